This design comes from an exercise in tuning for small area on the open sky130 flow, not from production work. Function was checked by simulation only, so behaviour that the tests miss may differ from the original. Runs are listed by start time; runs that overlapped did not see each other's results, and the first one shown may already differ from the original design. Some runs may be left out. An edit can pass the tests and still lose a function that they never use. The flow treats the clock pin as an ideal source, which a real chip does not have. Power figures rest on the tool's default switching activity, not on a simulated workload.

File: flow/run.sh
#!/bin/bash
# synth_recipe.tcl (not shown) runs the flow's synth.tcl, then flattens the netlist and writes it again
# the make line also repeats each setting of config.mk as NAME=value (left out here)
make -C /OpenROAD-flow-scripts/flow DESIGN_CONFIG=/design/flow/config.mk WORK_HOME=/design/flow/orfs CLKGATE_MAP_FILE= SYNTH_SCRIPT=/design/flow/synth_recipe.tcl finish
File: flow/constraint.sdc
create_clock -name core_clock -period 10.0 [get_ports {clk}]
set_input_delay 2.0000 -clock core_clock [delete_from_list [all_inputs] [get_ports {clk}]]
set_output_delay 2.0000 -clock core_clock [all_outputs]
set_load 0.01 [all_outputs]
File: flow/design.v
module ticseq (
    input  wire        clk,
    input  wire        rst,         
    input  wire        wr_en,
    input  wire [4:0]  addr,
    input  wire [15:0] wdata,
    output reg  [15:0] rdata,
    output wire        data_o,
    output wire        srclk_o,
    output wire        rclk_o,
    output wire        data_oe,
    output wire        srclk_oe,
    output wire        rclk_oe,
    output wire        irq_o
);
    localparam [31:0] CLOCK_HZ = 32'd15998976;
    localparam [4:0]  LATCH_L  = 5'd16;
    localparam [2:0] PH_IDLE   = 3'd0,
                     PH_DATA   = 3'd1,
                     PH_SHI    = 3'd2,
                     PH_SLO    = 3'd3,
                     PH_RHI    = 3'd4,
                     PH_RWAIT1 = 3'd5,
                     PH_RLO    = 3'd6,
                     PH_RWAIT2 = 3'd7;
    reg [3:0]  psel;
    reg        ten, ctc, cmie, gie, seqen, patlock;
    reg        cmf, ovr, cfgerr, rej;
    reg [15:0] count;
    reg [15:0] cmp;
    reg [2:0]  pindir;           
    reg [2:0]  pinout;           
    reg [7:0]  pat [0:7];
    reg [9:0]  p;
    reg [2:0]  phase;
    reg [2:0]  bitcnt;
    reg [4:0]  dcnt;
    reg [7:0]  shreg;
    reg        src;              
    reg [2:0]  idx;
    wire [9:0] ctrl_rd = {patlock, seqen, gie, cmie, ctc, ten, psel};
    always @* begin
        case (addr)
            5'h00, 5'h01, 5'h02: rdata = {6'b0, ctrl_rd};
            5'h03: rdata = {8'b0, idx, (phase != PH_IDLE), rej, cfgerr, ovr, cmf};
            5'h04: rdata = count;
            5'h05: rdata = cmp;
            5'h06: rdata = {13'b0, pindir};
            5'h07: rdata = {13'b0, pinout};
            5'h10, 5'h11, 5'h12, 5'h13,
            5'h14, 5'h15, 5'h16, 5'h17: rdata = {8'b0, pat[addr[2:0]]};
            default: rdata = 16'h0000;
        endcase
    end
    assign data_o   = pinout[0];
    assign srclk_o  = pinout[1];
    assign rclk_o   = pinout[2];
    assign data_oe  = pindir[0];
    assign srclk_oe = pindir[1];
    assign rclk_oe  = pindir[2];
    assign irq_o    = cmf & cmie & gie & ~seqen;
    reg [3:0]  n_psel;
    reg        n_ten, n_ctc, n_cmie, n_gie, n_seqen, n_patlock;
    reg        n_cmf, n_ovr, n_cfgerr, n_rej;
    reg [15:0] n_count, n_cmp;
    reg [2:0]  n_pindir, n_pinout;
    reg [7:0]  n_pat [0:7];
    reg [9:0]  n_p;
    reg [2:0]  n_phase, n_bitcnt, n_idx;
    reg [4:0]  n_dcnt;
    reg [7:0]  n_shreg;
    reg        n_src;
    reg [15:0] ctrl_d;           
    reg        ctrl_wr;
    reg [7:0]  cmd_op, cmd_arg;
    reg [31:0] cfg_c;
    reg [9:0]  p_limit;
    integer    i;
    always @* begin
        n_psel = psel;   n_ten = ten;     n_ctc = ctc;   n_cmie = cmie;
        n_gie = gie;     n_seqen = seqen; n_patlock = patlock;
        n_cmf = cmf;     n_ovr = ovr;     n_cfgerr = cfgerr; n_rej = rej;
        n_count = count; n_cmp = cmp;
        n_pindir = pindir; n_pinout = pinout;
        for (i = 0; i < 8; i = i + 1) n_pat[i] = pat[i];
        n_p = p;         n_phase = phase; n_bitcnt = bitcnt;
        n_dcnt = dcnt;   n_shreg = shreg; n_src = src; n_idx = idx;
        ctrl_d  = 16'h0000;
        ctrl_wr = 1'b0;
        cmd_op  = wdata[7:0];
        cmd_arg = wdata[15:8];
        cfg_c   = CLOCK_HZ >> cmd_arg[3:0];
        if (wr_en) begin
            case (addr)
                5'h00: begin ctrl_wr = 1'b1; ctrl_d = wdata; end
                5'h01: begin ctrl_wr = 1'b1; ctrl_d = {6'b0, ctrl_rd} | wdata; end
                5'h02: begin ctrl_wr = 1'b1; ctrl_d = {6'b0, ctrl_rd} & ~wdata; end
                5'h03: begin
                    n_cmf    = cmf    & ~wdata[0];
                    n_ovr    = ovr    & ~wdata[1];
                    n_cfgerr = cfgerr & ~wdata[2];
                    n_rej    = rej    & ~wdata[3];
                end
                5'h04: n_count = wdata;
                5'h05: n_cmp = wdata;
                5'h06: n_pindir = wdata[2:0];
                5'h08: begin
                    case (cmd_op)
                        8'h00: ;                                   
                        8'h01: n_pindir = 3'b111;                  
                        8'h02: begin                               
                            if (cmd_arg > 8'd10 || cfg_c > 32'h0000FFFF) begin
                                n_cfgerr = 1'b1;
                            end else begin
                                n_cmp   = cfg_c[15:0];
                                ctrl_wr = 1'b1;
                                ctrl_d  = {6'b0, patlock, seqen, gie, 1'b1, 1'b1, 1'b1, cmd_arg[3:0]};
                                n_count = 16'h0000;
                                n_p     = 10'd0;
                            end
                        end
                        8'h03: begin                               
                            if (phase != PH_IDLE) begin
                                n_rej = 1'b1;
                            end else begin
                                n_shreg  = cmd_arg;
                                n_src    = 1'b1;
                                n_bitcnt = 3'd7;
                                n_phase  = PH_DATA;
                            end
                        end
                        8'h04: begin                               
                            if (phase != PH_IDLE) n_rej = 1'b1;
                            else                  n_idx = 3'd0;
                        end
                        default: n_rej = 1'b1;                     
                    endcase
                end
                5'h10, 5'h11, 5'h12, 5'h13,
                5'h14, 5'h15, 5'h16, 5'h17: begin
                    if (patlock) n_rej = 1'b1;
                    else         n_pat[addr[2:0]] = wdata[7:0];
                end
                default: ;                                         
            endcase
        end
        if (ctrl_wr) begin
            if (ctrl_d[3:0] <= 4'd10) n_psel = ctrl_d[3:0];
            n_ten     = ctrl_d[4];
            n_ctc     = ctrl_d[5];
            n_cmie    = ctrl_d[6];
            n_gie     = ctrl_d[7];
            n_seqen   = ctrl_d[8];
            n_patlock = patlock | ctrl_d[9];
        end
        case (n_phase)
            PH_IDLE: begin
                if (n_seqen && n_cmie && n_gie && n_cmf) begin
                    n_cmf    = 1'b0;
                    n_shreg  = n_pat[n_idx];
                    n_src    = 1'b0;
                    n_bitcnt = 3'd7;
                    n_phase  = PH_DATA;
                end
            end
            PH_DATA: begin
                n_pinout[0] = n_shreg[7];
                n_phase     = PH_SHI;
            end
            PH_SHI: begin
                n_pinout[1] = 1'b1;
                n_phase     = PH_SLO;
            end
            PH_SLO: begin
                n_pinout[1] = 1'b0;
                n_shreg     = {n_shreg[6:0], 1'b0};
                if (n_bitcnt == 3'd0) begin
                    n_phase = PH_RHI;
                end else begin
                    n_bitcnt = n_bitcnt - 3'd1;
                    n_phase  = PH_DATA;
                end
            end
            PH_RHI: begin
                n_pinout[2] = 1'b1;
                n_dcnt      = LATCH_L;
                n_phase     = PH_RWAIT1;
            end
            PH_RWAIT1: begin
                n_dcnt = n_dcnt - 5'd1;
                if (n_dcnt == 5'd0) n_phase = PH_RLO;
            end
            PH_RLO: begin
                n_pinout[2] = 1'b0;
                n_dcnt      = LATCH_L;
                n_phase     = PH_RWAIT2;
            end
            PH_RWAIT2: begin
                n_dcnt = n_dcnt - 5'd1;
                if (n_dcnt == 5'd0) begin
                    n_phase = PH_IDLE;
                    if (!n_src) n_idx = n_idx + 3'd1;
                end
            end
        endcase
        p_limit = (10'd1 << n_psel) - 10'd1;
        if (n_ten) begin
            if (n_p >= p_limit) begin
                n_p = 10'd0;
                if (n_count == n_cmp) begin
                    if (n_cmf) n_ovr = 1'b1;
                    n_cmf = 1'b1;
                    if (n_ctc) n_count = 16'h0000;
                    else       n_count = n_count + 16'd1;
                end else begin
                    n_count = n_count + 16'd1;
                end
            end else begin
                n_p = n_p + 10'd1;
            end
        end
    end
    always @(posedge clk) begin
        if (rst) begin
            psel <= 4'd0;  ten <= 1'b0;  ctc <= 1'b0;  cmie <= 1'b0;
            gie <= 1'b0;   seqen <= 1'b0; patlock <= 1'b0;
            cmf <= 1'b0;   ovr <= 1'b0;  cfgerr <= 1'b0; rej <= 1'b0;
            count <= 16'h0000; cmp <= 16'h0000;
            pindir <= 3'b000;  pinout <= 3'b000;
            pat[0] <= 8'hAA; pat[1] <= 8'h55; pat[2] <= 8'h33; pat[3] <= 8'hCC;
            pat[4] <= 8'hF0; pat[5] <= 8'h0F; pat[6] <= 8'hFF; pat[7] <= 8'h00;
            p <= 10'd0;    phase <= PH_IDLE; bitcnt <= 3'd0;
            dcnt <= 5'd0;  shreg <= 8'h00;   src <= 1'b0;  idx <= 3'd0;
        end else begin
            psel <= n_psel;  ten <= n_ten;  ctc <= n_ctc;  cmie <= n_cmie;
            gie <= n_gie;    seqen <= n_seqen; patlock <= n_patlock;
            cmf <= n_cmf;    ovr <= n_ovr;  cfgerr <= n_cfgerr; rej <= n_rej;
            count <= n_count; cmp <= n_cmp;
            pindir <= n_pindir; pinout <= n_pinout;
            for (i = 0; i < 8; i = i + 1) pat[i] <= n_pat[i];
            p <= n_p;        phase <= n_phase; bitcnt <= n_bitcnt;
            dcnt <= n_dcnt;  shreg <= n_shreg; src <= n_src; idx <= n_idx;
        end
    end
endmodule
File: flow/config.mk
export PLATFORM = sky130hd
export DESIGN_NAME = ticseq
export DESIGN_NICKNAME = ticseq
export VERILOG_FILES = /design/flow/design.v
export SDC_FILE = /design/flow/constraint.sdc
export NUM_CORES = 4
export LEC_CHECK = 0
export CAP_MARGIN = 20
export CORE_MARGIN = 2
export CORE_UTILIZATION = 40
export SLEW_MARGIN = 20
==> results.ini, run 1 <==
[grt]
gr-total-overflow = 0
grt_start_max_net_pins = 59
grt_pass1_wl_um = 51490
grt_util_all_layers = 0.2708
grt_pass1_vias = 8681
grt_antenna_before_repair = 0

[sta]
fmaxAchievable_mhz = 125.6
skew_ns = 0.009537
setup_tns_ns = 0
worst_hold_slack_ns = 0.4729
setup_viol = 0
tightest_slew_ns = 0.9915
rsz0062_at_grt = false
finalHoldViolCount = 0
min_period_ns = 7.962
period_share = 0.7962
timing.final.ws_setup_ns = 2.038
slew_viol_final = 0
max_slew_margin = 0.3331

[placed_design]
dp_cells = 1517
dp_slack_ns = 1.673
io_buffers = 46
post_dp_cell_area_um2 = 10060
dp_hpwl_um = 23650
place.gp.congestion = 0.9589

[drt]
drtIter0Drc = 1100
vias_per_cell = 6.066
dr.pass1.iters = 5
antenna_left = 0
vias = 9396
totalWireLength_um = 33440
wire_per_inst_um = 21.59
route.detailed.drc = 0

[pwr]
pwr-share-seq = 0.417
total_power_mw = 1.447
p_sw_uw = 377.7
pwr_density_cell_nw_per_um2 = 135.4
peakVddDrop_mv = 0.07115
internal_power_mw = 1.069
switching_share = 0.2610
p_leak_nw = 4.188
pwr-share-clk = 0.484
p_comb_frac = 0.100

[critical_path]
critical_path.top_delay_family = simple AND/OR/NAND/NOR gates
crit_path_max_fanout = 17
critPathBufInv = 2
end_kind = register
required_ns = 10.30
reg2reg_depth = 20
cp_slowest_cell = clkdlybuf4s50_1
worst_path_largest_cell_delay_ns = 0.78
ff2ff_setup_slack_ns = 4.72
worstPathCellList = clkdlybuf4s50_1 > nor4_1 > and4_1 > and3_1 > nor2_1 > nor2_1 > nor2_1 > a21oi_1 > inv_1 > nand3_1 > ha_1 > mux2i_1 > a21oi_1 > ha_1 > o21ai_0 > nor4_1 > o22ai_1 > or2_4 > nor4b_4 > nor4bb_1 > xor2_1 > nor2_2
crit_path_frequent_cell = nor2_1
cp.arrival_ns = 8.27
crit_type = in -> reg
cp-start-kind = primary input
cp.depth = 22

[synthesis]
synth.avg_cell_area_um2 = 7.739
yosys.area.top_type_share = 0.3149
ys_seq_area_frac = 0.3149
synth_simple_gate_area_share = 0.2561
yosys_warnings = 3
syn_inst = 1224
synth_area_um2 = 9473
synth-seq-cells = 149
synth_xor_area_frac = 0.03791
async_flop_share = 0
synth-edff-count = 0
synth_top_cell_by_area = dfxtp_1
synth_area_leaders = dfxtp_1 (31%), nor2_1 (7.3%), nand2_1 (5.5%)
ys_types = 93
synthFlopType = dfxtp_1
syn_nets = 1272
yosys.area_share.adder = 0.03170
synth_comb_area_leader = simple AND/OR/NAND/NOR gates
synthMuxAreaShare = 0.06565
synth_compound_area_frac = 0.2370

[finish]
fillCellCount = 2294
area_delta_synth_final_pct = 12.85
fin_util = 0.4582
multi_input_area_um2 = 5952
final_cell_mix = nor2_1 (184), dfxtp_1 (149), nand2_1 (139)
final_cells = 1549
diodes = 0
fin_nets = 1265
seq_area_um2 = 2983
final_common_cell = nor2_1
fin_area_um2 = 10690
layout-drive-gt1-share = 0.09106

[floorplan]
core_area_um2 = 23330
io-pin-count = 47
initial_core_util = 0.4060
die_w_um = 157.9
design.die.area_um2 = 24930
die_h_um = 157.9
rows = 56

[clocking]
ctsHtreeMaxLevel = 4
cts.path.max_buffers = 2
root_buffer = clkbuf_16
cts_tree = built
numClockSinks = 149
clk_pin_slew_ns = 0.07
clock_latency_ns = 0.44
post-cts-setup-buffers = 0
hold_buffers = 0
cts_made_buffers = 17
cts_resized = 0

[min_path]
hold_class = reg -> reg
hold_path_depth = 2

[flow_run]
drv_cap = 0

[status]
outcome = finished clean

-- cell type report --
type,instances,area share
Clock buffer,18,0.04014
Sequential cell,149,0.2790
Multi-Input combinational cell,947,0.5568
Tap cell,319,0.03734
Timing Repair Buffer,63,0.05431
Clock inverter,14,0.01873
Inverter,39,0.01369
-- cells in the mapped netlist, types with 24 or more instances --
master	number
nand2_1	139
nand3_1	24
clkbuf_1	63
ha_1	24
mux2i_1	34
nor3_1	33
nor2_1	184
o21ai_0	33
dfxtp_1	149
a21oi_1	91
inv_1	37
-- routing by layer --
| metal | vias to the layer above | global-route usage | wire [µm] |
|---|---|---|---|
| met5 | - | 0 | 0 |
| met4 | 0 | 0.1065 | 1051 |
| met3 | 81 | 0.05010 | 3170 |
| met2 | 495 | 0.4120 | 14710 |
| met1 | 4456 | 0.3778 | 14510 |
| li1 | 4364 | - | - |
-- state kept, by name, indices dropped and copies added, names as in the netlist, 3 cells and up --
| signal | cells |
|---|---|
| bitcnt | 3 |
| p | 10 |
| pat | 64 |
| shreg | 8 |
| pinout | 3 |
| count | 16 |
| idx | 3 |
| pindir | 3 |
| phase | 3 |
| cmp | 16 |
| dcnt | 5 |
| psel | 4 |
-- cells by family after synthesis --
group | after synthesis
AO/OA/AOI/OAI | 323
buffers and inverters | 128
flip-flops | 149
adder cells (fa/ha/maj) | 24
AND/OR/NAND/NOR | 509
XOR/XNOR | 41
multiplexers | 50
-- final timing paths --
path          endpoint       from
max reg2reg   count[9]    psel[3]
min reg2reg  pat[2][6]  pat[2][6]
min          pat[2][6]  pat[2][6]
max           count[9]   wdata[0]
-- power by group through the flow --
stage / logic [mW] / registers (mW) / clock network [mW]
2_1_floorplan: 0.0927 / 0.614 / 0
3_3_place_gp: 0.140 / 0.616 / 0
3_5_place_dp: 0.140 / 0.616 / 0
4_1_cts: 0.141 / 0.602 / 0.706
5_1_grt: 0.153 / 0.603 / 0.733
6_report: 0.144 / 0.603 / 0.700
-- tightest hold or removal path, cell delays in order, from the launching register on --
cell     delay (ns)
dfxtp_1        0.32
nand2_1        0.05
a21oi_1        0.05
==> run 2, diff against run 1 <==
==> flow/design.v (replaced) <==
module ticseq (
    input  wire        clk,
    input  wire        rst,         
    input  wire        wr_en,
    input  wire [4:0]  addr,
    input  wire [15:0] wdata,
    output reg  [15:0] rdata,
    output wire        data_o,
    output wire        srclk_o,
    output wire        rclk_o,
    output wire        data_oe,
    output wire        srclk_oe,
    output wire        rclk_oe,
    output wire        irq_o
);
    reg [3:0]  psel;
    reg        ten, ctc, cmie, gie, seqen, patlock;
    reg        cmf, ovr, cfgerr, rej;
    reg [15:0] count;
    reg [15:0] cmp;
    reg [2:0]  pindir;
    reg [7:0]  pat0, pat1, pat2, pat3, pat4, pat5, pat6, pat7;
    reg [9:0]  p;
    reg [5:0]  pos;
    reg [6:0]  shreg;
    reg        dout;
    reg        src;              
    reg [2:0]  idx;
    wire busy    = pos[5] | pos[4] | pos[3] | (pos[2] & pos[1]);
    wire ph_data = (pos == 6'd6)  | (pos == 6'd9)  | (pos == 6'd12) | (pos == 6'd15) |
                   (pos == 6'd18) | (pos == 6'd21) | (pos == 6'd24) | (pos == 6'd27);
    wire ph_slo  = (pos == 6'd8)  | (pos == 6'd11) | (pos == 6'd14) | (pos == 6'd17) |
                   (pos == 6'd20) | (pos == 6'd23) | (pos == 6'd26) | (pos == 6'd29);
    wire first   = (pos == 6'd6);
    wire rclk_q  = (pos == 6'd31) | (pos[5:4] == 2'b10);
    wire last    = &pos;
    reg [6:0] pcp;       
    integer q;
    always @* begin
        pcp[0] = 1'b1;
        for (q = 1; q <= 6; q = q + 1) pcp[q] = pcp[q-1] & pos[q-1];
    end
    assign data_o   = dout;
    assign srclk_o  = ph_slo;
    assign rclk_o   = rclk_q;
    assign data_oe  = pindir[0];
    assign srclk_oe = pindir[1];
    assign rclk_oe  = pindir[2];
    assign irq_o    = cmf & cmie & gie & ~seqen;
    wire [9:0] ctrl_rd = {patlock, seqen, gie, cmie, ctc, ten, psel};
    wire [7:0] ad = 8'd1 << addr[2:0];
    wire [7:0] pat_rd = ({8{ad[0]}} & pat0) | ({8{ad[1]}} & pat1) | ({8{ad[2]}} & pat2) |
                        ({8{ad[3]}} & pat3) | ({8{ad[4]}} & pat4) | ({8{ad[5]}} & pat5) |
                        ({8{ad[6]}} & pat6) | ({8{ad[7]}} & pat7);
    wire s_lo   = (addr[4:3] == 2'b00);
    wire s_ctrl = s_lo & ~addr[2] & ~(addr[1] & addr[0]);
    wire s_stat = s_lo & (addr[2:0] == 3'd3);
    wire s_cnt  = s_lo & (addr[2:0] == 3'd4);
    wire s_cmp  = s_lo & (addr[2:0] == 3'd5);
    wire s_dir  = s_lo & (addr[2:0] == 3'd6);
    wire s_out  = s_lo & (addr[2:0] == 3'd7);
    wire s_pat  = (addr[4:3] == 2'b10);
    always @* begin
        rdata = ({16{s_ctrl}} & {6'b0, ctrl_rd}) |
                ({16{s_stat}} & {8'b0, idx, busy, rej, cfgerr, ovr, cmf}) |
                ({16{s_cnt}}  & count) |
                ({16{s_cmp}}  & cmp) |
                ({16{s_dir}}  & {13'b0, pindir}) |
                ({16{s_out}}  & {13'b0, rclk_q, ph_slo, dout}) |
                ({16{s_pat}}  & {8'b0, pat_rd});
    end
    wire wr     = wr_en & ~rst;
    wire w_ctrl = wr & (addr[4:2] == 3'b000) & ~(addr[1] & addr[0]);
    wire w_stat = wr & (addr == 5'h03);
    wire w_cnt  = wr & (addr == 5'h04);
    wire w_cmp  = wr & (addr == 5'h05);
    wire w_dir  = wr & (addr == 5'h06);
    wire w_cmd  = wr & (addr == 5'h08);
    wire w_pat  = wr & (addr[4:3] == 2'b10);
    wire [7:0] op  = wdata[7:0];
    wire [7:0] arg = wdata[15:8];
    wire op_hi0    = (op[7:3] == 5'd0);
    wire c_init    = w_cmd & op_hi0 & (op[2:0] == 3'd1);
    wire c_cfg     = w_cmd & op_hi0 & (op[2:0] == 3'd2);
    wire c_wb      = w_cmd & op_hi0 & (op[2:0] == 3'd3);
    wire c_sr      = w_cmd & op_hi0 & (op[2:0] == 3'd4);
    wire c_bad     = w_cmd & ~(op_hi0 & (op[2:0] <= 3'd4));
    wire cfg_ok    = (arg[7:2] == 6'b000010) & ~(arg[1] & arg[0]);
    wire cfg_go    = c_cfg & cfg_ok;
    wire host_go   = c_wb & ~busy;
    wire sr_go     = c_sr & ~busy;
    reg [9:0] cd;
    always @* begin
        case (addr[1:0])
            2'd1:    cd = ctrl_rd | wdata[9:0];
            2'd2:    cd = ctrl_rd & ~wdata[9:0];
            default: cd = wdata[9:0];
        endcase
    end
    wire psel_ok = ~cd[3] | (~cd[2] & ~(cd[1] & cd[0]));
    wire psel_we = w_ctrl & psel_ok;
    wire [3:0]  psel_w  = psel_we ? cd[3:0] : psel;
    wire        ten_w   = cfg_go | (w_ctrl ? cd[4] : ten);
    wire        ctc_w   = cfg_go | (w_ctrl ? cd[5] : ctc);
    wire        cmie_w  = cfg_go | (w_ctrl ? cd[6] : cmie);
    wire        gie_w   = w_ctrl ? cd[7] : gie;
    wire        seqen_w = w_ctrl ? cd[8] : seqen;
    wire        cmf_w   = cmf & ~(w_stat & wdata[0]);
    wire        ovr_w   = ovr & ~(w_stat & wdata[1]);
    wire [15:0] cfg_c   = arg[1] ? 16'h3D08 : (arg[0] ? 16'h7A10 : 16'hF420);
    wire [15:0] count_w = w_cnt ? wdata : count;
    wire [15:0] cmp_w   = w_cmp ? wdata : cmp;
    wire dispatch = ~busy & ~host_go & seqen_w & cmie_w & gie_w & cmf_w;
    wire cmf_d    = cmf_w & ~dispatch;
    reg  [7:0] pat_sel;
    always @* begin
        case (idx)
            3'd0: pat_sel = pat0;
            3'd1: pat_sel = pat1;
            3'd2: pat_sel = pat2;
            3'd3: pat_sel = pat3;
            3'd4: pat_sel = pat4;
            3'd5: pat_sel = pat5;
            3'd6: pat_sel = pat6;
            default: pat_sel = pat7;
        endcase
    end
    wire [7:0] ld_byte = host_go ? arg : pat_sel;
    wire       ld      = host_go | first;
    reg  [10:0] pc, ph;
    integer j;
    always @* begin
        pc[0] = 1'b1;
        for (j = 1; j <= 10; j = j + 1) pc[j] = pc[j-1] & p[j-1];
        ph[10] = 1'b0;
        for (j = 9; j >= 0; j = j - 1) ph[j] = ph[j+1] | p[j];
    end
    wire [10:0] pt = pc | ph;
    wire [3:0] ps = psel_w;
    wire t01 = ps[0] ? pt[1] : pt[0];
    wire t23 = ps[0] ? pt[3] : pt[2];
    wire t45 = ps[0] ? pt[5] : pt[4];
    wire t67 = ps[0] ? pt[7] : pt[6];
    wire t89 = ps[0] ? pt[9] : pt[8];
    wire t03 = ps[1] ? t23 : t01;
    wire t47 = ps[1] ? t67 : t45;
    wire t07 = ps[2] ? t47 : t03;
    wire t8a = ps[1] ? pt[10] : t89;
    wire tick_p0 = ps[3] ? t8a : t07;
    wire tick_p = tick_p0 & ~cfg_go;
    wire tick  = ten_w & tick_p;
    wire match = tick & (count_w == cmp_w);
    wire [2:0] pa     = addr[2:0];
    wire       pat_we = w_pat & ~patlock;
    wire [7:0] wd0 = wdata[7:0] & ~{8{rst}};
    wire [7:0] wd1 = wdata[7:0] |  {8{rst}};
    wire [7:0] pe  = ({7'd0, pat_we} << pa) | {8{rst}};
    always @(posedge clk) begin
        if (pe[0]) pat0 <= {wd1[7], wd0[6], wd1[5], wd0[4], wd1[3], wd0[2], wd1[1], wd0[0]};  
        if (pe[1]) pat1 <= {wd0[7], wd1[6], wd0[5], wd1[4], wd0[3], wd1[2], wd0[1], wd1[0]};  
        if (pe[2]) pat2 <= {wd0[7], wd0[6], wd1[5], wd1[4], wd0[3], wd0[2], wd1[1], wd1[0]};  
        if (pe[3]) pat3 <= {wd1[7], wd1[6], wd0[5], wd0[4], wd1[3], wd1[2], wd0[1], wd0[0]};  
        if (pe[4]) pat4 <= {wd1[7:4], wd0[3:0]};                                              
        if (pe[5]) pat5 <= {wd0[7:4], wd1[3:0]};                                              
        if (pe[6]) pat6 <= wd1;                                                               
        if (pe[7]) pat7 <= wd0;                                                               
    end
    wire zero_cnt = rst | cfg_go | (match & ctc_w);
    reg [16:0] cc;
    integer k;
    always @* begin
        cc[0] = 1'b1;
        for (k = 1; k <= 16; k = k + 1) cc[k] = cc[k-1] & count_w[k-1];
    end
    always @(posedge clk) begin
        psel    <= rst ? 4'd0 : (cfg_go ? arg[3:0] : psel_w);
        ten     <= ~rst & ten_w;
        ctc     <= ~rst & ctc_w;
        cmie    <= ~rst & cmie_w;
        gie     <= ~rst & gie_w;
        seqen   <= ~rst & seqen_w;
        patlock <= ~rst & (patlock | (w_ctrl & cd[9]));
        cmf     <= ~rst & (cmf_d | match);
        ovr     <= ~rst & (ovr_w | (match & cmf_d));
        cfgerr  <= ~rst & ((cfgerr & ~(w_stat & wdata[2])) | (c_cfg & ~cfg_ok));
        rej     <= ~rst & ((rej & ~(w_stat & wdata[3])) | ((c_wb | c_sr) & busy) |
                           c_bad | (w_pat & patlock));
        count   <= {16{~zero_cnt}} & (count_w ^ ({16{tick}} & cc[15:0]));
        cmp     <= rst ? 16'h0000 : (cfg_go ? cfg_c : cmp_w);
        pindir  <= {3{~rst}} & (w_dir ? wdata[2:0] : (pindir | {3{c_init}}));
        p       <= {9'd0, ~rst & cfg_go} |
                   ({10{~(rst | cfg_go | tick)}} & (p ^ ({10{ten_w}} & pc[9:0])));
        pos     <= {6{~rst}} & ((pos ^ ({6{busy}} & pcp[5:0])) |
                                {3'b000, host_go | dispatch, host_go | dispatch, host_go});
        if (rst | ld | ph_data)
            dout <= ~rst & (ld ? ld_byte[7] : shreg[6]);
        idx     <= {3{~(rst | sr_go)}} &
                   (idx ^ ({3{last & ~src}} & {idx[1] & idx[0], idx[0], 1'b1}));
    end
    always @(posedge clk) begin
        if (ld)           shreg <= ld_byte[6:0];
        else if (ph_data) shreg <= {shreg[5:0], 1'b0};
        if (host_go | dispatch) src <= host_go;
    end
endmodule
==> flow/flow/run.sh (new file) <==
#!/bin/bash
# Own layout flow: the standard ORFS flow with
#  - synthesis as standard.sh runs it, but with an area-oriented ABC script
#    (flow/area.abc) for the combinational mapping; registers are mapped by
#    the same dfflibmap step as in the standard synthesis; adders are left
#    to ABC instead of being mapped to half/full adder cells first;
#  - the smallest buffer on the ports (every port still gets one);
#  - a clock tree of small leaf clock buffers under one strong root buffer,
#    without dummy loads; a leaf buffer whose flip-flops would see a slow
#    clock edge is upsized right after CTS (flow/cts_fix.tcl).
# Each tool's output goes to its own log in this folder (and ORFS's logs
# under orfs/logs/).
set -euo pipefail
W=$(pwd)
export OWN_ABC_SCRIPT="$W/flow/area.abc"
cat flow/abc_override.tcl synth_recipe.tcl > own_synth.tcl

bash standard.sh \
  SYNTH_SCRIPT="$W/own_synth.tcl" \
  ABC_AREA=1 \
  ADDER_MAP_FILE= \
  POST_CTS_TCL="$W/flow/cts_fix.tcl" \
  BUFFER_PORTS_ARGS="-buffer_cell sky130_fd_sc_hd__buf_1" \
  CTS_ARGS="-sink_clustering_enable -repair_clock_nets -dont_use_dummy_load -root_buf sky130_fd_sc_hd__clkbuf_16 -buf_list sky130_fd_sc_hd__clkbuf_4" \
  finish > "$W/orfs_make.log" 2>&1
==> flow/flow/abc_override.tcl (new file) <==
# Run Yosys's abc with this flow's own ABC script (area-oriented mapping)
# in place of the one ORFS's synth.tcl names; every other argument (liberty,
# dont_use cells, constraints, -D) stays as ORFS gives it.
proc abc {args} {
  set i [lsearch -exact $args -script]
  if { $i >= 0 && [info exists ::env(OWN_ABC_SCRIPT)] } {
    lset args [expr { $i + 1 }] $::env(OWN_ABC_SCRIPT)
  }
  yosys abc {*}$args
}
==> flow/flow/area.abc (new file) <==
strash
&get -n
&fraig -x
&put
dc2
strash
&get -n
&dch -f
&nf -R 1000
&put
topo
dnsize
==> flow/flow/cts_fix.tcl (new file) <==
# After CTS: upsize any leaf clock buffer whose flip-flop clock pins would see
# a slow edge, so every flip-flop's clock slew stays well inside the limit.
estimate_parasitics -placement
set limit 0.105
set resized 0
foreach inst [get_cells -filter "ref_name == sky130_fd_sc_hd__clkbuf_4"] {
  set out [get_pins -of_objects $inst -filter "direction == output"]
  set worst 0.0
  foreach pin [get_pins -of_objects [get_nets -of_objects $out] -filter "direction == input"] {
    foreach e {rise fall} {
      set s [get_property $pin slew_max_$e]
      if {$s > $worst} { set worst $s }
    }
  }
  if {$worst > $limit} {
    puts "cts_fix: [get_full_name $inst] worst sink slew $worst ns -> clkbuf_8"
    replace_cell $inst sky130_fd_sc_hd__clkbuf_8
    incr resized
  }
}
puts "cts_fix: resized $resized leaf clock buffers"
if {$resized > 0} {
  detailed_placement
  check_placement -verbose
  estimate_parasitics -placement
}
==> flow/standard.sh (new file) <==
#!/bin/bash
# synth_recipe.tcl (not shown) runs the flow's synth.tcl, then flattens the netlist and writes it again
# the make line also repeats each setting of config.mk as NAME=value (left out here)
make -C /OpenROAD-flow-scripts/flow DESIGN_CONFIG=/design/flow/config.mk WORK_HOME=/design/flow/orfs CLKGATE_MAP_FILE= SYNTH_SCRIPT=/design/flow/synth_recipe.tcl "${@:-finish}"
removed: flow/run.sh
==> results.ini, run 2 <==
[status]
outcome = finished clean  ; unchanged

[grt]
grt_pass1_wl_um = 34390  ; was 51490 µm
grt_start_max_net_pins = 40  ; was 59
gr-total-overflow = 0  ; unchanged
grt_antenna_before_repair = 0  ; unchanged
grt_pass1_vias = 5920  ; was 8681
grt_util_all_layers = 0.2539  ; was 0.2708

[finish]
final_cell_mix = edfxtp_1 (73), dfxtp_1 (68), nand2_1 (67)  ; was nor2_1 (184), dfxtp_1 (149), nand2_1 (139)
fin_area_um2 = 7580  ; was 10690 µm²
top_regs = cmp x16, count x16, p x10  ; was pat x64, cmp x16, count x16
area_delta_synth_final_pct = 10.67  ; was 12.85%
final_common_cell = edfxtp_1  ; was nor2_1
fin_nets = 775  ; was 1265
diodes = 0  ; unchanged
final_cells = 969  ; was 1549
layout-drive-gt1-share = 0.04806  ; was 0.09106

[synthesis]
synth-seq-cells = 141  ; was 149
yosys.area_share.adder = 0  ; was 0.03170
synth-edff-count = 73  ; was 0
synth_area_leaders = edfxtp_1 (32%), dfxtp_1 (20%), a222oi_1 (5.6%)  ; was dfxtp_1 (31%), nor2_1 (7.3%), nand2_1 (5.5%)
yosys_warnings = 1  ; was 3
synthMuxAreaShare = 0.05097  ; was 0.06565
synth_xor_area_frac = 0.02558  ; was 0.03791
synthTopCellsByCount = edfxtp_1 (73), dfxtp_1 (68), nand2_1 (67), nor2_1 (66), a222oi_1 (38)  ; was nor2_1 (184), dfxtp_1 (149), nand2_1 (139), a21oi_1 (91), clkbuf_1 (63)
synth_compound_area_frac = 0.1840  ; was 0.2370
synth.avg_cell_area_um2 = 10.18  ; was 7.739 µm²
syn_nets = 697  ; was 1272
ys_seq_area_frac = 0.5188  ; was 0.3149
synth_simple_gate_area_share = 0.2136  ; was 0.2561
synthFlopType = edfxtp_1  ; was dfxtp_1
synth_area_um2 = 6849  ; was 9473 µm²
synth_comb_area_leader = simple AND/OR/NAND/NOR gates  ; unchanged
async_flop_share = 0  ; unchanged
synth_top_cell_by_area = edfxtp_1  ; was dfxtp_1
synth.most_common_cell = edfxtp_1  ; was nor2_1
yosys.area.top_type_share = 0.3201  ; was 0.3149
ys_types = 47  ; was 93
syn_inst = 673  ; was 1224

[critical_path]
rr_endpoint = count[15]  ; was count[9]
cp.arrival_ns = 8.39  ; was 8.27 ns
reg2reg_depth = 25  ; was 20
required_ns = 10.21  ; was 10.30 ns
ff2ff_setup_slack_ns = 4.34  ; was 4.72 ns
critical_path.top_delay_family = simple AND/OR/NAND/NOR gates  ; unchanged
cp-start-kind = primary input  ; unchanged
critPathBufInv = 3  ; was 2
worst_path_largest_cell_delay_ns = 0.58  ; was 0.78 ns
end_kind = register  ; unchanged
r2r-start = psel[3]  ; unchanged
crit_path_max_fanout = 12  ; was 17
crit_type = in -> reg  ; unchanged
cp_slowest_cell = nor4_1  ; was clkdlybuf4s50_1

[sta]
setup_viol = 0  ; unchanged
timing.final.ws_setup_ns = 1.820  ; was 2.038 ns
skew_ns = 0.03511  ; was 0.009537 ns
fmaxAchievable_mhz = 122.2  ; was 125.6 MHz
period_share = 0.8180  ; was 0.7962
tightest_slew_ns = 1.124  ; was 0.9915 ns
min_period_ns = 8.180  ; was 7.962 ns
slew_viol_final = 0  ; unchanged
max_slew_margin = 0.2476  ; was 0.3331
finalHoldViolCount = 0  ; unchanged
rsz0062_at_grt = false  ; unchanged
setup_tns_ns = 0  ; unchanged

[pwr]
peakVddDrop_mv = 0.08045  ; was 0.07115 mV
pwr_density_cell_nw_per_um2 = 133.3  ; was 135.4 nW/µm²
p_leak_nw = 2.751  ; was 4.188 nW

[flow_run]
drv_cap = 0  ; unchanged

[drt]
drtIter0Drc = 1042  ; was 1100
vias_per_cell = 6.375  ; was 6.066
totalWireLength_um = 22460  ; was 33440 µm
vias = 6177  ; was 9396
dr.pass1.iters = 6  ; was 5
wire_per_inst_um = 23.18  ; was 21.59 µm
route.detailed.drc = 0  ; unchanged
antenna_left = 0  ; unchanged

[placed_design]
place.gp.congestion = 0.9045  ; was 0.9589
post_dp_cell_area_um2 = 7415  ; was 10060 µm²
dp_slack_ns = 1.619  ; was 1.673 ns
dp_hpwl_um = 15730  ; was 23650 µm
dp_cells = 952  ; was 1517
io_buffers = 46  ; unchanged

[clocking]
cts_tree = built  ; unchanged
numClockSinks = 141  ; was 149
clock_latency_ns = 0.38  ; was 0.44 ns
clk_pin_slew_ns = 0.09  ; was 0.07 ns

[floorplan]
design.die.area_um2 = 18190  ; was 24930 µm²
io-pin-count = 47  ; unchanged
core_area_um2 = 16640  ; was 23330 µm²
die_w_um = 134.9  ; was 157.9 µm
rows = 47  ; was 56
die_h_um = 134.9  ; was 157.9 µm
initial_core_util = 0.4115  ; was 0.4060

[min_path]
hold_path_depth = 2  ; unchanged
hold_class = reg -> reg  ; unchanged
hold_start = ovr  ; was pat[2][6]
hold_end = ovr  ; was pat[2][6]

run 2: cell count changes in the layout (fill, tap and decap cells not counted), sizes merged, moves of 40 or more:
cell,previous run,this run
a21oi,99,30
clkdlybuf4s50,44,0
dfxtp,149,68
edfxtp,0,73
inv,40,0
nand2,139,67
nor2,195,66
run 2: power breakdown:
group / internal (mW) / switching, mW / total (mW)
logic: 0.0234 / 0.0600 / 0.0834
registers: 0.633 / 0.0151 / 0.649
clock network: 0.102 / 0.177 / 0.279
total: 0.758 / 0.252 / 1.01
run 2: logic make-up (layout without fill, tap and decap cells):
group,Yosys count,after routing
buffers and inverters,13,89
AOI/OAI and AO/OA,173,173
muxes,34,34
xor gates and xnor gates,20,20
DFF,141,141
and+or+nand+nor,292,292
run 2: worst min-delay path, stage by stage (launching register included):
cell and delay [ns]:
dfxtp_1 0.33, a21oi_1 0.06, nor2_1 0.07
run 2: worst max path at each step:
stage | from | endpoint | slack, ns | cells after the start
final | addr[2] | count[15] | 1.82 | 28
after floorplan | addr[4] | count[15] | 2.92 | 27
after detailed placement | addr[2] | count[15] | 1.62 | 29
after global placement | addr[2] | count[15] | 1.96 | 28
after global routing | addr[2] | count[15] | 0.97 | 29
run 2: final cells by class:
class | count | area [µm²]
fillers | 1565 | 9062
flip-flops and latches | 141 | 3553
multi-input cells | 519 | 3273
well taps | 220 | 275.3
repair buffers | 59 | 271.5
clock buffers | 17 | 157.7
inverters | 13 | 48.80
run 2: layer usage:
| metal | vias to the layer above | GRT usage | share of wire |
|---|---|---|---|
| met3 | 52 | 0.06644 | 0.10 |
| li1 | 2783 | - | - |
| met5 | - | 0 | 0 |
| met2 | 365 | 0.3928 | 0.46 |
| met4 | 0 | 0.09006 | 0.023 |
| met1 | 2977 | 0.3448 | 0.41 |
run 2: stage by stage:
stage	hold slack [ns]	power, mW	util
5_1_grt	0.5335	1.048	0.4555
6_report	0.4980	1.011	0.4555
3_5_place_dp	0.4773	0.7412	0.4455
3_3_place_gp	0.4797	0.7392	0.4453
2_1_floorplan	0.4553	0.6958	-
==> run 3, diff against run 2 <==
--- a/flow/flow/run.sh
+++ b/flow/flow/run.sh
@@ -21,2 +21,3 @@
   ADDER_MAP_FILE= \
+  SLEW_MARGIN=0 CAP_MARGIN=0 GPL_TIMING_DRIVEN=0 \
   POST_CTS_TCL="$W/flow/cts_fix.tcl" \
==> results.ini, run 3 <==
[critical_path]
reg2reg_depth = 25  ; unchanged
required_ns = 10.25  ; was 10.21 ns
crit_path_max_fanout = 12  ; unchanged
crit_type = in -> reg  ; unchanged
endpoint = count[15]  ; unchanged
ff2ff_setup_slack_ns = 3.84  ; was 4.34 ns
cp.arrival_ns = 9.04  ; was 8.39 ns
crit_start = addr[2]  ; unchanged
r2r-start = psel[3]  ; unchanged
cp_slowest_cell = nor4_1  ; unchanged
end_kind = register  ; unchanged
cp-start-kind = primary input  ; unchanged
worst_path_largest_cell_delay_ns = 0.78  ; was 0.58 ns
rr_endpoint = count[15]  ; unchanged

[floorplan]
die_h_um = 134.9  ; unchanged
io-pin-count = 47  ; unchanged
rows = 47  ; unchanged
design.die.area_um2 = 18190  ; unchanged
die_w_um = 134.9  ; unchanged
initial_core_util = 0.4115  ; unchanged
core_area_um2 = 16640  ; unchanged

[sta]
tightest_slew_ns = 1.565  ; was 1.124 ns
skew_ns = 0.03219  ; was 0.03511 ns
setup_viol = 0  ; unchanged
finalHoldViolCount = 0  ; unchanged
slew_viol_final = 10  ; was 0
rsz0062_at_grt = false  ; unchanged
period_share = 0.8786  ; was 0.8180
max_slew_margin = -0.05141  ; was 0.2476
worst_hold_slack_ns = 0.5045  ; was 0.4980 ns
min_period_ns = 8.786  ; was 8.180 ns
setup_tns_ns = 0  ; unchanged
fmaxAchievable_mhz = 113.8  ; was 122.2 MHz

[synthesis]
syn_nets = 697  ; unchanged
synthMuxAreaShare = 0.05097  ; unchanged
synth.most_common_cell = edfxtp_1  ; unchanged
synth_top_cell_by_area = edfxtp_1  ; unchanged
synth.avg_cell_area_um2 = 10.18  ; unchanged
synth_simple_gate_area_share = 0.2136  ; unchanged
synth_xor_area_frac = 0.02558  ; unchanged
syn_inst = 673  ; unchanged
yosys_warnings = 1  ; unchanged
synth_area_leaders = edfxtp_1 (32%), dfxtp_1 (20%), a222oi_1 (5.6%)  ; unchanged
synth_area_um2 = 6849  ; unchanged
synth-seq-cells = 141  ; unchanged
yosys.area_share.adder = 0  ; unchanged
ys_types = 47  ; unchanged
synthFlopType = edfxtp_1  ; unchanged
synth_compound_area_frac = 0.1840  ; unchanged
synth-edff-count = 73  ; unchanged
synth_comb_area_leader = simple AND/OR/NAND/NOR gates  ; unchanged
yosys.area.top_type_share = 0.3201  ; unchanged
synthTopCellsByCount = edfxtp_1 (73), dfxtp_1 (68), nand2_1 (67), nor2_1 (66), a222oi_1 (38)  ; unchanged
async_flop_share = 0  ; unchanged
ys_seq_area_frac = 0.5188  ; unchanged

[finish]
diodes = 0  ; unchanged
area_delta_synth_final_pct = 10.49  ; was 10.67%
fin_nets = 771  ; was 775
fillCellCount = 1554  ; was 1565
final_cell_mix = edfxtp_1 (73), dfxtp_1 (68), nand2_1 (67)  ; unchanged
final_common_cell = edfxtp_1  ; unchanged
top_regs = cmp x16, count x16, p x10  ; unchanged
fin_util = 0.4547  ; was 0.4555
layout-drive-gt1-share = 0.04027  ; was 0.04806
final_cells = 965  ; was 969

[grt]
grt_pass1_wl_um = 33250  ; was 34390 µm
gr-total-overflow = 0  ; unchanged
grt_util_all_layers = 0.2460  ; was 0.2539
grt_antenna_before_repair = 0  ; unchanged
grt_pass1_vias = 5835  ; was 5920
grt_start_max_net_pins = 41  ; was 40
grt_use_met1 = 0.3286  ; was 0.3448
met3_usage = 0.05368  ; was 0.06644
busiest_layer = met2  ; unchanged
use_met2 = 0.3869  ; was 0.3928

[min_path]
hold_class = reg -> reg  ; unchanged

[clocking]
numClockSinks = 141  ; unchanged
clock_latency_ns = 0.38  ; about the same
clk_pin_slew_ns = 0.10  ; was 0.09 ns
cts_tree = built  ; unchanged

[drt]
vias = 6116  ; was 6177
totalWireLength_um = 22210  ; was 22460 µm
vias_per_cell = 6.338  ; was 6.375
drtIter0Drc = 1045  ; was 1042
dr.pass1.iters = 9  ; was 6
antenna_left = 0  ; unchanged
route.detailed.drc = 0  ; unchanged
wire_per_inst_um = 23.01  ; was 23.18 µm

[placed_design]
dp_cells = 947  ; was 952
dp_hpwl_um = 15610  ; was 15730 µm
place.gp.congestion = 0.8415  ; was 0.9045
io_buffers = 46  ; unchanged

[status]
so.violations = capacitance limit, slew limit
outcome = complete, but fails checks  ; was finished clean

[flow_run]
drv_cap = 1  ; was 0

[pwr]
peakVddDrop_mv = 0.08171  ; was 0.08045 mV
pwr_density_cell_nw_per_um2 = 135.2  ; was 133.3 nW/µm²
p_leak_nw = 2.738  ; was 2.751 nW

-- run 3: cell count changes in the layout (fill, tap and decap cells not counted), sizes merged --
cell	before	now
buf	58	55
clkbuf	18	17
-- run 3: layer usage --
layer | routed length, µm | vias to the layer above
met5 | 0 | -
met4 | 512 | 0
met3 | 2047 | 46
met2 | 10320 | 346
met1 | 9330 | 2946
li1 | - | 2778
-- run 3: cell families after synthesis --
family,count (synthesis)
AND/OR/NAND/NOR,292
flip-flops,141
AO/OA/AOI/OAI,173
multiplexers,34
XOR/XNOR,20
buffers and inverters,13
-- run 3: area by class of cell --
class	instances	area, µm²	area share
Timing Repair Buffer	55	252.7	0.03340
Multi-Input combinational cell	519	3267	0.4317
Inverter	13	48.80	0.006448
Sequential cell	141	3553	0.4696
Tap cell	220	275.3	0.03638
Clock buffer	17	170.2	0.02249
-- run 3: critical path: cells and delay by family --
| kind | cells | cell delay [ns] |
|---|---|---|
| compound gates | 5 | 0.63 |
| xor+xnor | 1 | 0.17 |
| buf+inv | 3 | 0.91 |
| mux | 1 | 0.50 |
| simple gates | 18 | 4.81 |
-- run 3: where the power goes --
| group | internal, mW | leakage [nW] | switching (mW) |
|---|---|---|---|
| sequential | 0.633 | 1.26 | 0.0151 |
| combinational | 0.0243 | 1.38 | 0.0604 |
| clock | 0.110 | 0.0963 | 0.180 |
| total | 0.768 | 2.74 | 0.256 |
-- run 3: worst min path at each step --
stage / end / start / cells after the start / slack (ns)
finish: p[7] / p[7] / 2 / 0.50
global route: p[7] / p[7] / 2 / 0.54
global placement: ovr / ovr / 2 / 0.48
detailed placement: ovr / ovr / 2 / 0.48
floorplan: ovr / ovr / 2 / 0.46
-- run 3: per-stage QoR --
stage / total power, mW / setup WS, ns / area (µm²)
after floorplan: 0.6958 / 2.920 / 6849
after global placement: 0.7362 / 0.1095 / 7297
after detailed placement: 0.7426 / 0.8498 / 7381
after global routing: 1.053 / 0.4639 / 7567
final: 1.023 / 1.214 / 7567
==> run 4, diff against run 3 <==
--- a/flow/flow/run.sh
+++ b/flow/flow/run.sh
@@ -2,4 +2,5 @@
 # Own layout flow: the standard ORFS flow with
-#  - synthesis as standard.sh runs it, but with an area-oriented ABC script
-#    (flow/area.abc) for the combinational mapping; registers are mapped by
+#  - synthesis as standard.sh runs it, but with area-oriented ABC scripts
+#    (flow/abc*.abc, the smallest of their mappings is kept) for the
+#    combinational mapping; registers are mapped by
 #    the same dfflibmap step as in the standard synthesis; adders are left
@@ -14,3 +15,3 @@
 W=$(pwd)
-export OWN_ABC_SCRIPT="$W/flow/area.abc"
+export OWN_ABC_SCRIPTS="$W/flow/abc1.abc $W/flow/abc2.abc $W/flow/abc3.abc $W/flow/abc4.abc $W/flow/abc5.abc"
 cat flow/abc_override.tcl synth_recipe.tcl > own_synth.tcl
@@ -21,3 +22,2 @@
   ADDER_MAP_FILE= \
-  SLEW_MARGIN=0 CAP_MARGIN=0 GPL_TIMING_DRIVEN=0 \
   POST_CTS_TCL="$W/flow/cts_fix.tcl" \
==> flow/flow/abc1.abc (new file) <==
strash
&get -n
&fraig -x
&put
dc2
strash
&get -n
&dch -f
&nf -R 1000
&put
topo
dnsize
==> flow/flow/abc2.abc (new file) <==
strash
&get -n
&fraig -x
&put
dc2
strash
&get -n
&dch -f -C 5000
&nf -R 2000 -C 32
&put
topo
dnsize
==> flow/flow/abc3.abc (new file) <==
strash
&get -n
&fraig -x
&put
dc2
strash
&get -n
&dc2
&dch -f
&nf -R 1000
&put
topo
dnsize
==> flow/flow/abc4.abc (new file) <==
strash
&get -n
&fraig -x
&put
dc2
strash
&get -n
&dch -f
&nf -p -R 1000
&put
topo
dnsize
==> flow/flow/abc5.abc (new file) <==
strash
&get -n
&fraig -x
&put
dc2
strash
&get -n
&dch -f
&nf -R 1000
&put
strash
&get -n
&dch -f
&nf -R 1000
&put
topo
dnsize
==> flow/flow/abc_override.tcl (replaced) <==
# Run Yosys's abc with this flow's own area-oriented ABC scripts in place of
# the one ORFS's synth.tcl names; every other argument (liberty, dont_use
# cells, constraints, -D) stays as ORFS gives it. Each script in
# OWN_ABC_SCRIPTS maps the same netlist; the mapping with the smallest cell
# area is kept. Registers are not touched by abc (they are mapped before).
proc abc {args} {
  set i [lsearch -exact $args -script]
  if { $i < 0 || ![info exists ::env(OWN_ABC_SCRIPTS)] } {
    yosys abc {*}$args
    return
  }
  set j [lsearch -exact $args -liberty]
  set lib [lindex $args [expr { $j + 1 }]]
  yosys design -save own_pre_abc
  set best ""
  set best_area 1e30
  foreach script $::env(OWN_ABC_SCRIPTS) {
    yosys design -load own_pre_abc
    lset args [expr { $i + 1 }] $script
    yosys abc {*}$args
    yosys tee -q -o $::env(OBJECTS_DIR)/own_abc_area.txt stat -liberty $lib
    set f [open $::env(OBJECTS_DIR)/own_abc_area.txt r]
    set text [read $f]
    close $f
    if { [regexp {Chip area for module '[^']*': ([0-9.]+)} $text -> area] } {
      puts "own_abc: $script area $area"
      if { $area < $best_area } {
        set best_area $area
        set best $script
      }
    }
  }
  puts "own_abc: keeping $best (area $best_area)"
  yosys design -load own_pre_abc
  lset args [expr { $i + 1 }] $best
  yosys abc {*}$args
}
removed: flow/flow/area.abc
==> results.ini, run 4 <==
[critical_path]
critical_path.top_delay_family = simple AND/OR/NAND/NOR gates  ; unchanged
rr_endpoint = count[15]  ; unchanged
end_kind = register  ; unchanged
worst_path_largest_cell_delay_ns = 0.59  ; was 0.78 ns
crit_path_max_fanout = 12  ; unchanged
critPathBufInv = 3  ; unchanged
crit_type = in -> reg  ; unchanged
required_ns = 10.26  ; was 10.25 ns
ff2ff_setup_slack_ns = 4.42  ; was 3.84 ns
cp-start-kind = primary input  ; unchanged
reg2reg_depth = 25  ; unchanged
crit_path_frequent_cell = nor2_1
cp_slowest_cell = nor4_1  ; unchanged
r2r-start = psel[3]  ; unchanged
cp.arrival_ns = 8.29  ; was 9.04 ns
cp.depth = 28  ; unchanged

[min_path]
hold_class = reg -> reg  ; unchanged
hold_end = p[7]  ; unchanged
hold_path_depth = 2  ; unchanged
hold_start = p[7]  ; unchanged

[sta]
skew_ns = 0.02830  ; was 0.03219 ns
tightest_slew_ns = 1.107  ; was 1.565 ns
fmaxAchievable_mhz = 124.6  ; was 113.8 MHz
finalHoldViolCount = 0  ; unchanged
min_period_ns = 8.028  ; was 8.786 ns
rsz0062_at_grt = false  ; unchanged
period_share = 0.8028  ; was 0.8786
worst_hold_slack_ns = 0.5160  ; was 0.5045 ns
setup_viol = 0  ; unchanged
max_slew_margin = 0.2590  ; was -0.05141
setup_tns_ns = 0  ; unchanged
slew_viol_final = 0  ; was 10

[flow_run]
drv_cap = 0  ; was 1

[pwr]
internal_power_uw = 770.1  ; was 767.6 µW
p_leak_nw = 2.690  ; was 2.738 nW
pwr-share-clk = 0.286  ; was 0.283
pwr-share-seq = 0.635  ; was 0.634
pwr_density_cell_nw_per_um2 = 135.2  ; about the same
p_sw_uw = 251.5  ; was 255.5 µW
switching_share = 0.2462  ; was 0.2497
p_comb_frac = 0.079  ; was 0.083
peakVddDrop_mv = 0.08111  ; was 0.08171 mV

[drt]
dr.pass1.iters = 8  ; was 9
route.detailed.drc = 0  ; unchanged
totalWireLength_um = 22380  ; was 22210 µm
antenna_left = 0  ; unchanged
wire_per_inst_um = 23.39  ; was 23.01 µm
vias = 6165  ; was 6116
vias_per_cell = 6.442  ; was 6.338
drtIter0Drc = 1115  ; was 1045

[finish]
fin_nets = 763  ; was 771
final_cells = 957  ; was 965
diodes = 0  ; unchanged
layout-drive-gt1-share = 0.04342  ; was 0.04027
final_cell_mix = edfxtp_1 (73), nor2_1 (68), dfxtp_1 (68)  ; was edfxtp_1 (73), dfxtp_1 (68), nand2_1 (67)
final_common_cell = edfxtp_1  ; unchanged
top_regs = cmp x16, count x16, p x10  ; unchanged
area_delta_synth_final_pct = 10.67  ; was 10.49%

[floorplan]
initial_core_util = 0.4102  ; was 0.4115
die_h_um = 134.6  ; was 134.9 µm
io-pin-count = 47  ; unchanged
design.die.area_um2 = 18130  ; was 18190 µm²
core_area_um2 = 16640  ; unchanged
die_w_um = 134.6  ; was 134.9 µm
rows = 47  ; unchanged

[grt]
gr-total-overflow = 0  ; unchanged
grt_antenna_before_repair = 0  ; unchanged
grt_pass1_vias = 5880  ; was 5835
grt_util_all_layers = 0.2464  ; was 0.2460
grt_pass1_wl_um = 33570  ; was 33250 µm
grt_start_max_net_pins = 41  ; unchanged

[synthesis]
async_flop_share = 0  ; unchanged
synthFlopType = edfxtp_1  ; unchanged
synth-seq-cells = 141  ; unchanged
yosys.area.top_type_share = 0.3211  ; was 0.3201
synthTopCellsByCount = edfxtp_1 (73), dfxtp_1 (68), nor2_1 (68), nand2_1 (60), a222oi_1 (40)  ; was edfxtp_1 (73), dfxtp_1 (68), nand2_1 (67), nor2_1 (66), a222oi_1 (38)
synth-edff-count = 73  ; unchanged
synth_area_um2 = 6827  ; was 6849 µm²
ys_types = 46  ; was 47
yosys_warnings = 1  ; unchanged
synth_top_cell_by_area = edfxtp_1  ; unchanged
synth_area_leaders = edfxtp_1 (32%), dfxtp_1 (20%), a222oi_1 (5.9%)  ; was edfxtp_1 (32%), dfxtp_1 (20%), a222oi_1 (5.6%)
synth.most_common_cell = edfxtp_1  ; unchanged
syn_inst = 663  ; was 673
ys_seq_area_frac = 0.5205  ; was 0.5188
syn_nets = 687  ; was 697
synth.avg_cell_area_um2 = 10.30  ; was 10.18 µm²

[placed_design]
place.gp.congestion = 0.9190  ; was 0.8415
dp_cells = 940  ; was 947
io_buffers = 46  ; unchanged
dp_hpwl_um = 15880  ; was 15610 µm

[clocking]
cts_tree = built  ; unchanged
numClockSinks = 141  ; unchanged
clk_pin_slew_ns = 0.10  ; about the same
clock_latency_ns = 0.38  ; about the same

[status]
outcome = finished clean  ; was complete, but fails checks

-- run 4: kinds of logic (layout without fill, tap and decap cells) --
group,after synthesis,after routing,share of synthesized area
AND/OR/NAND/NOR,280,280,0.2071
buffers and inverters,13,87,0.007149
AO/OA/AOI/OAI,177,177,0.1906
XOR/XNOR,18,18,0.02310
multiplexers,34,34,0.05150
flip-flops,141,141,0.5205
-- run 4: cell type report --
type | count | area (µm²)
flip-flops and latches | 141 | 3553
inverters | 13 | 48.80
clock buffers | 17 | 176.4
well taps | 220 | 275.3
multi-input cells | 509 | 3244
repair buffers | 57 | 256.5
fillers | 1564 | 9087
-- run 4: per-stage QoR --
stage | util | total power, mW | cell area (µm²) | setup slack [ns]
2_1_floorplan | - | 0.6945 | 6827 | 3.095
3_3_place_gp | 0.4430 | 0.7367 | 7373 | 2.147
3_5_place_dp | 0.4430 | 0.7391 | 7373 | 1.731
5_1_grt | 0.4540 | 1.050 | 7555 | 1.290
6_report | 0.4540 | 1.022 | 7555 | 1.972
-- run 4: power groups by stage --
stage               clock [mW]  combinational [mW]  sequential, mW
finish                   0.292              0.0809           0.649
global route             0.315              0.0860           0.650
detailed placement           0              0.0785           0.661
global placement             0              0.0773           0.659
floorplan                    0              0.0398           0.655
-- run 4: how the worst max path moves through the flow --
stage | start | end | slack, ns
floorplan | addr[4] | count[15] | 3.09
global placement | addr[2] | count[15] | 2.15
finish | addr[2] | count[15] | 1.97
detailed placement | addr[2] | count[15] | 1.73
global route | addr[2] | count[15] | 1.29
-- run 4: worst min-delay path, stage by stage (launching register included) --
cell	delay, ns
dfxtp_1	0.33
nor2_1	0.10
nor3_1	0.05
-- run 4: routing by layer --
| metal | vias to the layer above | share of wire | global-route usage |
|---|---|---|---|
| met5 | - | 0 | 0 |
| met4 | 0 | 0.027 | 0.08713 |
| met3 | 60 | 0.11 | 0.06419 |
| met2 | 404 | 0.47 | 0.3985 |
| met1 | 2940 | 0.40 | 0.3203 |
| li1 | 2761 | - | - |
==> run 5, diff against run 4 <==
--- a/flow/design.v
+++ b/flow/design.v
@@ -28,6 +28,7 @@
     reg [2:0]  idx;
-    wire busy    = pos[5] | pos[4] | pos[3] | (pos[2] & pos[1]);
-    wire ph_data = (pos == 6'd6)  | (pos == 6'd9)  | (pos == 6'd12) | (pos == 6'd15) |
+    wire busy    = |pos;    
+    wire ph_data = (pos == 6'd3)  | (pos == 6'd6)  | (pos == 6'd9)  | (pos == 6'd12) | (pos == 6'd15) |
                    (pos == 6'd18) | (pos == 6'd21) | (pos == 6'd24) | (pos == 6'd27);
-    wire ph_slo  = (pos == 6'd8)  | (pos == 6'd11) | (pos == 6'd14) | (pos == 6'd17) |
+    wire ph_slo  = (pos == 6'd2)  | (pos == 6'd5)  |
+                   (pos == 6'd8)  | (pos == 6'd11) | (pos == 6'd14) | (pos == 6'd17) |
                    (pos == 6'd20) | (pos == 6'd23) | (pos == 6'd26) | (pos == 6'd29);
==> results.ini, run 5 <==
[placed_design]
io_buffers = 46  ; unchanged
place.gp.congestion = 0.9240  ; was 0.9190
dp_hpwl_um = 15970  ; was 15880 µm
dp_cells = 939  ; was 940

[flow_run]
drv_cap = 0  ; unchanged

[sta]
rsz0062_at_grt = false  ; unchanged
tightest_slew_ns = 1.111  ; was 1.107 ns
finalHoldViolCount = 0  ; unchanged
skew_ns = 0.02898  ; was 0.02830 ns
setup_viol = 0  ; unchanged
fmaxAchievable_mhz = 131.6  ; was 124.6 MHz
setup_tns_ns = 0  ; unchanged
max_slew_margin = 0.2563  ; was 0.2590
period_share = 0.7599  ; was 0.8028
min_period_ns = 7.599  ; was 8.028 ns
slew_viol_final = 0  ; unchanged

[synthesis]
ys_seq_area_frac = 0.5219  ; was 0.5205
synth.most_common_cell = edfxtp_1  ; unchanged
syn_nets = 686  ; was 687
synth_top_cell_by_area = edfxtp_1  ; unchanged
synthFlopType = edfxtp_1  ; unchanged
syn_inst = 662  ; was 663
synthTopCellsByCount = edfxtp_1 (73), nor2_1 (69), dfxtp_1 (68), nand2_1 (63), a222oi_1 (39)  ; was edfxtp_1 (73), dfxtp_1 (68), nor2_1 (68), nand2_1 (60), a222oi_1 (40)
synth-edff-count = 73  ; unchanged
yosys_warnings = 1  ; unchanged
synth_area_leaders = edfxtp_1 (32%), dfxtp_1 (20%), a222oi_1 (5.7%)  ; was edfxtp_1 (32%), dfxtp_1 (20%), a222oi_1 (5.9%)
synth_area_um2 = 6809  ; was 6827 µm²
yosys.area.top_type_share = 0.3219  ; was 0.3211
synth-seq-cells = 141  ; unchanged
synth.avg_cell_area_um2 = 10.29  ; was 10.30 µm²
ys_types = 48  ; was 46
async_flop_share = 0  ; unchanged

[drt]
drtIter0Drc = 927  ; was 1115
route.detailed.drc = 0  ; unchanged
vias_per_cell = 6.457  ; was 6.442
wire_per_inst_um = 23.81  ; was 23.39 µm
antenna_left = 0  ; unchanged
dr.pass1.iters = 9  ; was 8
totalWireLength_um = 22770  ; was 22380 µm
vias = 6173  ; was 6165

[critical_path]
required_ns = 10.25  ; was 10.26 ns
end_kind = register  ; unchanged
cp.arrival_ns = 7.85  ; was 8.29 ns
crit_type = in -> reg  ; unchanged
crit_path_max_fanout = 12  ; unchanged
cp-start-kind = primary input  ; unchanged

[pwr]
peakVddDrop_mv = 0.07904  ; was 0.08111 mV
p_leak_nw = 2.708  ; was 2.690 nW
pwr_density_cell_nw_per_um2 = 137.4  ; was 135.2 nW/µm²
total_power_mw = 1.038  ; was 1.022 mW

[finish]
fillCellCount = 1639  ; was 1564
top_regs = cmp x16, count x16, p x10  ; unchanged
layout-drive-gt1-share = 0.04755  ; was 0.04342
final_cells = 956  ; was 957
area_delta_synth_final_pct = 10.92  ; was 10.67%
final_cell_mix = edfxtp_1 (73), nor2_1 (69), dfxtp_1 (68)  ; was edfxtp_1 (73), nor2_1 (68), dfxtp_1 (68)
fin_nets = 762  ; was 763
final_common_cell = edfxtp_1  ; unchanged
diodes = 0  ; unchanged

[min_path]
hold_class = reg -> reg  ; unchanged

[status]
outcome = finished clean  ; unchanged

[clocking]
clk_pin_slew_ns = 0.09  ; was 0.10 ns
numClockSinks = 141  ; unchanged
clock_latency_ns = 0.38  ; about the same
cts_tree = built  ; unchanged

[floorplan]
initial_core_util = 0.4106  ; was 0.4102
core_area_um2 = 16580  ; was 16640 µm²
die_w_um = 134.5  ; was 134.6 µm
design.die.area_um2 = 18080  ; was 18130 µm²
rows = 47  ; unchanged
io-pin-count = 47  ; unchanged
die_h_um = 134.5  ; was 134.6 µm

[grt]
grt_start_max_net_pins = 41  ; unchanged
grt_util_all_layers = 0.2575  ; was 0.2464
gr-total-overflow = 0  ; unchanged
grt_pass1_vias = 5807  ; was 5880
grt_pass1_wl_um = 34470  ; was 33570 µm
grt_antenna_before_repair = 0  ; unchanged

-- run 5: cell count changes after synthesis, moves of 4 or more --
cell	delta
nor3_1	+7
o22ai_1	-4
nor2b_1	+4
clkinv_1	-5
-- run 5: stage by stage --
stage	setup WS, ns	util	cell area, µm²	hold slack (ns)
final	2.401	0.4554	7552	0.5024
after global routing	1.650	0.4554	7552	0.5379
after detailed placement	2.144	0.4447	7375	0.4948
after global placement	2.352	0.4442	7367	0.4799
after floorplan	3.149	-	6809	0.4562
-- run 5: worst max-delay path: stages --
cell and delay [ns]:
buf_1 0.26, clkinv_1 0.28, and3_1 0.52, nand2_1 0.14, nor2_1 0.36, mux2i_1 0.56, o21ai_0 0.18, nand2_1 0.10
o21ai_0 0.10, a21oi_1 0.16, o311ai_0 0.28, or2_0 0.36, nor2_1 0.19, and2_0 0.21, nand2_1 0.11, nor3_1 0.34
and2_0 0.24, nand2_1 0.10, nor2_1 0.20, and3_1 0.23, and2_0 0.17, clkinv_1 0.09, nor2_1 0.18, nand2_1 0.10
nor2_1 0.17, xor2_1 0.16, nor2_1 0.06
-- run 5: routing by layer --
metal	GRT usage	vias up	part of all wire
li1	-	2760	-
met1	0.3608	2964	0.42
met2	0.3861	400	0.44
met3	0.06269	49	0.11
met4	0.09942	0	0.029
met5	0	-	0
-- run 5: area by class of cell --
cell class / count / area, µm² / share of cell area
sequential: 141 / 3553 / 0.4705
multi-input combinational: 513 / 3267 / 0.4326
tap: 220 / 275.3 / 0.03645
timing repair buffer: 57 / 256.5 / 0.03396
clock buffer: 17 / 170.2 / 0.02253
inverter: 8 / 30.03 / 0.003976
-- run 5: worst paths after layout --
kind           start        end  slack, ns  cells after the start
max reg2reg  psel[2]  count[15]       4.50                     26
min             p[7]       p[7]       0.50                      2
min reg2reg     p[7]       p[7]       0.50                      2
max          addr[2]  count[15]       2.40                     27
-- run 5: kinds of logic (layout without fill, tap and decap cells) --
kind of cell           after synthesis  after routing  share of synthesized area
buffers and inverters                8             82                   0.004410
multiplexers                        34             34                    0.05164
AO/OA/AOI/OAI                      178            178                     0.1922
XOR/XNOR                            19             19                    0.02444
AND/OR/NAND/NOR                    282            282                     0.2054
flip-flops                         141            141                     0.5219
-- run 5: power breakdown --
group	internal, mW	switching, mW
Sequential	0.635	0.0161
Combinational	0.0285	0.0731
Clock	0.110	0.175
==> run 6, diff against run 5 <==
--- a/flow/flow/run.sh
+++ b/flow/flow/run.sh
@@ -22,2 +22,3 @@
   ADDER_MAP_FILE= \
+  CORE_UTILIZATION=65 \
   POST_CTS_TCL="$W/flow/cts_fix.tcl" \
==> results.ini, run 6 <==
[status]
outcome = finished clean  ; unchanged

[placed_design]
io_buffers = 46  ; unchanged
dp_hpwl_um = 14500  ; was 15970 µm
place.gp.congestion = 0.9635  ; was 0.9240
post_dp_cell_area_um2 = 7281  ; was 7375 µm²

[synthesis]
async_flop_share = 0  ; unchanged
yosys.area.top_type_share = 0.3219  ; unchanged
syn_inst = 662  ; unchanged
synthFlopType = edfxtp_1  ; unchanged
synth_top_cell_by_area = edfxtp_1  ; unchanged
synth-seq-cells = 141  ; unchanged
synth.avg_cell_area_um2 = 10.29  ; unchanged
syn_nets = 686  ; unchanged
ys_seq_area_frac = 0.5219  ; unchanged
ys_types = 48  ; unchanged
synth_area_leaders = edfxtp_1 (32%), dfxtp_1 (20%), a222oi_1 (5.7%)  ; unchanged
synthTopCellsByCount = edfxtp_1 (73), nor2_1 (69), dfxtp_1 (68), nand2_1 (63), a222oi_1 (39)  ; unchanged
synth_area_um2 = 6809  ; unchanged
synth.most_common_cell = edfxtp_1  ; unchanged
yosys_warnings = 1  ; unchanged
synth-edff-count = 73  ; unchanged

[critical_path]
crit_path_frequent_cell = nor2_1  ; unchanged
cp.arrival_ns = 8.00  ; was 7.85 ns
worst_path_largest_cell_delay_ns = 0.63  ; was 0.56 ns
required_ns = 10.26  ; was 10.25 ns
critPathBufInv = 3  ; unchanged
cp_slowest_cell = or3_1  ; was mux2i_1
crit_path_max_fanout = 41  ; was 12
end_kind = register  ; unchanged
critical_path.top_delay_family = simple AND/OR/NAND/NOR gates  ; unchanged
ff2ff_setup_slack_ns = 4.54  ; was 4.50 ns
crit_type = in -> reg  ; unchanged
cp-start-kind = primary input  ; unchanged

[grt]
gr-total-overflow = 0  ; unchanged
grt_antenna_before_repair = 1  ; was 0
grt_pass1_wl_um = 31670  ; was 34470 µm
grt_pass1_vias = 5951  ; was 5807
grt_util_all_layers = 0.3720  ; was 0.2575
grt_start_max_net_pins = 42  ; was 41

[pwr]
p_comb_frac = 0.096  ; was 0.098
p_leak_nw = 2.717  ; was 2.708 nW
switching_share = 0.2510  ; was 0.2546
p_sw_uw = 256.6  ; was 264.3 µW
pwr_density_cell_nw_per_um2 = 137.5  ; was 137.4 nW/µm²
pwr-share-seq = 0.638  ; was 0.628
total_power_mw = 1.023  ; was 1.038 mW
pwr-share-clk = 0.266  ; was 0.275
peakVddDrop_mv = 0.1111  ; was 0.07904 mV
internal_power_uw = 765.9  ; was 773.7 µW

[sta]
period_share = 0.7739  ; was 0.7599
tightest_slew_ns = 1.156  ; was 1.111 ns
finalHoldViolCount = 0  ; unchanged
fmaxAchievable_mhz = 129.2  ; was 131.6 MHz
min_period_ns = 7.739  ; was 7.599 ns
setup_viol = 0  ; unchanged
skew_ns = 0.03128  ; was 0.02898 ns
rsz0062_at_grt = false  ; unchanged
max_slew_margin = 0.2238  ; was 0.2563
setup_tns_ns = 0  ; unchanged
slew_viol_final = 0  ; unchanged

[finish]
final_common_cell = edfxtp_1  ; unchanged
area_delta_synth_final_pct = 9.243  ; was 10.92%
fin_nets = 766  ; was 762
fin_area_um2 = 7438  ; was 7552 µm²
layout-drive-gt1-share = 0.04730  ; was 0.04755
fillCellCount = 772  ; was 1639
diodes = 0  ; unchanged
multi_input_area_um2 = 3241  ; was 3267 µm²
seq_area_um2 = 3553  ; unchanged
top_regs = cmp x16, count x16, p x10  ; unchanged
final_cell_mix = edfxtp_1 (73), nor2_1 (69), dfxtp_1 (68)  ; unchanged

[clocking]
clk_pin_slew_ns = 0.10  ; was 0.09 ns
clock_latency_ns = 0.36  ; was 0.38 ns
numClockSinks = 141  ; unchanged
cts_tree = built  ; unchanged

[drt]
route.detailed.drc = 0  ; unchanged
wire_per_inst_um = 23.64  ; was 23.81 µm
totalWireLength_um = 20710  ; was 22770 µm
drtIter0Drc = 1133  ; was 927
antenna_left = 0  ; unchanged
vias = 6293  ; was 6173
dr.pass1.iters = 8  ; was 9
vias_per_cell = 7.184  ; was 6.457

[floorplan]
initial_core_util = 0.6655  ; was 0.4106
io-pin-count = 47  ; unchanged
core_area_um2 = 10230  ; was 16580 µm²
die_h_um = 106.4  ; was 134.5 µm
design.die.area_um2 = 11310  ; was 18080 µm²
rows = 37  ; was 47
die_w_um = 106.4  ; was 134.5 µm

[min_path]
hold_class = reg -> reg  ; unchanged

[flow_run]
drv_cap = 0  ; unchanged

## run 6: cell families after synthesis
logic type,after synthesis,share of synthesized area
buffers and inverters,8,0.004410
AOI/OAI and AO/OA,178,0.1922
DFF,141,0.5219
and+or+nand+nor,282,0.2054
muxes,34,0.05164
xor gates and xnor gates,19,0.02444
## run 6: cell type report
cell class | count | share of cell area
clock buffer | 17 | 0.02119
inverter | 8 | 0.004037
tap | 136 | 0.02288
timing repair buffer | 61 | 0.03852
multi-input combinational | 513 | 0.4357
sequential | 141 | 0.4777
## run 6: worst register-to-register path: stages, from the launching register on
cell and delay, ns:
dfxtp_1 0.34, nor3b_1 0.15, a21oi_1 0.20, a21oi_1 0.07
nor2_1 0.31, mux2i_1 0.52, o21ai_0 0.17, nand2_1 0.10
o21ai_0 0.08, a21oi_1 0.14, o311ai_0 0.28, or2_0 0.37
nor2_1 0.21, and2_0 0.23, nand2_1 0.13, nor3_1 0.32
and2_0 0.24, nand2_1 0.10, nor2_1 0.20, and3_1 0.22
and2_0 0.18, clkinv_1 0.10, nor2_1 0.21, nand2_1 0.11
nor2_1 0.19, xor2_1 0.16, nor2_1 0.05
## run 6: final timing paths
check	startpoint	to	depth (start not counted)
worst min-delay path	p[7]	p[7]	2
worst min register to register	p[7]	p[7]	2
worst max-delay path	rst	count[15]	27
worst max register to register	psel[3]	count[15]	26
## run 6: metrics by stage
stage                     instances  worst slack [ns]  hold WS (ns)  utilization
final                           876             2.261        0.4980       0.7270
after global placement          859             2.528        0.4844       0.7116
after detailed placement        859             2.017        0.4841       0.7116
after global routing            876             1.795        0.5234       0.7270
after floorplan                 662             3.149        0.4562            -
## run 6: power by group through the flow
stage / logic, mW / clock network (mW) / registers, mW
2_1_floorplan: 0.0524 / 0 / 0.658
3_3_place_gp: 0.0928 / 0 / 0.663
3_5_place_dp: 0.0949 / 0 / 0.664
5_1_grt: 0.104 / 0.293 / 0.654
6_report: 0.0982 / 0.272 / 0.653
## run 6: routing by layer
layer | vias to the layer above | track usage | part of all wire | routed length (µm)
li1 | 2766 | - | - | -
met1 | 2941 | 0.4970 | 0.37 | 7725
met2 | 503 | 0.5604 | 0.45 | 9266
met3 | 81 | 0.1055 | 0.14 | 2823
met4 | 2 | 0.1776 | 0.042 | 876
met5 | - | 0 | 0.00063 | 13
==> run 7, diff against run 6 <==
--- a/flow/flow/run.sh
+++ b/flow/flow/run.sh
@@ -22,3 +22,3 @@
   ADDER_MAP_FILE= \
-  CORE_UTILIZATION=65 \
+  CORE_UTILIZATION=65 GPL_TIMING_DRIVEN=0 \
   POST_CTS_TCL="$W/flow/cts_fix.tcl" \
==> results.ini, run 7 <==
[synthesis]
synth_xor_area_frac = 0.02444  ; unchanged
synth-edff-count = 73  ; unchanged
synth_top_cell_by_area = edfxtp_1  ; unchanged
yosys.area.top_type_share = 0.3219  ; unchanged
syn_inst = 662  ; unchanged
synth_area_um2 = 6809  ; unchanged
synth_simple_gate_area_share = 0.2054  ; unchanged
synth_compound_area_frac = 0.1922  ; unchanged
synth.avg_cell_area_um2 = 10.29  ; unchanged
synthMuxAreaShare = 0.05164  ; unchanged
ys_seq_area_frac = 0.5219  ; unchanged
ys_types = 48  ; unchanged
yosys_warnings = 1  ; unchanged
synth-seq-cells = 141  ; unchanged
synth.most_common_cell = edfxtp_1  ; unchanged
async_flop_share = 0  ; unchanged
synth_comb_area_leader = simple AND/OR/NAND/NOR gates  ; unchanged
synthTopCellsByCount = edfxtp_1 (73), nor2_1 (69), dfxtp_1 (68), nand2_1 (63), a222oi_1 (39)  ; unchanged
syn_nets = 686  ; unchanged
synthFlopType = edfxtp_1  ; unchanged
synth_area_leaders = edfxtp_1 (32%), dfxtp_1 (20%), a222oi_1 (5.7%)  ; unchanged
yosys.area_share.adder = 0  ; unchanged

[clocking]
clock_latency_ns = 0.37  ; was 0.36 ns
clk_pin_slew_ns = 0.09  ; was 0.10 ns
numClockSinks = 141  ; unchanged
cts_tree = built  ; unchanged

[floorplan]
die_h_um = 106.4  ; unchanged
io-pin-count = 47  ; unchanged
rows = 37  ; unchanged
die_w_um = 106.4  ; unchanged
design.die.area_um2 = 11310  ; unchanged
core_area_um2 = 10230  ; unchanged
initial_core_util = 0.6655  ; unchanged

[sta]
max_slew_margin = 0.2241  ; was 0.2238
setup_tns_ns = 0  ; unchanged
fmaxAchievable_mhz = 122.7  ; was 129.2 MHz
rsz0062_at_grt = false  ; unchanged
min_period_ns = 8.148  ; was 7.739 ns
worst_hold_slack_ns = 0.5016  ; was 0.4980 ns
setup_viol = 0  ; unchanged
slew_viol_final = 0  ; unchanged
period_share = 0.8148  ; was 0.7739
finalHoldViolCount = 0  ; unchanged
tightest_slew_ns = 1.159  ; was 1.156 ns
skew_ns = 0.02813  ; was 0.03128 ns

[placed_design]
io_buffers = 46  ; unchanged
dp_hpwl_um = 14550  ; was 14500 µm
place.gp.congestion = 0.9030  ; was 0.9635

[drt]
drtIter0Drc = 1133  ; unchanged
dr.pass1.iters = 13  ; was 8
route.detailed.drc = 0  ; unchanged
wire_per_inst_um = 23.71  ; was 23.64 µm
vias_per_cell = 7.242  ; was 7.184
totalWireLength_um = 20650  ; was 20710 µm
antenna_left = 0  ; unchanged
vias = 6308  ; was 6293

[min_path]
hold_path_depth = 2  ; unchanged
hold_class = reg -> reg  ; unchanged

[grt]
grt_pass1_vias = 5801  ; was 5951
grt_pass1_wl_um = 31920  ; was 31670 µm
gr-total-overflow = 0  ; unchanged
grt_util_all_layers = 0.3755  ; was 0.3720
grt_antenna_before_repair = 0  ; was 1
grt_start_max_net_pins = 31  ; was 42

[finish]
top_regs = cmp x16, count x16, p x10  ; unchanged
final_common_cell = edfxtp_1  ; unchanged
fin_nets = 761  ; was 766
area_delta_synth_final_pct = 9.225  ; was 9.243%
fillCellCount = 785  ; was 772
diodes = 0  ; unchanged
layout-drive-gt1-share = 0.05034  ; was 0.04730
final_cell_mix = edfxtp_1 (73), nor2_1 (69), dfxtp_1 (68)  ; unchanged

[critical_path]
end_kind = register  ; unchanged
crit_type = in -> reg  ; unchanged
reg2reg_depth = 26  ; unchanged
cp.arrival_ns = 8.37  ; was 8.00 ns
cp-start-kind = primary input  ; unchanged
crit_path_max_fanout = 18  ; was 41
required_ns = 10.22  ; was 10.26 ns

[pwr]
peakVddDrop_mv = 0.1024  ; was 0.1111 mV
p_leak_nw = 2.707  ; was 2.717 nW
pwr_density_cell_nw_per_um2 = 138.0  ; was 137.5 nW/µm²

[flow_run]
drv_cap = 0  ; unchanged

[status]
outcome = finished clean  ; unchanged

==> run 7: cell count changes in the layout (fill, tap and decap cells not counted), sizes merged <==
| cell | before | now |
|---|---|---|
| buf | 60 | 56 |
| clkbuf | 18 | 17 |
==> run 7: final cells by class <==
type / count / area (µm²) / area share
repair buffers: 56 / 251.5 / 0.03382
well taps: 136 / 170.2 / 0.02288
clock buffers: 17 / 157.7 / 0.02120
flip-flops and latches: 141 / 3553 / 0.4778
multi-input cells: 513 / 3274 / 0.4403
inverters: 8 / 30.03 / 0.004038
==> run 7: where the power goes <==
part	internal [mW]	switching, mW
registers	0.635	0.0163
logic	0.0293	0.0718
clock network	0.102	0.172
total	0.766	0.261
==> run 7: worst paths after layout <==
path / end / startpoint / slack [ns]
setup / recovery: count[15] / addr[2] / 1.85
hold / removal: p[7] / p[7] / 0.50
setup reg to reg: count[15] / psel[2] / 4.26
hold reg to reg: p[7] / p[7] / 0.50
==> run 7: routing by layer <==
| layer | share of wire | up-vias | track usage |
|---|---|---|---|
| li1 | - | 2759 | - |
| met1 | 0.38 | 2916 | 0.5165 |
| met2 | 0.45 | 535 | 0.5806 |
| met3 | 0.13 | 98 | 0.09013 |
| met4 | 0.040 | 0 | 0.1400 |
| met5 | 0 | - | 0 |
==> run 7: per-stage QoR <==
step	util	instances	instance area [µm²]	worst slack [ns]	power, mW
2_1_floorplan	-	662	6809	3.149	0.7103
3_3_place_gp	0.6990	844	7152	1.066	0.7523
3_5_place_dp	0.7096	854	7259	1.729	0.7607
5_1_grt	0.7269	871	7437	1.388	1.054
6_report	0.7269	871	7437	1.852	1.026
==> run 7: logic make-up after synthesis <==
family                 count (synthesis)
AO/OA/AOI/OAI                        178
XOR/XNOR                              19
buffers and inverters                  8
flip-flops                           141
multiplexers                          34
AND/OR/NAND/NOR                      282
==> run 7: worst max-delay path: stages <==
cell and delay, ns:
buf_1 0.25, nor3_2 0.73, nand4b_1 0.23, nor2b_1 0.18, nor2b_1 0.34, nand2_1 0.13, or3_1 0.64, and2_0 0.30
a21oi_1 0.13, o311ai_0 0.32, or2_0 0.37, nor2_1 0.19, and2_0 0.23, nand2_1 0.13, nor3_1 0.37, and2_0 0.25
nand2_1 0.10, nor2_1 0.23, and3_1 0.24, and2_0 0.17, clkinv_1 0.11, nor2_1 0.18, nand2_1 0.10, nor2_1 0.21
xor2_1 0.17, nor2_1 0.05
==> run 8, diff against run 7 <==
--- a/flow/flow/run.sh
+++ b/flow/flow/run.sh
@@ -22,3 +22,3 @@
   ADDER_MAP_FILE= \
-  CORE_UTILIZATION=65 GPL_TIMING_DRIVEN=0 \
+  CORE_UTILIZATION=65 SLEW_MARGIN=10 CAP_MARGIN=10 \
   POST_CTS_TCL="$W/flow/cts_fix.tcl" \
==> results.ini, run 8 <==
[synthesis]
synth-edff-count = 73  ; unchanged
synth_area_um2 = 6809  ; unchanged
ys_seq_area_frac = 0.5219  ; unchanged
yosys_warnings = 1  ; unchanged
synthTopCellsByCount = edfxtp_1 (73), nor2_1 (69), dfxtp_1 (68), nand2_1 (63), a222oi_1 (39)  ; unchanged
async_flop_share = 0  ; unchanged
synth_area_leaders = edfxtp_1 (32%), dfxtp_1 (20%), a222oi_1 (5.7%)  ; unchanged
synth-seq-cells = 141  ; unchanged
synth.most_common_cell = edfxtp_1  ; unchanged
ys_types = 48  ; unchanged
syn_nets = 686  ; unchanged
synth.avg_cell_area_um2 = 10.29  ; unchanged
synthFlopType = edfxtp_1  ; unchanged
yosys.area.top_type_share = 0.3219  ; unchanged
syn_inst = 662  ; unchanged
synth_top_cell_by_area = edfxtp_1  ; unchanged

[sta]
timing.final.ws_setup_ns = 2.261  ; was 1.852 ns
min_period_ns = 7.739  ; was 8.148 ns
skew_ns = 0.03128  ; was 0.02813 ns
slew_viol_final = 0  ; unchanged
tightest_slew_ns = 1.156  ; was 1.159 ns
setup_tns_ns = 0  ; unchanged
rsz0062_at_grt = false  ; unchanged
period_share = 0.7739  ; was 0.8148
fmaxAchievable_mhz = 129.2  ; was 122.7 MHz
setup_viol = 0  ; unchanged
finalHoldViolCount = 0  ; unchanged
max_slew_margin = 0.2238  ; was 0.2241

[grt]
grt_start_max_net_pins = 42  ; was 31
grt_antenna_before_repair = 1  ; was 0
grt_pass1_wl_um = 31670  ; was 31920 µm
grt_pass1_vias = 5951  ; was 5801
gr-total-overflow = 0  ; unchanged
grt_util_all_layers = 0.3720  ; was 0.3755

[floorplan]
die_w_um = 106.4  ; unchanged
rows = 37  ; unchanged
die_h_um = 106.4  ; unchanged
initial_core_util = 0.6655  ; unchanged
io-pin-count = 47  ; unchanged
design.die.area_um2 = 11310  ; unchanged
core_area_um2 = 10230  ; unchanged

[pwr]
p_comb_frac = 0.096  ; was 0.099
switching_share = 0.2510  ; was 0.2539
pwr-share-seq = 0.638  ; was 0.635
pwr-share-clk = 0.266  ; was 0.267
internal_power_uw = 765.9  ; was 765.8 µW
pwr_density_cell_nw_per_um2 = 137.5  ; was 138.0 nW/µm²
p_sw_uw = 256.6  ; was 260.6 µW
peakVddDrop_mv = 0.1111  ; was 0.1024 mV
p_leak_nw = 2.717  ; was 2.707 nW

[placed_design]
place.gp.congestion = 0.9635  ; was 0.9030
dp_cells = 859  ; was 854
post_dp_cell_area_um2 = 7281  ; was 7259 µm²
dp_slack_ns = 2.017  ; was 1.729 ns
dp_hpwl_um = 14500  ; was 14550 µm
io_buffers = 46  ; unchanged

[min_path]
hold_path_depth = 2  ; unchanged
hold_class = reg -> reg  ; unchanged

[drt]
antenna_left = 0  ; unchanged
wire_per_inst_um = 23.64  ; was 23.71 µm
totalWireLength_um = 20710  ; was 20650 µm
vias_per_cell = 7.184  ; was 7.242
vias = 6293  ; was 6308
dr.pass1.iters = 8  ; was 13
route.detailed.drc = 0  ; unchanged
drtIter0Drc = 1133  ; unchanged

[clocking]
clock_latency_ns = 0.36  ; was 0.37 ns
clk_pin_slew_ns = 0.10  ; was 0.09 ns
cts_tree = built  ; unchanged
numClockSinks = 141  ; unchanged

[critical_path]
end_kind = register  ; unchanged
r2r-start = psel[3]  ; was psel[2]
ff2ff_setup_slack_ns = 4.54  ; was 4.26 ns
crit_path_max_fanout = 41  ; was 18
endpoint = count[15]  ; unchanged
reg2reg_depth = 26  ; unchanged
crit_type = in -> reg  ; unchanged
cp.arrival_ns = 8.00  ; was 8.37 ns
required_ns = 10.26  ; was 10.22 ns
cp-start-kind = primary input  ; unchanged
crit_start = rst  ; was addr[2]
rr_endpoint = count[15]  ; unchanged

[finish]
area_delta_synth_final_pct = 9.243  ; was 9.225%
layout-drive-gt1-share = 0.04730  ; was 0.05034
final_cells = 876  ; was 871
final_cell_mix = edfxtp_1 (73), nor2_1 (69), dfxtp_1 (68)  ; unchanged
fin_nets = 766  ; was 761
fin_area_um2 = 7438  ; was 7437 µm²
final_common_cell = edfxtp_1  ; unchanged
top_regs = cmp x16, count x16, p x10  ; unchanged
diodes = 0  ; unchanged

[flow_run]
drv_cap = 0  ; unchanged

[status]
outcome = finished clean  ; unchanged

run 8: stage by stage:
step / hold slack (ns) / utilization / power [mW]
floorplan: 0.4562 / - / 0.7103
global placement: 0.4844 / 0.7116 / 0.7553
detailed placement: 0.4841 / 0.7116 / 0.7591
global route: 0.5234 / 0.7270 / 1.052
finish: 0.4980 / 0.7270 / 1.023
run 8: how the worst min path moves through the flow:
stage	slack, ns	start	end
finish	0.50	p[7]	p[7]
global placement	0.48	ovr	ovr
global route	0.52	p[7]	p[7]
detailed placement	0.48	p[7]	p[7]
floorplan	0.46	ovr	ovr
run 8: power groups by stage:
stage	registers [mW]	logic [mW]	clock network, mW
6_report	0.653	0.0982	0.272
3_5_place_dp	0.664	0.0949	0
2_1_floorplan	0.658	0.0524	0
3_3_place_gp	0.663	0.0928	0
5_1_grt	0.654	0.104	0.293
run 8: cells by family after synthesis:
group / synth area share
flip-flops: 0.5219
multiplexers: 0.05164
XOR/XNOR: 0.02444
buffers and inverters: 0.004410
AO/OA/AOI/OAI: 0.1922
AND/OR/NAND/NOR: 0.2054
run 8: layout make-up:
| cell class | instances | area, µm² |
|---|---|---|
| inverters | 8 | 30.03 |
| flip-flops and latches | 141 | 3553 |
| fillers | 772 | 2793 |
| well taps | 136 | 170.2 |
| clock buffers | 17 | 157.7 |
| repair buffers | 61 | 286.5 |
| multi-input cells | 513 | 3241 |
run 8: metal layers:
| layer | up-vias | share of wire | global-route usage | routed length, µm |
|---|---|---|---|---|
| met1 | 2941 | 0.37 | 0.4970 | 7725 |
| met4 | 2 | 0.042 | 0.1776 | 876 |
| met5 | - | 0.00063 | 0 | 13 |
| li1 | 2766 | - | - | - |
| met3 | 81 | 0.14 | 0.1055 | 2823 |
| met2 | 503 | 0.45 | 0.5604 | 9266 |
run 8: critical path, cell delays in order:
cell      delay, ns
clkbuf_2       0.08
buf_4          0.26
nor2b_1        0.48
nand4b_1       0.19
nor2b_1        0.20
nor2b_1        0.31
nand2_1        0.13
or3_1          0.63
and2_0         0.29
a21oi_1        0.11
o311ai_0       0.28
or2_0          0.37
nor2_1         0.21
and2_0         0.23
nand2_1        0.13
nor3_1         0.32
and2_0         0.24
nand2_1        0.10
nor2_1         0.20
and3_1         0.22
and2_0         0.18
clkinv_1       0.10
nor2_1         0.21
nand2_1        0.11
nor2_1         0.19
xor2_1         0.16
nor2_1         0.05
==> run 9, diff against run 8 <==
--- a/flow/design.v
+++ b/flow/design.v
@@ -115,16 +115,7 @@
     wire cmf_d    = cmf_w & ~dispatch;
-    reg  [7:0] pat_sel;
-    always @* begin
-        case (idx)
-            3'd0: pat_sel = pat0;
-            3'd1: pat_sel = pat1;
-            3'd2: pat_sel = pat2;
-            3'd3: pat_sel = pat3;
-            3'd4: pat_sel = pat4;
-            3'd5: pat_sel = pat5;
-            3'd6: pat_sel = pat6;
-            default: pat_sel = pat7;
-        endcase
-    end
-    wire [7:0] ld_byte = host_go ? arg : pat_sel;
+    wire [7:0] id = {8{first}} & (8'd1 << idx);
+    wire [7:0] ld_byte = ({8{host_go}} & arg) |
+                         ({8{id[0]}} & pat0) | ({8{id[1]}} & pat1) | ({8{id[2]}} & pat2) |
+                         ({8{id[3]}} & pat3) | ({8{id[4]}} & pat4) | ({8{id[5]}} & pat5) |
+                         ({8{id[6]}} & pat6) | ({8{id[7]}} & pat7);
     wire       ld      = host_go | first;
--- a/flow/flow/run.sh
+++ b/flow/flow/run.sh
@@ -15,3 +15,3 @@
 W=$(pwd)
-export OWN_ABC_SCRIPTS="$W/flow/abc1.abc $W/flow/abc2.abc $W/flow/abc3.abc $W/flow/abc4.abc $W/flow/abc5.abc"
+export OWN_ABC_SCRIPTS="$W/flow/abc1.abc $W/flow/abc2.abc $W/flow/abc3.abc $W/flow/abc4.abc $W/flow/abc5.abc $W/flow/abc6.abc"
 cat flow/abc_override.tcl synth_recipe.tcl > own_synth.tcl
@@ -22,3 +22,3 @@
   ADDER_MAP_FILE= \
-  CORE_UTILIZATION=65 SLEW_MARGIN=10 CAP_MARGIN=10 \
+  CORE_UTILIZATION=65 \
   POST_CTS_TCL="$W/flow/cts_fix.tcl" \
==> flow/flow/abc6.abc (new file) <==
strash
&get -n
&fraig -x
&put
dc2
strash
&get -n
&dch -f -C 5000
&nf -R 2000 -C 32
&put
strash
&get -n
&dch -f -C 5000
&nf -R 2000 -C 32
&put
topo
dnsize
==> results.ini, run 9 <==
[critical_path]
required_ns = 10.24  ; was 10.26 ns
worst_path_largest_cell_delay_ns = 0.55  ; was 0.63 ns
end_kind = register  ; unchanged
critPathBufInv = 3  ; unchanged
critical_path.top_delay_family = simple AND/OR/NAND/NOR gates  ; unchanged
crit_type = in -> reg  ; unchanged
ff2ff_setup_slack_ns = 5.01  ; was 4.54 ns
cp_slowest_cell = nor2b_1  ; was or3_1
cp.arrival_ns = 7.64  ; was 8.00 ns
crit_path_max_fanout = 40  ; was 41
cp-start-kind = primary input  ; unchanged

[synthesis]
async_flop_share = 0  ; unchanged
synth_area_leaders = edfxtp_1 (32%), dfxtp_1 (20%), a222oi_1 (5.6%)  ; was edfxtp_1 (32%), dfxtp_1 (20%), a222oi_1 (5.7%)
synth.most_common_cell = edfxtp_1  ; unchanged
synthTopCellsByCount = edfxtp_1 (73), nor2_1 (69), dfxtp_1 (68), nand2_1 (68), a222oi_1 (38)  ; was edfxtp_1 (73), nor2_1 (69), dfxtp_1 (68), nand2_1 (63), a222oi_1 (39)
ys_seq_area_frac = 0.5223  ; was 0.5219
synthMuxAreaShare = 0.05498  ; was 0.05164
ys_types = 46  ; was 48
synth-seq-cells = 141  ; unchanged
yosys_warnings = 1  ; unchanged
yosys.area.top_type_share = 0.3222  ; was 0.3219
synth_compound_area_frac = 0.1776  ; was 0.1922
synthFlopType = edfxtp_1  ; unchanged
synth.avg_cell_area_um2 = 10.22  ; was 10.29 µm²
synth-edff-count = 73  ; unchanged
synth_simple_gate_area_share = 0.2102  ; was 0.2054
synth_area_um2 = 6804  ; was 6809 µm²
synth_comb_area_leader = simple AND/OR/NAND/NOR gates  ; unchanged
syn_nets = 690  ; was 686
syn_inst = 666  ; was 662
synth_xor_area_frac = 0.02832  ; was 0.02444
synth_top_cell_by_area = edfxtp_1  ; unchanged
yosys.area_share.adder = 0  ; unchanged

[finish]
top_regs = cmp x16, count x16, p x10  ; unchanged
fin_nets = 765  ; was 766
area_delta_synth_final_pct = 8.863  ; was 9.243%
diodes = 0  ; unchanged
final_common_cell = edfxtp_1  ; unchanged
final_cells = 875  ; was 876
layout-drive-gt1-share = 0.04330  ; was 0.04730
final_cell_mix = edfxtp_1 (73), nor2_1 (69), nand2_1 (68), dfxtp_1 (68), buf_1 (45)  ; was edfxtp_1 (73), nor2_1 (69), dfxtp_1 (68)

[placed_design]
dp_hpwl_um = 14510  ; was 14500 µm
io_buffers = 46  ; unchanged
place.gp.congestion = 0.9476  ; was 0.9635
dp_cells = 858  ; was 859

[sta]
setup_tns_ns = 0  ; unchanged
setup_viol = 0  ; unchanged
min_period_ns = 7.399  ; was 7.739 ns
max_slew_margin = 0.2579  ; was 0.2238
finalHoldViolCount = 0  ; unchanged
slew_viol_final = 0  ; unchanged
rsz0062_at_grt = false  ; unchanged
fmaxAchievable_mhz = 135.2  ; was 129.2 MHz
period_share = 0.7399  ; was 0.7739
skew_ns = 0.03173  ; was 0.03128 ns
tightest_slew_ns = 1.106  ; was 1.156 ns

[pwr]
pwr_density_cell_nw_per_um2 = 138.5  ; was 137.5 nW/µm²
internal_power_uw = 768.0  ; was 765.9 µW
peakVddDrop_mv = 0.08979  ; was 0.1111 mV
total_power_mw = 1.026  ; was 1.023 mW
switching_share = 0.2513  ; was 0.2510
p_sw_uw = 257.8  ; was 256.6 µW
pwr-share-clk = 0.261  ; was 0.266
p_comb_frac = 0.100  ; was 0.096
p_leak_nw = 2.715  ; was 2.717 nW
pwr-share-seq = 0.639  ; was 0.638

[clocking]
cts_tree = built  ; unchanged
clock_latency_ns = 0.37  ; was 0.36 ns
clk_pin_slew_ns = 0.10  ; about the same
numClockSinks = 141  ; unchanged

[grt]
grt_start_max_net_pins = 41  ; was 42
grt_pass1_vias = 5885  ; was 5951
grt_pass1_wl_um = 31400  ; was 31670 µm
grt_antenna_before_repair = 0  ; was 1
gr-total-overflow = 0  ; unchanged
grt_util_all_layers = 0.3744  ; was 0.3720

[drt]
dr.pass1.iters = 8  ; unchanged
wl_met1_um = 7521  ; was 7725 µm
vias_per_cell = 7.070  ; was 7.184
vias = 6186  ; was 6293
route.detailed.drc = 0  ; unchanged
drtIter0Drc = 1050  ; was 1133
totalWireLength_um = 20530  ; was 20710 µm
wl_met3_um = 2926  ; was 2823 µm
wire_per_inst_um = 23.46  ; was 23.64 µm
wl_met2_um = 9315  ; was 9266 µm
highest_layer = met5  ; unchanged
antenna_left = 0  ; unchanged

[flow_run]
drv_cap = 0  ; unchanged

[floorplan]
design.die.area_um2 = 11300  ; was 11310 µm²
die_w_um = 106.3  ; was 106.4 µm
core_area_um2 = 10230  ; unchanged
initial_core_util = 0.6650  ; was 0.6655
rows = 37  ; unchanged
die_h_um = 106.3  ; was 106.4 µm
io-pin-count = 47  ; unchanged

[status]
outcome = finished clean  ; unchanged

[min_path]
hold_class = reg -> reg  ; unchanged

run 9: cell families (layout without fill, tap and decap cells):
logic type | after synthesis | after routing
AO/OA/AOI/OAI | 164 | 164
XOR/XNOR | 22 | 22
buffers and inverters | 12 | 85
flip-flops | 141 | 141
multiplexers | 36 | 36
AND/OR/NAND/NOR | 291 | 291
run 9: layout make-up:
type | count | area (µm²)
inverter | 12 | 45.04
multi-input combinational | 513 | 3232
clock buffer | 17 | 157.7
timing repair buffer | 56 | 249.0
fill | 789 | 2824
tap | 136 | 170.2
sequential | 141 | 3553
run 9: final timing paths:
check,startpoint,end,cells after the start
worst max-delay path,rst,count[15],26
worst min-delay path,rej,rej,2
worst max register to register,psel[2],count[15],24
worst min register to register,rej,rej,2
run 9: power groups by stage:
| stage | logic (mW) | registers [mW] | clock network, mW |
|---|---|---|---|
| 2_1_floorplan | 0.0561 | 0.661 | 0 |
| 3_3_place_gp | 0.0970 | 0.666 | 0 |
| 3_5_place_dp | 0.0991 | 0.668 | 0 |
| 5_1_grt | 0.109 | 0.658 | 0.295 |
| 6_report | 0.103 | 0.655 | 0.267 |
run 9: worst reg2reg max path, stage by stage (launching register included):
cell	delay (ns)
dfxtp_1	0.34
nand2b_1	0.08
o21ai_0	0.12
a21oi_1	0.17
nor2_1	0.05
nor2_1	0.28
mux2i_1	0.51
o21ai_0	0.17
a22oi_1	0.24
o211ai_1	0.10
a21oi_1	0.20
clkinv_1	0.17
nor3_1	0.31
and2_0	0.23
nand2_1	0.09
or2_0	0.26
nor2_1	0.21
and3_1	0.25
and3_1	0.22
and3_1	0.19
and2_0	0.19
nand2_1	0.10
nor2_1	0.20
xor2_1	0.16
nor2_1	0.05
run 9: metal layers:
| layer | track usage | up-vias |
|---|---|---|
| li1 | - | 2746 |
| met4 | 0.1476 | 2 |
| met1 | 0.4908 | 2875 |
| met5 | 0.03333 | - |
| met3 | 0.1183 | 63 |
| met2 | 0.5788 | 500 |
run 9: through the flow:
stage | worst slack [ns] | hold WS [ns] | utilization | cell area (µm²)
after floorplan | 3.406 | 0.4345 | - | 6804
after global placement | 2.511 | 0.4706 | 0.7075 | 7238
after detailed placement | 2.282 | 0.4783 | 0.7075 | 7238
after global routing | 2.017 | 0.5033 | 0.7240 | 7407
final | 2.601 | 0.5001 | 0.7240 | 7407

==> what the ideal ports hide <==
In the flow no input, the clock included, has a driving cell. The finished layouts below were timed again as built, in two steps. Step 1 sets driving cells, clkbuf_16 on the clock port and buf_2 on the other inputs (assumed; they add their load-dependent delay and slew). Step 2 adds t to the input delays and takes it off the output delays; t is the mean of the earliest and latest rising clock arrival at the registers after step 1. Input paths then give back, and output paths get back, about the clock's delay inside the block. a / b / c = ideal / step 1 / step 2; a / b = the first two.
| run | t, ns | setup WS [ns] | worst data-port slew with drivers (ns) |
|---|---|---|---|
| run 1 | 0.478 | 2.038 / 2.058 / 1.580 | 0.04 |
| run 2 | 0.406 | 1.820 / 1.801 / 1.395 | 0.06 |
| run 3 | 0.412 | 1.214 / 1.231 / 0.819 | 0.05 |
| run 4 | 0.406 | 1.972 / 1.960 / 1.554 | 0.05 |
| run 5 | 0.415 | 2.401 / 2.416 / 2.001 | 0.07 |
| run 6 | 0.389 | 2.261 / 2.280 / 1.891 | 0.03 |
| run 7 | 0.395 | 1.852 / 1.870 / 1.475 | 0.03 |
| run 8 | 0.389 | 2.261 / 2.280 / 1.891 | 0.03 |
| run 9 | 0.393 | 2.601 / 2.620 / 2.227 | 0.04 |
The setup slack of run 1, which loses most, moves by +0.020 ns with the drivers and by -0.458 ns with both steps.
